Context: an optimization exercise on an open-source flow, tuned for small area. The choices shown serve that exercise and are no tape-out recipe.
Only simulation tests tie the RTL to the original design; equivalence was not proved.
Order is by start time. A run may have started before the one above it ended, and the first run may already hold edits.
Not every run is shown, and edits may drop behaviour that the tests do not exercise.
No activity file was given, so power comes from the tool's default toggle rates.

## flow/config.mk

```make
export PLATFORM = sky130hd
export DESIGN_NAME = lwrf_rx_core
export DESIGN_NICKNAME = lwrf_rx_core
export VERILOG_FILES = /design/flow/design.v
export SDC_FILE = /design/flow/constraint.sdc
export NUM_CORES = 4
export LEC_CHECK = 0
export CAP_MARGIN = 20
export CELL_PAD_IN_SITES_DETAIL_PLACEMENT = 1
export CELL_PAD_IN_SITES_GLOBAL_PLACEMENT = 2
export CORE_MARGIN = 2
export CORE_UTILIZATION = 20
export PLACE_DENSITY = 0.3
export SLEW_MARGIN = 20
```

## flow/constraint.sdc

```tcl
create_clock -name core_clock -period 20.0 [get_ports {clk}]
set_input_delay 4.0000 -clock core_clock [delete_from_list [all_inputs] [get_ports {clk}]]
set_output_delay 4.0000 -clock core_clock [all_outputs]
set_load 0.01 [all_outputs]
```

## flow/design.v

```verilog
module lwrf_rx_core (
  input  wire         clk,
  input  wire         rst,         
  input  wire [31:0]  now,         
  input  wire         req_valid,
  input  wire [7:0]   req_op,
  input  wire [111:0] req_arg,     
  output reg          rsp_valid,
  output reg  [3:0]   rsp_status,
  output reg  [143:0] rsp_data     
);
  localparam [7:0] OP_RESET          = 8'h01;
  localparam [7:0] OP_RX_EDGE        = 8'h20;
  localparam [7:0] OP_RX_SET_TRANS   = 8'h21;
  localparam [7:0] OP_RX_HAS_MSG     = 8'h22;
  localparam [7:0] OP_RX_GET_MSG     = 8'h23;
  localparam [7:0] OP_RX_TIME_SINCE  = 8'h24;
  localparam [7:0] OP_RX_SET_FILTER  = 8'h25;
  localparam [7:0] OP_RX_SET_THR     = 8'h26;
  localparam [7:0] OP_CODEC_ENCODE   = 8'h30;
  localparam [7:0] OP_CODEC_DECODE   = 8'h31;
  localparam [7:0] OP_PAIR_ADD       = 8'h40;
  localparam [7:0] OP_PAIR_GET       = 8'h41;
  localparam [7:0] OP_PAIR_REMOVE    = 8'h42;
  localparam [7:0] OP_PAIR_CLEAR     = 8'h43;
  localparam [7:0] OP_PAIR_LEARN     = 8'h44;
  localparam [7:0] OP_PAIR_SET_MODE  = 8'h45;
  localparam [7:0] OP_STATS_ENABLE   = 8'h50;
  localparam [7:0] OP_STATS_RESET    = 8'h51;
  localparam [7:0] OP_STATS_RECORD   = 8'h52;
  localparam [7:0] OP_STATS_SNAPSHOT = 8'h53;
  localparam [3:0] ST_OK         = 4'd0;
  localparam [3:0] ST_CLAMPED    = 4'd2;
  localparam [3:0] ST_FULL       = 4'd3;
  localparam [3:0] ST_NO_MESSAGE = 4'd4;
  localparam [3:0] ST_BAD_LENGTH = 4'd5;
  localparam [3:0] ST_INVALID    = 4'd6;
  localparam [3:0] ST_BAD_ARG    = 4'd7;
  localparam [3:0] ST_ILLEGAL_OP = 4'd8;
  localparam [7:0] EV_NONE       = 8'd0;
  localparam [7:0] EV_ABORT      = 8'd1;
  localparam [7:0] EV_BAD_SYMBOL = 8'd2;
  localparam [7:0] EV_CANDIDATE  = 8'd3;
  localparam [7:0] EV_CONFIRMED  = 8'd4;
  localparam [7:0] EV_LEARNED    = 8'd5;
  localparam [7:0] EV_LEARN_FULL = 8'd6;
  localparam [7:0] EV_UNPAIRED   = 8'd7;
  localparam [2:0] C_MARK  = 3'd0;
  localparam [2:0] C_SHORT = 3'd1;
  localparam [2:0] C_LONG  = 3'd2;
  localparam [2:0] C_GAP   = 3'd3;
  localparam [2:0] C_INV   = 3'd4;
  localparam [1:0] RX_IDLE = 2'd0;
  localparam [1:0] RX_MSF  = 2'd1;    
  localparam [1:0] RX_BSF  = 2'd2;    
  localparam [1:0] RX_GB   = 2'd3;    
  localparam [127:0] NIBBLE = {8'h6F, 8'h77, 8'h7B, 8'h7D, 8'h7E, 8'hB7, 8'hBB, 8'hBD,
                               8'hBE, 8'hDB, 8'hDD, 8'hDE, 8'hEB, 8'hED, 8'hEE, 8'hF6};
  localparam [15:0] D_MARK_MIN  = 16'd140;
  localparam [15:0] D_MARK_MAX  = 16'd770;
  localparam [15:0] D_SHORT_MIN = 16'd140;
  localparam [15:0] D_SHORT_MAX = 16'd770;
  localparam [15:0] D_LONG_MIN  = 16'd771;
  localparam [15:0] D_LONG_MAX  = 16'd1750;
  localparam [15:0] D_GAP_MIN   = 16'd5460;
  reg [1:0]   rx_state;
  reg [3:0]   rx_nbytes;
  reg [3:0]   rx_nbits;
  reg [7:0]   rx_cur;
  reg [79:0]  rx_buf;         
  reg         rx_translate;
  reg [15:0]  rx_mark_min, rx_mark_max, rx_short_min, rx_short_max;
  reg [15:0]  rx_long_min, rx_long_max, rx_gap_min;
  reg [31:0]  rx_last_pkt;
  reg         rx_avail;
  reg [79:0]  rx_msg;
  reg [79:0]  rf_prev;
  reg [7:0]   rf_count;
  reg [31:0]  rf_time;
  reg [7:0]   rf_threshold;
  reg [7:0]   rf_timeout;
  reg [639:0] pr_tbl;         
  reg [3:0]   pr_count;
  reg         pr_enforce;
  reg         pr_base_only;
  reg         pr_learn;
  reg [31:0]  pr_learn_time;
  reg [7:0]   pr_learn_timeout;
  reg         st_en;
  reg [95:0]  st_avg16;
  reg [47:0]  st_max;
  reg [47:0]  st_min;
  wire [7:0] a1  = req_arg[111:104];
  wire [7:0] a2  = req_arg[103:96];
  wire [7:0] a3  = req_arg[95:88];
  wire [7:0] a4  = req_arg[87:80];
  wire [7:0] a5  = req_arg[79:72];
  wire [7:0] a6  = req_arg[71:64];
  wire [7:0] a7  = req_arg[63:56];
  wire [7:0] a8  = req_arg[55:48];
  wire [7:0] a9  = req_arg[47:40];
  wire [7:0] a10 = req_arg[39:32];
  wire [7:0] a11 = req_arg[31:24];
  wire [7:0] a12 = req_arg[23:16];
  wire [7:0] a13 = req_arg[15:8];
  wire [7:0] a14 = req_arg[7:0];
  wire        e_mark = |a1;
  wire [31:0] e_dur  = {a2, a3, a4, a5};
  reg [2:0] cls;
  always @* begin
    if (e_mark) begin
      if (e_dur >= {16'd0, rx_mark_min} && e_dur <= {16'd0, rx_mark_max}) cls = C_MARK;
      else cls = C_INV;
    end else begin
      if (e_dur >= {16'd0, rx_short_min} && e_dur <= {16'd0, rx_short_max}) cls = C_SHORT;
      else if (e_dur >= {16'd0, rx_long_min} && e_dur <= {16'd0, rx_long_max}) cls = C_LONG;
      else if (e_dur >= {16'd0, rx_gap_min}) cls = C_GAP;
      else cls = C_INV;
    end
  end
  wire        e_bit      = (cls == C_MARK);
  wire        e_is_bit   = (cls == C_MARK) || (cls == C_LONG);
  wire        frame_done = e_is_bit && (rx_state == RX_GB) &&
                           (rx_nbits == 4'd7) && (rx_nbytes == 4'd9);
  wire [79:0] fr_raw     = {{rx_cur[6:0], e_bit}, rx_buf[71:0]};
  reg [79:0] fr_dec;
  reg [9:0]  fr_ok;
  reg [79:0] fr_msg;
  reg        fr_valid;
  integer    fi, fv;
  always @* begin
    for (fi = 0; fi < 10; fi = fi + 1) begin
      fr_dec[fi*8 +: 8] = 8'hFF;
      fr_ok[fi] = 1'b0;
      for (fv = 0; fv < 16; fv = fv + 1) begin
        if (fr_raw[fi*8 +: 8] == NIBBLE[fv*8 +: 8]) begin
          fr_dec[fi*8 +: 8] = fv[7:0];
          fr_ok[fi] = 1'b1;
        end
      end
    end
    if (rx_translate) begin
      fr_msg   = fr_dec;
      fr_valid = &fr_ok;
    end else begin
      fr_msg   = fr_raw;
      fr_valid = 1'b1;
    end
  end
  reg [7:0] dec_val;
  reg       dec_ok;
  integer   dv;
  always @* begin
    dec_val = 8'hFF;
    dec_ok  = 1'b0;
    for (dv = 0; dv < 16; dv = dv + 1) begin
      if (a1 == NIBBLE[dv*8 +: 8]) begin
        dec_val = dv[7:0];
        dec_ok  = 1'b1;
      end
    end
  end
  wire        key_from_host = (req_op == OP_PAIR_ADD) || (req_op == OP_PAIR_REMOVE);
  wire [55:0] msg_key = {fr_msg[31:24], fr_msg[79:72], fr_msg[71:64], fr_msg[63:56],
                         fr_msg[55:48], fr_msg[47:40], fr_msg[39:32]};
  wire [55:0] host_key = {a7, a6, a5, a4, a3, a2, a1};
  wire [55:0] key = key_from_host ? host_key : msg_key;
  reg [9:0] pr_match;
  integer   mi;
  always @* begin
    for (mi = 0; mi < 10; mi = mi + 1) begin
      pr_match[mi] = (mi < pr_count) &&
                     (pr_tbl[mi*64 +: 40] == key[39:0]) &&
                     (pr_base_only || (pr_tbl[mi*64 + 40 +: 16] == key[55:40]));
    end
  end
  wire pr_any_match = |pr_match;
  reg [1:0]   n_rx_state;
  reg [3:0]   n_rx_nbytes, n_rx_nbits;
  reg [7:0]   n_rx_cur;
  reg [79:0]  n_rx_buf;
  reg         n_rx_translate;
  reg [15:0]  n_rx_mark_min, n_rx_mark_max, n_rx_short_min, n_rx_short_max;
  reg [15:0]  n_rx_long_min, n_rx_long_max, n_rx_gap_min;
  reg [31:0]  n_rx_last_pkt;
  reg         n_rx_avail;
  reg [79:0]  n_rx_msg;
  reg [79:0]  n_rf_prev;
  reg [7:0]   n_rf_count;
  reg [31:0]  n_rf_time;
  reg [7:0]   n_rf_threshold, n_rf_timeout;
  reg [639:0] n_pr_tbl;
  reg [3:0]   n_pr_count;
  reg         n_pr_enforce, n_pr_base_only, n_pr_learn;
  reg [31:0]  n_pr_learn_time;
  reg [7:0]   n_pr_learn_timeout;
  reg         n_st_en;
  reg [95:0]  n_st_avg16;
  reg [47:0]  n_st_max, n_st_min;
  reg [3:0]   n_status;
  reg [143:0] n_data;
  reg [7:0]   ev;
  reg         st_do;
  reg [1:0]   st_c;
  reg [15:0]  st_w;
  reg [31:0]  avg_old;
  reg         ins_do;
  reg [63:0]  ins_entry;
  reg         ins_full;
  reg         cand_same;
  reg         learn_hit;
  reg [639:0] rm_tmp;
  reg [3:0]   rm_k;
  reg [7:0]   p_byte;
  integer     i, c;
  always @* begin
    n_rx_state = rx_state;   n_rx_nbytes = rx_nbytes;   n_rx_nbits = rx_nbits;
    n_rx_cur = rx_cur;       n_rx_buf = rx_buf;         n_rx_translate = rx_translate;
    n_rx_mark_min = rx_mark_min;   n_rx_mark_max = rx_mark_max;
    n_rx_short_min = rx_short_min; n_rx_short_max = rx_short_max;
    n_rx_long_min = rx_long_min;   n_rx_long_max = rx_long_max;
    n_rx_gap_min = rx_gap_min;
    n_rx_last_pkt = rx_last_pkt; n_rx_avail = rx_avail; n_rx_msg = rx_msg;
    n_rf_prev = rf_prev;     n_rf_count = rf_count;     n_rf_time = rf_time;
    n_rf_threshold = rf_threshold; n_rf_timeout = rf_timeout;
    n_pr_tbl = pr_tbl;       n_pr_count = pr_count;
    n_pr_enforce = pr_enforce; n_pr_base_only = pr_base_only; n_pr_learn = pr_learn;
    n_pr_learn_time = pr_learn_time; n_pr_learn_timeout = pr_learn_timeout;
    n_st_en = st_en;         n_st_avg16 = st_avg16;     n_st_max = st_max;  n_st_min = st_min;
    n_status = ST_OK;
    n_data = 144'd0;
    ev = EV_NONE;
    st_do = 1'b0; st_c = 2'd0; st_w = 16'd0;
    ins_do = 1'b0; ins_entry = 64'd0; ins_full = 1'b0;
    cand_same = 1'b0; learn_hit = 1'b0;
    rm_tmp = 640'd0; rm_k = 4'd0;
    p_byte = 8'd0;
    avg_old = 32'd0;
    case (req_op)
      OP_RX_EDGE: begin
        if (st_en && rx_state != RX_IDLE && cls <= C_LONG) begin
          st_do = 1'b1;
          st_c  = cls[1:0];
          st_w  = (|e_dur[31:16]) ? 16'hFFFF : e_dur[15:0];
        end
        case (cls)
          C_INV: begin
            if (rx_state != RX_IDLE) ev = EV_ABORT;
            n_rx_state = RX_IDLE;
          end
          C_GAP: begin
            if (rx_state == RX_BSF || rx_state == RX_GB) ev = EV_ABORT;
            n_rx_state = RX_MSF;
          end
          C_SHORT: ;
          default: begin  
            case (rx_state)
              RX_IDLE: ;
              RX_MSF: begin
                if (e_bit) begin
                  n_rx_nbytes = 4'd0;
                  n_rx_state  = RX_BSF;
                end else begin
                  n_rx_state = RX_IDLE;
                  ev = EV_ABORT;
                end
              end
              RX_BSF: begin
                if (e_bit) begin
                  n_rx_nbits = 4'd0;
                  n_rx_cur   = 8'd0;
                  n_rx_state = RX_GB;
                end else begin
                  n_rx_state = RX_IDLE;
                  ev = EV_ABORT;
                end
              end
              default: begin  
                n_rx_cur   = {rx_cur[6:0], e_bit};
                n_rx_nbits = rx_nbits + 4'd1;
                if (rx_nbits == 4'd7) begin
                  n_rx_buf[rx_nbytes*8 +: 8] = {rx_cur[6:0], e_bit};
                  n_rx_nbytes = rx_nbytes + 4'd1;
                  n_rx_nbits  = 4'd0;
                  if (rx_nbytes != 4'd9) begin
                    n_rx_state = RX_BSF;
                  end else begin
                    n_rx_state = RX_IDLE;
                    if (!fr_valid) begin
                      ev = EV_BAD_SYMBOL;
                    end else begin
                      n_rx_last_pkt = now;
                      cand_same = (rf_count != 8'd0) && (fr_msg == rf_prev) &&
                                  ((now - rf_time) <= (32'd100 * {24'd0, rf_timeout}));
                      if (cand_same) begin
                        n_rf_count = (rf_count == 8'd255) ? 8'd255 : rf_count + 8'd1;
                      end else begin
                        n_rf_prev  = fr_msg;
                        n_rf_count = 8'd1;
                      end
                      n_rf_time = now;
                      if ({1'b0, n_rf_count} == {1'b0, rf_threshold} + 9'd1) begin
                        if (pr_learn) begin
                          n_pr_learn = 1'b0;
                          learn_hit = ((now - pr_learn_time) <=
                                       (32'd100 * {24'd0, pr_learn_timeout}));
                        end
                        if (learn_hit) begin
                          ins_do    = 1'b1;
                          ins_entry = {8'd0,
                                       pr_base_only ? 8'd0 : fr_msg[31:24],
                                       pr_base_only ? 8'd0 : fr_msg[79:72],
                                       msg_key[39:0]};
                        end else if (pr_enforce && !pr_any_match) begin
                          ev = EV_UNPAIRED;
                        end else begin
                          n_rx_msg   = fr_msg;
                          n_rx_avail = 1'b1;
                          ev = EV_CONFIRMED;
                        end
                      end else begin
                        ev = EV_CANDIDATE;
                      end
                    end
                  end
                end
              end
            endcase
          end
        endcase
        n_data[143:136] = ev;   
      end
      OP_RX_SET_TRANS: n_rx_translate = |a1;
      OP_RX_HAS_MSG: n_data[143:136] = {7'd0, rx_avail};
      OP_RX_GET_MSG: begin
        if (a1 != 8'd2 && a1 != 8'd4 && a1 != 8'd10) begin
          n_status = ST_BAD_LENGTH;
        end else if (!rx_avail) begin
          n_status = ST_NO_MESSAGE;
        end else begin
          p_byte = {rx_msg[11:8], rx_msg[19:16]};
          if (a1 == 8'd2) begin
            n_data[143:128] = {rx_msg[7:0], p_byte};
          end else if (a1 == 8'd4) begin
            n_data[143:112] = {rx_msg[7:0], p_byte, rx_msg[79:72], rx_msg[31:24]};
          end else begin
            for (i = 0; i < 10; i = i + 1)
              n_data[143 - 8*i -: 8] = rx_msg[i*8 +: 8];
          end
          n_rx_avail = 1'b0;
        end
      end
      OP_RX_TIME_SINCE: n_data[143:112] = now - rx_last_pkt;
      OP_RX_SET_FILTER: begin
        if (a1 <= 8'd40) n_rf_threshold = a1;
        else begin
          n_rf_threshold = 8'd2;
          n_status = ST_CLAMPED;
        end
        if (a2 >= 8'd1) n_rf_timeout = a2;
        else begin
          n_rf_timeout = 8'd20;
          n_status = ST_CLAMPED;
        end
      end
      OP_RX_SET_THR: begin
        if ({a1, a2} <= {a3, a4} && {a5, a6} <= {a7, a8} && {a7, a8} < {a9, a10} &&
            {a9, a10} <= {a11, a12} && {a11, a12} < {a13, a14}) begin
          n_rx_mark_min  = {a1, a2};   n_rx_mark_max  = {a3, a4};
          n_rx_short_min = {a5, a6};   n_rx_short_max = {a7, a8};
          n_rx_long_min  = {a9, a10};  n_rx_long_max  = {a11, a12};
          n_rx_gap_min   = {a13, a14};
        end else begin
          n_rx_mark_min  = D_MARK_MIN;  n_rx_mark_max  = D_MARK_MAX;
          n_rx_short_min = D_SHORT_MIN; n_rx_short_max = D_SHORT_MAX;
          n_rx_long_min  = D_LONG_MIN;  n_rx_long_max  = D_LONG_MAX;
          n_rx_gap_min   = D_GAP_MIN;
          n_status = ST_CLAMPED;
        end
      end
      OP_CODEC_ENCODE: n_data[143:136] = NIBBLE[a1[3:0]*8 +: 8];
      OP_CODEC_DECODE: begin
        n_data[143:136] = dec_val;
        if (!dec_ok) n_status = ST_INVALID;
      end
      OP_PAIR_ADD: begin
        ins_do    = 1'b1;
        ins_entry = {8'd0, host_key};
      end
      OP_PAIR_GET: begin
        n_data[143:136] = {4'd0, pr_count};
        if (a1 < {4'd0, pr_count}) begin
          for (i = 0; i < 8; i = i + 1)
            n_data[135 - 8*i -: 8] = pr_tbl[a1[3:0]*64 + i*8 +: 8];
        end else begin
          n_status = ST_BAD_ARG;
        end
      end
      OP_PAIR_REMOVE: begin
        for (i = 0; i < 10; i = i + 1) begin
          if (i < pr_count && !pr_match[i]) begin
            rm_tmp[rm_k*64 +: 64] = pr_tbl[i*64 +: 64];
            rm_k = rm_k + 4'd1;
          end
        end
        n_pr_tbl   = rm_tmp;
        n_pr_count = rm_k;
        n_data[143:136] = {4'd0, rm_k};
      end
      OP_PAIR_CLEAR: begin
        n_pr_tbl   = 640'd0;
        n_pr_count = 4'd0;
      end
      OP_PAIR_LEARN: begin
        if (a1 == 8'd0) begin
          n_pr_learn = 1'b0;
        end else begin
          n_pr_learn = 1'b1;
          n_pr_learn_time = now;
          n_pr_learn_timeout = a1;
        end
      end
      OP_PAIR_SET_MODE: begin
        n_pr_enforce   = |a1;
        n_pr_base_only = |a2;
      end
      OP_STATS_ENABLE: n_st_en = |a1;
      OP_STATS_RESET: begin
        n_st_avg16 = 96'd0;
        n_st_max   = 48'd0;
        n_st_min   = {3{16'hFFFF}};
      end
      OP_STATS_RECORD: begin
        if (a1 > 8'd2) begin
          n_status = ST_BAD_ARG;
        end else if (st_en) begin
          st_do = 1'b1;
          st_c  = a1[1:0];
          st_w  = {a2, a3};
        end
      end
      OP_STATS_SNAPSHOT: begin
        for (c = 0; c < 3; c = c + 1) begin
          n_data[143 - 48*c -: 16] = st_avg16[c*32 + 4 +: 16];
          n_data[127 - 48*c -: 16] = st_max[c*16 +: 16];
          n_data[111 - 48*c -: 16] = st_min[c*16 +: 16];
        end
      end
      default: n_status = ST_ILLEGAL_OP;
    endcase
    if (ins_do) begin
      if (pr_any_match) begin
        ins_full = 1'b0;
      end else if (pr_count == 4'd10) begin
        ins_full = 1'b1;
      end else begin
        n_pr_tbl[pr_count*64 +: 64] = ins_entry;
        n_pr_count = pr_count + 4'd1;
      end
      if (req_op == OP_PAIR_ADD) begin
        n_data[143:136] = {4'd0, n_pr_count};
        if (ins_full) n_status = ST_FULL;
      end else begin
        n_data[143:136] = ins_full ? EV_LEARN_FULL : EV_LEARNED;
      end
    end
    if (st_do) begin
      avg_old = st_avg16[st_c*32 +: 32];
      n_st_avg16[st_c*32 +: 32] = avg_old - (avg_old >> 4) + {16'd0, st_w};
      if (st_w > st_max[st_c*16 +: 16]) n_st_max[st_c*16 +: 16] = st_w;
      if (st_w < st_min[st_c*16 +: 16]) n_st_min[st_c*16 +: 16] = st_w;
    end
  end
  wire do_reset = rst || (req_valid && req_op == OP_RESET);
  always @(posedge clk) begin
    if (do_reset) begin
      rx_state <= RX_IDLE;  rx_nbytes <= 4'd0;  rx_nbits <= 4'd0;
      rx_cur <= 8'd0;       rx_buf <= 80'd0;    rx_translate <= 1'b1;
      rx_mark_min <= D_MARK_MIN;   rx_mark_max <= D_MARK_MAX;
      rx_short_min <= D_SHORT_MIN; rx_short_max <= D_SHORT_MAX;
      rx_long_min <= D_LONG_MIN;   rx_long_max <= D_LONG_MAX;
      rx_gap_min <= D_GAP_MIN;
      rx_last_pkt <= 32'd0; rx_avail <= 1'b0; rx_msg <= 80'd0;
      rf_prev <= 80'd0;     rf_count <= 8'd0;   rf_time <= 32'd0;
      rf_threshold <= 8'd2; rf_timeout <= 8'd20;
      pr_tbl <= 640'd0;     pr_count <= 4'd0;
      pr_enforce <= 1'b0;   pr_base_only <= 1'b0; pr_learn <= 1'b0;
      pr_learn_time <= 32'd0; pr_learn_timeout <= 8'd0;
      st_en <= 1'b0;        st_avg16 <= 96'd0;  st_max <= 48'd0;
      st_min <= {3{16'hFFFF}};
      rsp_valid  <= !rst;    
      rsp_status <= ST_OK;
      rsp_data   <= 144'd0;
    end else begin
      rsp_valid <= req_valid;
      if (req_valid) begin
        rx_state <= n_rx_state;  rx_nbytes <= n_rx_nbytes;  rx_nbits <= n_rx_nbits;
        rx_cur <= n_rx_cur;      rx_buf <= n_rx_buf;        rx_translate <= n_rx_translate;
        rx_mark_min <= n_rx_mark_min;   rx_mark_max <= n_rx_mark_max;
        rx_short_min <= n_rx_short_min; rx_short_max <= n_rx_short_max;
        rx_long_min <= n_rx_long_min;   rx_long_max <= n_rx_long_max;
        rx_gap_min <= n_rx_gap_min;
        rx_last_pkt <= n_rx_last_pkt; rx_avail <= n_rx_avail; rx_msg <= n_rx_msg;
        rf_prev <= n_rf_prev;    rf_count <= n_rf_count;    rf_time <= n_rf_time;
        rf_threshold <= n_rf_threshold; rf_timeout <= n_rf_timeout;
        pr_tbl <= n_pr_tbl;      pr_count <= n_pr_count;
        pr_enforce <= n_pr_enforce; pr_base_only <= n_pr_base_only; pr_learn <= n_pr_learn;
        pr_learn_time <= n_pr_learn_time; pr_learn_timeout <= n_pr_learn_timeout;
        st_en <= n_st_en;        st_avg16 <= n_st_avg16;    st_max <= n_st_max;
        st_min <= n_st_min;
        rsp_status <= n_status;
        rsp_data   <= n_data;
      end
    end
  end
endmodule
```

## flow/run.sh

```bash
#!/bin/bash
# synth_recipe.tcl (not shown) runs the flow's synth.tcl, then flattens the netlist and writes it again
# the make line also repeats each setting of config.mk as NAME=value (left out here)
make -C /OpenROAD-flow-scripts/flow DESIGN_CONFIG=/design/flow/config.mk WORK_HOME=/design/flow/orfs CLKGATE_MAP_FILE= SYNTH_SCRIPT=/design/flow/synth_recipe.tcl finish
```

==> impl_metrics.yaml, run 1 <==
clock_tree:
  cts_post_setup_buffers_inserted: 0
  max-clock-path-buffers: 4
  clk_latency_ps: 1090
  total_clock_buffers_created_by_cts: 236
  clockRootBuffer: "sky130_fd_sc_hd__clkbuf_16"
  ctsHoldBuffers: 0
  clock_tree.htree_level_count: 4
  clkSlewWorstSetupHoldPaths_ps: 60
  tritoncts_clock_tree: "built"
  cts_resized: 0
  cts_num_sinks: 1448
floorplanning:
  die_w_um: 833
  num_rows: 304
  die_height_um: 833
  floorplan.io_pins: 304
  die_area_mm2: 0.693
  initial_core_util_pct: 20.1
  core_region_area_mm2: 0.685
synth:
  synth_sequential_area_ratio_pct: 21.1
  postSynthNetCount: 20350
  synth.ff_latch_count: 1448
  synth_largest_area_cell: "sky130_fd_sc_hd__dfxtp_1"
  netlist-cell-type-count: 123
  mappedNetlistArea_mm2: 0.137
  synthesis.area_per_instance_um2: 6.97
  synth.yosys.warnings: 1
  synth_top_cells_by_area: "sky130_fd_sc_hd__dfxtp_1 21%, sky130_fd_sc_hd__a21oi_1 6.2%, sky130_fd_sc_hd__nor2_1 5.9%"
  yosysTopAreaCellShare_pct: 21.1
  synth_async_sr_flop_share_pct: 0
  synth_edf_count: 0
  synthesis.instances: 19701
  ys_dominant_reg_cell: "sky130_fd_sc_hd__dfxtp_1"
placed_design:
  buffer_ports.inserted: 303
  cell_count_post_placement: 28165
  gp_routability_congestion: 1.02
  place.detailed.hpwl_mm: 1100
  pre_cts_slack_ps: 303
routing:
  drt-wirelength-per-cell_um: 52.5
  route.detailed.vias_per_inst: 6.36
  firstDrtPassIters: 9
  initialDrtViolationCount: 25454
  drc: 0
  vias: 182551
  postRouteWirelength_mm: 1510
  antenna_violating_nets_post_route: 0
grt:
  total_global_routing_track_utilization_pct: 41.4
  grt_start_max_net_pins: 139
  use_met2_pct: 61.3
  antenna_found_initial: 250
  grt_pass1_wl_mm: 1910
  grt_pass1_vias: 171482
  grt_overflow_total: 0
  grt.busiest_layer: "met2"
  met1_usage_pct: 53.6
  groute.layer.met3.usage_pct: 10.9
setup_path:
  path_max_fanout: 29
  r2r_end: "pr_tbl[92]"
  reg2reg_depth: 51
  critical_path_required_ps: 20930
  worst_setup_path_end_kind: "flop"
  crit_path_top_delay_cell: "sky130_fd_sc_hd__nor3_1"
  max_stage_delay_ps: 920
  critPathLaunch: "req_op[5]"
  worst_ep_arrival_time_ps: 20190
  crit_path_end: "pr_tbl[92]"
  timing.rr.start: "rx_translate"
  timing.critical_path.from_type: "input pin"
  rrSetupSlack_ps: 3310
  timing.setup.critical_path_class: "in -> reg"
power_and_ir_drop:
  seqPwrFrac_pct: 29.3
  cellInternalPower_mw: 6.06
  share_comb_of_total_power_pct: 24.2
  clockPowerShare_pct: 46.6
  vdd_drop_max_mv: 0.0805
  p_per_cell_area_mw_per_mm2: 59.8
  power.static_leakage_nw: 58.0
  switching_share_pct: 38.8
  net-switching-power_mw: 3.84
  power_mw: 9.90
timing:
  timing_max_transition_violations_final: 0
  worst_slew_margin_rel_pct: 9.79
  rsz_0062_raised_after_global_routing: "false"
  timing.final.crit_period_ps: 19250
  maxClockFrequency_mhz: 51.9
  timing_hold_violations_final: 0
  finalSetupViolations: 0
  timing.hold.ws_ps: 449
  postLayoutSetupSlackWorst_ps: 746
  slew_at_the_pin_closest_to_its_max_slew_limit_ps: 1340
  worst_clock_skew_ps: 103
  post-route-period-util_pct: 96.3
layout:
  fin_nets: 20029
  nFillCells: 81822
  final_layout_size_suffix_gt1_share_pct: 13.4
  final-seq-area_mm2: 0.0290
  postLayoutCoreUtil_pct: 24.2
  syn_to_layout_area_delta_pct: 20.5
  final_cell_count_no_fill: 28712
  multi_input_comb_area_mm2: 0.0991
run:
  drv_cap: 0
run_status:
  run_status: "complete, no violations"
hold_path:
  min_path_type: "reg -> reg"
  worst_hold_startpoint: "rx_last_pkt[27]"
  holdPathStages: 2
[per-stage QoR]
stage	area (um2)	TNS, ps
2_1_floorplan	137000	0
3_3_place_gp	157000	-602
3_5_place_dp	157000	0
4_1_cts	165000	0
5_1_grt	165000	0
6_report	165000	0
[power by group through the flow]
stage | Clock, mW | Sequential [mW] | Combinational [mW]
floorplan | 0 | 2.96 | 1.02
global placement | 0 | 2.96 | 2.31
detailed placement | 0 | 2.96 | 2.30
CTS | 4.70 | 2.90 | 2.31
global route | 4.77 | 2.90 | 2.42
finish | 4.61 | 2.90 | 2.39
[sequential cells by signal, summed over array words and instances (netlist names), 16 cells and up]
name and flops:
rx_short_max 16, pr_learn_time 32, rx_mark_max 16, rx_mark_min 16, st_max 48, rx_long_min 16, rx_last_pkt 32, st_avg16 96
rsp_data 144, rx_msg 80, rx_buf 72, rx_long_max 16, rf_prev 80, pr_tbl 640, rx_short_min 16, st_min 48
rx_gap_min 16
[area by class of cell]
type                            instances  area share (%)
Antenna cell                          114           0.172
Clock buffer                          347            4.21
Clock inverter                         82           0.630
Inverter                              548            1.25
Multi-Input combinational cell      15343            59.9
Sequential cell                      1448            17.5
Tap cell                             9027            6.83
Timing Repair Buffer                 1803            9.48
[worst max-delay path: cells and delay by family]
kind	cells	cell delay [ps]
AOI/OAI and AO/OA	9	2510
adders and majority gates	6	1910
muxes	1	430
xor gates and xnor gates	3	570
and+or+nand+nor	20	6670
buffers and inverters	15	3850
[synth_stat cells, types with 331 or more instances]
library cell,n
sky130_fd_sc_hd__nor2_1,2176
sky130_fd_sc_hd__nand2_1,1991
sky130_fd_sc_hd__clkbuf_1,1894
sky130_fd_sc_hd__a21oi_1,1688
sky130_fd_sc_hd__dfxtp_1,1448
sky130_fd_sc_hd__o21ai_0,1119
sky130_fd_sc_hd__a22oi_1,956
sky130_fd_sc_hd__a211oi_1,788
sky130_fd_sc_hd__nor3_1,581
sky130_fd_sc_hd__nand3_1,541
sky130_fd_sc_hd__inv_1,534
sky130_fd_sc_hd__ha_1,470
sky130_fd_sc_hd__o211ai_1,452
sky130_fd_sc_hd__xnor2_1,397
sky130_fd_sc_hd__a221oi_1,331
[cell usage in the layout (no fill, tap or decap), types with 92 or more instances in the layout]
cell type / instances
sky130_fd_sc_hd__a211oi_1: 780
sky130_fd_sc_hd__a21o_1: 119
sky130_fd_sc_hd__a21oi_1: 1675
sky130_fd_sc_hd__a221o_1: 103
sky130_fd_sc_hd__a221oi_1: 330
sky130_fd_sc_hd__a22o_1: 110
sky130_fd_sc_hd__a22oi_1: 956
sky130_fd_sc_hd__a31oi_1: 110
sky130_fd_sc_hd__a32oi_1: 92
sky130_fd_sc_hd__buf_12: 119
sky130_fd_sc_hd__buf_4: 1377
sky130_fd_sc_hd__clkbuf_16: 238
sky130_fd_sc_hd__clkdlybuf4s50_1: 269
sky130_fd_sc_hd__dfxtp_1: 1421
sky130_fd_sc_hd__diode_2: 114
sky130_fd_sc_hd__ha_1: 469
sky130_fd_sc_hd__inv_1: 532
sky130_fd_sc_hd__mux2i_1: 188
sky130_fd_sc_hd__mux4_2: 129
sky130_fd_sc_hd__nand2_1: 1976
sky130_fd_sc_hd__nand2b_1: 148
sky130_fd_sc_hd__nand3_1: 528
sky130_fd_sc_hd__nand4_1: 155
sky130_fd_sc_hd__nor2_1: 2116
sky130_fd_sc_hd__nor2b_1: 153
sky130_fd_sc_hd__nor3_1: 552
sky130_fd_sc_hd__nor4_1: 128
sky130_fd_sc_hd__o211ai_1: 452
sky130_fd_sc_hd__o21ai_0: 1063
sky130_fd_sc_hd__o221ai_1: 97
sky130_fd_sc_hd__o22ai_1: 244
sky130_fd_sc_hd__o311ai_0: 108
sky130_fd_sc_hd__xnor2_1: 394
sky130_fd_sc_hd__xor2_1: 274
[logic make-up after synthesis]
group           after synthesis  share of synthesized area (%)
mux                         393                           4.12
compound gates             7249                           35.8
buf+inv                    2910                           8.20
xor+xnor                    687                           4.52
fa+ha+maj                   494                           4.63
simple gates               6520                           21.6
flops                      1448                           21.1
[layer usage]
metal / vias up / wire, um
li1: 72549 / -
met1: 95783 / 632000
met2: 11203 / 628000
met3: 2946 / 137000
met4: 70 / 109000
met5: - / 498
[how the worst min path moves through the flow]
| stage | endpoint | slack [ps] |
|---|---|---|
| after floorplan | rx_last_pkt[10] | 430 |
| after global placement | rx_short_min[10] | 440 |
| after global routing | rx_short_min[14] | 470 |
| final | rx_last_pkt[27] | 450 |
| after detailed placement | rx_last_pkt[1] | 440 |
| after CTS | rx_last_pkt[1] | 450 |
==> run 2: changes to the inputs <==
==> flow/design.v (replaced) <==
module lwrf_rx_core (
  input  wire         clk,
  input  wire         rst,         
  input  wire [31:0]  now,         
  input  wire         req_valid,
  input  wire [7:0]   req_op,
  input  wire [111:0] req_arg,     
  output reg          rsp_valid,
  output reg  [3:0]   rsp_status,
  output reg  [143:0] rsp_data     
);
  localparam [7:0] OP_RESET          = 8'h01;
  localparam [7:0] OP_RX_EDGE        = 8'h20;
  localparam [7:0] OP_RX_SET_TRANS   = 8'h21;
  localparam [7:0] OP_RX_HAS_MSG     = 8'h22;
  localparam [7:0] OP_RX_GET_MSG     = 8'h23;
  localparam [7:0] OP_RX_TIME_SINCE  = 8'h24;
  localparam [7:0] OP_RX_SET_FILTER  = 8'h25;
  localparam [7:0] OP_RX_SET_THR     = 8'h26;
  localparam [7:0] OP_CODEC_ENCODE   = 8'h30;
  localparam [7:0] OP_CODEC_DECODE   = 8'h31;
  localparam [7:0] OP_PAIR_ADD       = 8'h40;
  localparam [7:0] OP_PAIR_GET       = 8'h41;
  localparam [7:0] OP_PAIR_REMOVE    = 8'h42;
  localparam [7:0] OP_PAIR_CLEAR     = 8'h43;
  localparam [7:0] OP_PAIR_LEARN     = 8'h44;
  localparam [7:0] OP_PAIR_SET_MODE  = 8'h45;
  localparam [7:0] OP_STATS_ENABLE   = 8'h50;
  localparam [7:0] OP_STATS_RESET    = 8'h51;
  localparam [7:0] OP_STATS_RECORD   = 8'h52;
  localparam [7:0] OP_STATS_SNAPSHOT = 8'h53;
  localparam [3:0] ST_OK         = 4'd0;
  localparam [3:0] ST_CLAMPED    = 4'd2;
  localparam [3:0] ST_FULL       = 4'd3;
  localparam [3:0] ST_NO_MESSAGE = 4'd4;
  localparam [3:0] ST_BAD_LENGTH = 4'd5;
  localparam [3:0] ST_INVALID    = 4'd6;
  localparam [3:0] ST_BAD_ARG    = 4'd7;
  localparam [3:0] ST_ILLEGAL_OP = 4'd8;
  localparam [2:0] EV_NONE       = 3'd0;
  localparam [2:0] EV_ABORT      = 3'd1;
  localparam [2:0] EV_BAD_SYMBOL = 3'd2;
  localparam [2:0] EV_CANDIDATE  = 3'd3;
  localparam [2:0] EV_CONFIRMED  = 3'd4;
  localparam [2:0] EV_LEARNED    = 3'd5;
  localparam [2:0] EV_LEARN_FULL = 3'd6;
  localparam [2:0] EV_UNPAIRED   = 3'd7;
  localparam [1:0] RX_IDLE = 2'd0;
  localparam [1:0] RX_MSF  = 2'd1;    
  localparam [1:0] RX_BSF  = 2'd2;    
  localparam [1:0] RX_GB   = 2'd3;    
  localparam [127:0] NIBBLE = {8'h6F, 8'h77, 8'h7B, 8'h7D, 8'h7E, 8'hB7, 8'hBB, 8'hBD,
                               8'hBE, 8'hDB, 8'hDD, 8'hDE, 8'hEB, 8'hED, 8'hEE, 8'hF6};
  localparam [15:0] D_MARK_MIN  = 16'd140;
  localparam [15:0] D_MARK_MAX  = 16'd770;
  localparam [15:0] D_SHORT_MIN = 16'd140;
  localparam [15:0] D_SHORT_MAX = 16'd770;
  localparam [15:0] D_LONG_MIN  = 16'd771;
  localparam [15:0] D_LONG_MAX  = 16'd1750;
  localparam [15:0] D_GAP_MIN   = 16'd5460;
  reg [1:0]   rx_state;
  reg [3:0]   rx_nbytes;
  reg [2:0]   rx_nbits;
  reg [78:0]  rx_sh;          
  reg         rx_translate;
  reg [15:0]  rx_mark_min, rx_mark_max, rx_short_min, rx_short_max;
  reg [15:0]  rx_long_min, rx_long_max, rx_gap_min;
  reg         rx_avail;
  reg [79:0]  rx_msg;         
  reg [79:0]  rf_prev;
  reg [5:0]   rf_count;       
  reg [31:0]  rf_time;
  reg [5:0]   rf_thr1;        
  reg [7:0]   rf_timeout;
  reg [559:0] pr_tbl;
  reg [9:0]   pr_valid;
  reg [44:0]  pr_age;         
  reg         pr_enforce;
  reg         pr_base_only;
  reg         pr_learn;
  reg [31:0]  pr_learn_time;
  reg [7:0]   pr_learn_timeout;
  reg         st_en;
  reg [59:0]  st_avg16;
  reg [47:0]  st_max;
  reg [47:0]  st_min;
  reg [31:0]  r_d;            
  reg         r_snap;         
  reg         r_msg;          
  reg         r_len10;        
  reg         r_len4;         
  reg         r_pg;           
  reg         r_cnt;          
  reg  [3:0]  r_status;
  reg [3:0]   r_idx;
  wire [7:0] a1  = req_arg[111:104];
  wire [7:0] a2  = req_arg[103:96];
  wire [7:0] a3  = req_arg[95:88];
  wire [7:0] a4  = req_arg[87:80];
  wire [7:0] a5  = req_arg[79:72];
  wire [7:0] a6  = req_arg[71:64];
  wire [7:0] a7  = req_arg[63:56];
  wire [7:0] a8  = req_arg[55:48];
  wire [7:0] a9  = req_arg[47:40];
  wire [7:0] a10 = req_arg[39:32];
  wire [7:0] a11 = req_arg[31:24];
  wire [7:0] a12 = req_arg[23:16];
  wire [7:0] a13 = req_arg[15:8];
  wire [7:0] a14 = req_arg[7:0];
  wire op_edge   = (req_op == OP_RX_EDGE);
  wire op_add    = (req_op == OP_PAIR_ADD);
  wire op_remove = (req_op == OP_PAIR_REMOVE);
  wire        e_mark = |a1;
  wire [31:0] e_dur  = {a2, a3, a4, a5};
  wire        e_hi   = |e_dur[31:16];
  wire [15:0] e_lo   = e_dur[15:0];
  wire c_mark  = !e_hi && e_lo >= rx_mark_min && e_lo <= rx_mark_max;
  wire c_short = !e_hi && e_lo >= rx_short_min && e_lo <= rx_short_max;
  wire c_long  = !e_hi && e_lo >= rx_long_min && e_lo <= rx_long_max;
  wire c_gap   = e_hi || e_lo >= rx_gap_min;
  wire cl_mark  = e_mark && c_mark;
  wire cl_short = !e_mark && c_short;
  wire cl_long  = !e_mark && !c_short && c_long;
  wire cl_gap   = !e_mark && !c_short && !c_long && c_gap;
  wire cl_inv   = !cl_mark && !cl_short && !cl_long && !cl_gap;
  wire e_bit    = cl_mark;
  wire e_is_bit = cl_mark || cl_long;
  wire        frame_done = e_is_bit && (rx_state == RX_GB) &&
                           (rx_nbits == 3'd7) && (rx_nbytes == 4'd9);
  wire [79:0] fr_bits = {rx_sh, e_bit};       
  reg [79:0] fr_raw;
  reg [79:0] fr_msg;
  reg [9:0]  fr_ok;
  reg [3:0]  sym;
  reg        ok;
  integer    fi, fv;
  always @* begin
    for (fi = 0; fi < 10; fi = fi + 1) begin
      fr_raw[fi*8 +: 8] = fr_bits[79 - fi*8 -: 8];
      sym = 4'd0;
      ok  = 1'b0;
      for (fv = 0; fv < 16; fv = fv + 1) begin
        if (fr_raw[fi*8 +: 8] == NIBBLE[fv*8 +: 8]) begin
          sym = fv[3:0];
          ok  = 1'b1;
        end
      end
      fr_ok[fi] = ok;
      fr_msg[fi*8 +: 8] = rx_translate ? {4'd0, sym} : fr_raw[fi*8 +: 8];
    end
  end
  wire fr_valid = !rx_translate || (&fr_ok);
  reg [7:0] dec_val;
  reg       dec_ok;
  integer   dv;
  always @* begin
    dec_val = 8'hFF;
    dec_ok  = 1'b0;
    for (dv = 0; dv < 16; dv = dv + 1) begin
      if (a1 == NIBBLE[dv*8 +: 8]) begin
        dec_val = dv[7:0];
        dec_ok  = 1'b1;
      end
    end
  end
  wire        key_from_host = op_add || op_remove;
  wire [55:0] msg_key  = {fr_msg[31:24], fr_msg[79:72], fr_msg[71:64], fr_msg[63:56],
                          fr_msg[55:48], fr_msg[47:40], fr_msg[39:32]};
  wire [55:0] host_key = {a7, a6, a5, a4, a3, a2, a1};
  wire [55:0] key = key_from_host ? host_key : msg_key;
  reg [9:0] pr_match;
  integer   mi;
  always @* begin
    for (mi = 0; mi < 10; mi = mi + 1)
      pr_match[mi] = pr_valid[mi] && (pr_tbl[mi*56 +: 40] == key[39:0]) &&
                     (pr_base_only || (pr_tbl[mi*56 + 40 +: 16] == key[55:40]));
  end
  wire pr_any_match = |pr_match;
  wire pr_full      = &pr_valid;
  reg [9:0] pr_free;
  reg       seen;
  integer   ff;
  always @* begin
    seen = 1'b0;
    for (ff = 0; ff < 10; ff = ff + 1) begin
      pr_free[ff] = !pr_valid[ff] && !seen;
      seen = seen || !pr_valid[ff];
    end
  end
  function [3:0] pop10(input [9:0] v);
    integer k;
    begin
      pop10 = 4'd0;
      for (k = 0; k < 10; k = k + 1) pop10 = pop10 + {3'd0, v[k]};
    end
  endfunction
  wire [3:0] pr_count = pop10(pr_valid);
  function integer age_idx(input integer lo, input integer hi);
    age_idx = lo * 10 - (lo * (lo + 1)) / 2 + (hi - lo - 1);
  endfunction
  reg [9:0] bef;
  reg [3:0] rank [0:9];
  integer   rs, rt;
  always @* begin
    for (rs = 0; rs < 10; rs = rs + 1) begin
      for (rt = 0; rt < 10; rt = rt + 1) begin
        if (rt < rs)      bef[rt] = pr_valid[rt] &&  pr_age[age_idx(rt, rs)];
        else if (rt > rs) bef[rt] = pr_valid[rt] && !pr_age[age_idx(rs, rt)];
        else              bef[rt] = 1'b0;
      end
      rank[rs] = pop10(bef);
    end
  end
  reg [1:0]   n_rx_state;
  reg [3:0]   n_rx_nbytes;
  reg [2:0]   n_rx_nbits;
  reg         sh_en;
  reg         n_rx_translate;
  reg         band_wr, band_def;
  reg         n_rx_avail;
  reg         msg_wr;
  reg         prev_wr;
  reg [5:0]   n_rf_count;
  reg         time_wr;
  reg         filt_wr;
  reg [5:0]   n_rf_thr1;
  reg [7:0]   n_rf_timeout;
  reg [9:0]   n_pr_valid;
  reg         n_pr_enforce, n_pr_base_only, n_pr_learn;
  reg         learn_wr;
  reg         n_st_en;
  reg         st_clr;
  reg [3:0]   n_status;
  reg [31:0]  n_d;
  reg         n_snap, n_msg, n_len10, n_len4, n_pg, n_cnt;
  reg [2:0]   ev;
  reg         st_do;
  reg [1:0]   st_c;
  reg [15:0]  st_w;
  reg         ins_do, ins_learn;
  reg         cand_same;
  reg         learn_hit;
  wire [31:0] since_rf    = now - rf_time;
  wire [31:0] since_learn = now - pr_learn_time;
  wire        rf_in_time    = since_rf    <= 32'd100 * {24'd0, rf_timeout};
  wire        learn_in_time = since_learn <= 32'd100 * {24'd0, pr_learn_timeout};
  wire [5:0]  rf_count_inc  = (rf_count == 6'd63) ? 6'd63 : rf_count + 6'd1;
  always @* begin
    n_rx_state = rx_state;  n_rx_nbytes = rx_nbytes;  n_rx_nbits = rx_nbits;
    sh_en = 1'b0;
    n_rx_translate = rx_translate;
    band_wr = 1'b0; band_def = 1'b0;
    n_rx_avail = rx_avail;  msg_wr = 1'b0;
    prev_wr = 1'b0;  n_rf_count = rf_count;  time_wr = 1'b0;
    filt_wr = 1'b0;  n_rf_thr1 = rf_thr1;    n_rf_timeout = rf_timeout;
    n_pr_valid = pr_valid;
    n_pr_enforce = pr_enforce; n_pr_base_only = pr_base_only; n_pr_learn = pr_learn;
    learn_wr = 1'b0;
    n_st_en = st_en;  st_clr = 1'b0;
    n_status = ST_OK;
    n_d = 32'd0;
    n_snap = 1'b0; n_msg = 1'b0; n_len10 = 1'b0; n_len4 = 1'b0; n_pg = 1'b0; n_cnt = 1'b0;
    ev = EV_NONE;
    st_do = 1'b0; st_c = 2'd0; st_w = 16'd0;
    ins_do = 1'b0; ins_learn = 1'b0;
    cand_same = 1'b0; learn_hit = 1'b0;
    case (req_op)
      OP_RX_EDGE: begin
        if (st_en && rx_state != RX_IDLE && !cl_gap && !cl_inv) begin
          st_do = 1'b1;
          st_c  = cl_mark ? 2'd0 : cl_short ? 2'd1 : 2'd2;
          st_w  = e_hi ? 16'hFFFF : e_lo;
        end
        if (cl_inv) begin
          if (rx_state != RX_IDLE) ev = EV_ABORT;
          n_rx_state = RX_IDLE;
        end else if (cl_gap) begin
          if (rx_state == RX_BSF || rx_state == RX_GB) ev = EV_ABORT;
          n_rx_state = RX_MSF;
        end else if (e_is_bit) begin
          case (rx_state)
            RX_IDLE: ;
            RX_MSF: begin
              if (e_bit) begin
                n_rx_nbytes = 4'd0;
                n_rx_state  = RX_BSF;
              end else begin
                n_rx_state = RX_IDLE;
                ev = EV_ABORT;
              end
            end
            RX_BSF: begin
              if (e_bit) begin
                n_rx_nbits = 3'd0;
                n_rx_state = RX_GB;
              end else begin
                n_rx_state = RX_IDLE;
                ev = EV_ABORT;
              end
            end
            default: begin  
              sh_en = 1'b1;
              n_rx_nbits = rx_nbits + 3'd1;
              if (rx_nbits == 3'd7) begin
                n_rx_nbytes = rx_nbytes + 4'd1;
                if (rx_nbytes != 4'd9) begin
                  n_rx_state = RX_BSF;
                end else begin
                  n_rx_state = RX_IDLE;
                  if (!fr_valid) begin
                    ev = EV_BAD_SYMBOL;
                  end else begin
                    time_wr = 1'b1;
                    cand_same = (rf_count != 6'd0) && (fr_msg == rf_prev) && rf_in_time;
                    if (cand_same) begin
                      n_rf_count = rf_count_inc;
                    end else begin
                      prev_wr    = 1'b1;
                      n_rf_count = 6'd1;
                    end
                    if (n_rf_count == rf_thr1) begin
                      if (pr_learn) begin
                        n_pr_learn = 1'b0;
                        learn_hit = learn_in_time;
                      end
                      if (learn_hit) begin
                        ins_do    = 1'b1;
                        ins_learn = 1'b1;
                        ev = (pr_any_match || !pr_full) ? EV_LEARNED : EV_LEARN_FULL;
                      end else if (pr_enforce && !pr_any_match) begin
                        ev = EV_UNPAIRED;
                      end else begin
                        msg_wr     = 1'b1;
                        n_rx_avail = 1'b1;
                        ev = EV_CONFIRMED;
                      end
                    end else begin
                      ev = EV_CANDIDATE;
                    end
                  end
                end
              end
            end
          endcase
        end
        n_d[31:24] = {5'd0, ev};
      end
      OP_RX_SET_TRANS: n_rx_translate = |a1;
      OP_RX_HAS_MSG: n_d[31:24] = {7'd0, rx_avail};
      OP_RX_GET_MSG: begin
        if (a1 != 8'd2 && a1 != 8'd4 && a1 != 8'd10) begin
          n_status = ST_BAD_LENGTH;
        end else if (!rx_avail) begin
          n_status = ST_NO_MESSAGE;
        end else begin
          n_msg   = 1'b1;
          n_len10 = a1[3];
          n_len4  = a1[2];
          n_rx_avail = 1'b0;
        end
      end
      OP_RX_TIME_SINCE: n_d = since_rf;
      OP_RX_SET_FILTER: begin
        filt_wr = 1'b1;
        if (a1 <= 8'd40) n_rf_thr1 = a1[5:0] + 6'd1;
        else begin
          n_rf_thr1 = 6'd3;
          n_status = ST_CLAMPED;
        end
        if (a2 >= 8'd1) n_rf_timeout = a2;
        else begin
          n_rf_timeout = 8'd20;
          n_status = ST_CLAMPED;
        end
      end
      OP_RX_SET_THR: begin
        band_wr = 1'b1;
        if ({a1, a2} <= {a3, a4} && {a5, a6} <= {a7, a8} && {a7, a8} < {a9, a10} &&
            {a9, a10} <= {a11, a12} && {a11, a12} < {a13, a14}) begin
          band_def = 1'b0;
        end else begin
          band_def = 1'b1;
          n_status = ST_CLAMPED;
        end
      end
      OP_CODEC_ENCODE: n_d[31:24] = NIBBLE[a1[3:0]*8 +: 8];
      OP_CODEC_DECODE: begin
        n_d[31:24] = dec_val;
        if (!dec_ok) n_status = ST_INVALID;
      end
      OP_PAIR_ADD: begin
        ins_do = 1'b1;
        n_cnt  = 1'b1;
        if (!pr_any_match && pr_full) n_status = ST_FULL;
      end
      OP_PAIR_GET: begin
        n_cnt = 1'b1;
        if (a1 < {4'd0, pr_count}) begin
          n_pg = 1'b1;
        end else begin
          n_status = ST_BAD_ARG;
        end
      end
      OP_PAIR_REMOVE: begin
        n_pr_valid = pr_valid & ~pr_match;
        n_cnt = 1'b1;
      end
      OP_PAIR_CLEAR: n_pr_valid = 10'd0;
      OP_PAIR_LEARN: begin
        if (a1 == 8'd0) begin
          n_pr_learn = 1'b0;
        end else begin
          n_pr_learn = 1'b1;
          learn_wr = 1'b1;
        end
      end
      OP_PAIR_SET_MODE: begin
        n_pr_enforce   = |a1;
        n_pr_base_only = |a2;
      end
      OP_STATS_ENABLE: n_st_en = |a1;
      OP_STATS_RESET: st_clr = 1'b1;
      OP_STATS_RECORD: begin
        if (a1 > 8'd2) begin
          n_status = ST_BAD_ARG;
        end else if (st_en) begin
          st_do = 1'b1;
          st_c  = a1[1:0];
          st_w  = {a2, a3};
        end
      end
      OP_STATS_SNAPSHOT: n_snap = 1'b1;
      default: n_status = ST_ILLEGAL_OP;
    endcase
  end
  wire        ins_en    = ins_do && !pr_any_match && !pr_full;
  wire [55:0] ins_entry = {(ins_learn && pr_base_only) ? 16'd0 : key[55:40], key[39:0]};
  reg  [19:0] avg_old;
  reg  [15:0] max_old, min_old;
  always @* begin
    case (st_c)
      2'd0:    begin avg_old = st_avg16[19:0];  max_old = st_max[15:0];  min_old = st_min[15:0];  end
      2'd1:    begin avg_old = st_avg16[39:20]; max_old = st_max[31:16]; min_old = st_min[31:16]; end
      default: begin avg_old = st_avg16[59:40]; max_old = st_max[47:32]; min_old = st_min[47:32]; end
    endcase
  end
  wire [19:0] avg_new = avg_old - {4'd0, avg_old[19:4]} + {4'd0, st_w};
  wire        max_up  = st_w > max_old;
  wire        min_up  = st_w < min_old;
  wire do_reset = rst || (req_valid && req_op == OP_RESET);
  wire take     = req_valid && !do_reset;
  integer s, t, k;
  always @(posedge clk) begin
    if (take) begin
      if (sh_en) rx_sh <= {rx_sh[77:0], e_bit};
      rx_nbytes <= n_rx_nbytes;
      rx_nbits  <= n_rx_nbits;
      if (msg_wr)  rx_msg  <= fr_msg;
      if (prev_wr) rf_prev <= fr_msg;
      if (learn_wr) begin
        pr_learn_time    <= now;
        pr_learn_timeout <= a1;
      end
      for (s = 0; s < 10; s = s + 1)
        if (ins_en && pr_free[s]) pr_tbl[s*56 +: 56] <= ins_entry;
      k = 0;
      for (s = 0; s < 10; s = s + 1)
        for (t = s + 1; t < 10; t = t + 1) begin
          if (ins_en && pr_free[t]) pr_age[k] <= 1'b1;
          else if (ins_en && pr_free[s]) pr_age[k] <= 1'b0;
          k = k + 1;
        end
    end
    if (do_reset) begin
      rx_state <= RX_IDLE;
      rx_translate <= 1'b1;
      rx_mark_min <= D_MARK_MIN;   rx_mark_max <= D_MARK_MAX;
      rx_short_min <= D_SHORT_MIN; rx_short_max <= D_SHORT_MAX;
      rx_long_min <= D_LONG_MIN;   rx_long_max <= D_LONG_MAX;
      rx_gap_min <= D_GAP_MIN;
      rx_avail <= 1'b0;
      rf_count <= 6'd0;   rf_time <= 32'd0;
      rf_thr1 <= 6'd3;    rf_timeout <= 8'd20;
      pr_valid <= 10'd0;
      pr_enforce <= 1'b0; pr_base_only <= 1'b0; pr_learn <= 1'b0;
      st_en <= 1'b0;      st_avg16 <= 60'd0;  st_max <= 48'd0;
      st_min <= {3{16'hFFFF}};
      rsp_valid  <= !rst;    
      r_status   <= ST_OK;
      r_d        <= 32'd0;
      r_snap <= 1'b0; r_msg <= 1'b0; r_len10 <= 1'b0; r_len4 <= 1'b0; r_pg <= 1'b0; r_cnt <= 1'b0;
    end else begin
      rsp_valid <= req_valid;
      if (req_valid) begin
        rx_state <= n_rx_state;
        rx_translate <= n_rx_translate;
        if (band_wr) begin
          if (band_def) begin
            rx_mark_min <= D_MARK_MIN;   rx_mark_max <= D_MARK_MAX;
            rx_short_min <= D_SHORT_MIN; rx_short_max <= D_SHORT_MAX;
            rx_long_min <= D_LONG_MIN;   rx_long_max <= D_LONG_MAX;
            rx_gap_min <= D_GAP_MIN;
          end else begin
            rx_mark_min  <= {a1, a2};   rx_mark_max  <= {a3, a4};
            rx_short_min <= {a5, a6};   rx_short_max <= {a7, a8};
            rx_long_min  <= {a9, a10};  rx_long_max  <= {a11, a12};
            rx_gap_min   <= {a13, a14};
          end
        end
        rx_avail <= n_rx_avail;
        rf_count <= n_rf_count;
        if (time_wr) rf_time <= now;
        if (filt_wr) begin
          rf_thr1 <= n_rf_thr1;
          rf_timeout <= n_rf_timeout;
        end
        pr_valid <= ins_en ? (pr_valid | pr_free) : n_pr_valid;
        pr_enforce <= n_pr_enforce; pr_base_only <= n_pr_base_only; pr_learn <= n_pr_learn;
        st_en <= n_st_en;
        if (st_clr) begin
          st_avg16 <= 60'd0;
          st_max   <= 48'd0;
          st_min   <= {3{16'hFFFF}};
        end else if (st_do) begin
          st_avg16[st_c*20 +: 20] <= avg_new;
          if (max_up) st_max[st_c*16 +: 16] <= st_w;
          if (min_up) st_min[st_c*16 +: 16] <= st_w;
        end
        r_status <= n_status;
        r_d      <= n_d;
        r_snap <= n_snap; r_msg <= n_msg; r_len10 <= n_len10; r_len4 <= n_len4; r_pg <= n_pg; r_cnt <= n_cnt;
        r_idx  <= a1[3:0];
      end
    end
  end
  reg  [55:0] pg_entry;
  reg  [7:0]  m [0:9];
  integer     os, oc, ob;
  always @* begin
    pg_entry = 56'd0;
    for (os = 0; os < 10; os = os + 1)
      if (pr_valid[os] && rank[os] == r_idx) pg_entry = pg_entry | pr_tbl[os*56 +: 56];
    for (ob = 0; ob < 10; ob = ob + 1) m[ob] = rx_msg[ob*8 +: 8];
    rsp_status = r_status;
    rsp_data = {r_d, 112'd0};
    if (r_cnt) rsp_data[143:136] = {4'd0, pr_count};
    if (r_pg) begin
      for (ob = 0; ob < 7; ob = ob + 1)
        rsp_data[135 - 8*ob -: 8] = pg_entry[ob*8 +: 8];
    end
    if (r_snap) begin
      for (oc = 0; oc < 3; oc = oc + 1) begin
        rsp_data[143 - 48*oc -: 16] = st_avg16[oc*20 + 4 +: 16];
        rsp_data[127 - 48*oc -: 16] = st_max[oc*16 +: 16];
        rsp_data[111 - 48*oc -: 16] = st_min[oc*16 +: 16];
      end
    end
    if (r_msg) begin
      if (r_len10) begin
        for (ob = 0; ob < 10; ob = ob + 1)
          rsp_data[143 - 8*ob -: 8] = m[ob];
      end else if (r_len4) begin
        rsp_data[143:112] = {m[0], m[1][3:0], m[2][3:0], m[9], m[3]};
      end else begin
        rsp_data[143:128] = {m[0], m[1][3:0], m[2][3:0]};
      end
    end
  end
endmodule
==> impl_metrics.yaml, run 2 <==
synth:
  leading_cell_type_by_number_of_instances_after_synthesis: "sky130_fd_sc_hd__edfxtp_1"
  synth_async_sr_flop_share_pct: 0
  synth_sequential_area_ratio_pct: 41.4
  ys_dominant_reg_cell: "sky130_fd_sc_hd__edfxtp_1"
  synth.ff_latch_count: 1276
  netlist-cell-type-count: 99
  synth.yosys.warnings: 3
  synthesis.instances: 8990
  mappedNetlistArea_mm2: 0.0833
  synth_edf_count: 895
  synthesis.area_per_instance_um2: 9.26
  yosysTopAreaCellShare_pct: 32.3
  synth_largest_area_cell: "sky130_fd_sc_hd__edfxtp_1"
  synth.top_cells.by_count: "895 x sky130_fd_sc_hd__edfxtp_1, 822 x sky130_fd_sc_hd__nand2_1, 610 x sky130_fd_sc_hd__inv_1, 580 x sky130_fd_sc_hd__nor2_1, 562 x sky130_fd_sc_hd__a21oi_1"
  synth_top_cells_by_area: "sky130_fd_sc_hd__edfxtp_1 32%, sky130_fd_sc_hd__dfxtp_1 9.2%, sky130_fd_sc_hd__ha_1 6.6%"
  postSynthNetCount: 9662
routing:
  initialDrtViolationCount: 7886
  postRouteWirelength_mm: 615
  antenna_violating_nets_post_route: 0
  drt-wirelength-per-cell_um: 41.0
  firstDrtPassIters: 6
  vias: 79301
  route.detailed.vias_per_inst: 5.29
  drc: 0
setup_path:
  worst_setup_path_end_kind: "flop"
  worst_ep_arrival_time_ps: 14070
  timing.setup.critical_path_class: "in -> reg"
  timing.critical_path.from_type: "input pin"
  max_stage_delay_ps: 790
  critical_path_required_ps: 20590
  crit_path_top_delay_cell: "sky130_fd_sc_hd__or4_1"
  path_max_fanout: 30
timing:
  worst_slew_margin_rel_pct: 10.7
  post-route-period-util_pct: 67.4
  timing.final.crit_period_ps: 13490
  slew_at_the_pin_closest_to_its_max_slew_limit_ps: 1340
  finalSetupViolations: 0
  timing_max_transition_violations_final: 0
  worst_clock_skew_ps: 113
  tns_ps: 0
  maxClockFrequency_mhz: 74.1
  rsz_0062_raised_after_global_routing: "false"
  timing_hold_violations_final: 0
grt:
  total_global_routing_track_utilization_pct: 28.2
  groute.layer.met3.usage_pct: 3.47
  use_met2_pct: 44.9
  grt_start_max_net_pins: 116
  antenna_found_initial: 85
  met1_usage_pct: 39.3
  grt.busiest_layer: "met2"
  grt_pass1_vias: 79119
  grt_pass1_wl_mm: 803
  grt_overflow_total: 0
clock_tree:
  total_clock_buffers_created_by_cts: 188
  ctsHoldBuffers: 0
  max-clock-path-buffers: 4
  clkSlewWorstSetupHoldPaths_ps: 60
  clock_tree.htree_level_count: 4
  tritoncts_clock_tree: "built"
  clk_latency_ps: 980
  clockRootBuffer: "sky130_fd_sc_hd__clkbuf_16"
  cts_num_sinks: 1276
  cts_post_setup_buffers_inserted: 0
  cts_resized: 0
run_status:
  run_status: "complete, no violations"
layout:
  syn_to_layout_area_delta_pct: 20.9
  largest-register: "pr_tbl"
  layout.cells.most_common: "sky130_fd_sc_hd__edfxtp_1"
  top_regs: "pr_tbl: 560 flops, rf_prev: 80 flops, rx_msg: 80 flops"
  final_layout_size_suffix_gt1_share_pct: 8.79
  postLayoutCellArea_mm2: 0.101
  largest_reg_flops: 560
  most-common-layout-cells: "895 x sky130_fd_sc_hd__edfxtp_1, 820 x sky130_fd_sc_hd__nand2_1, 607 x sky130_fd_sc_hd__inv_1, 562 x sky130_fd_sc_hd__nor2_1, 557 x sky130_fd_sc_hd__a21oi_1"
  fin_nets: 9980
placed_design:
  gp_routability_congestion: 0.959
  dpl-instance-area_mm2: 0.0945
  place.detailed.hpwl_mm: 476
  buffer_ports.inserted: 303
run:
  drv_cap: 0
floorplanning:
  initial_core_util_pct: 20.1
  core_region_area_mm2: 0.414
  floorplan.io_pins: 304
  num_rows: 236
  die_height_um: 649
  die_area_mm2: 0.422
  die_w_um: 649
hold_path:
  min_path_type: "reg -> reg"
power_and_ir_drop:
  p_per_cell_area_mw_per_mm2: 66.3
  vdd_drop_max_mv: 0.0670
  power.static_leakage_nw: 36.0
==> run 2: path summary, 6_finish.rpt <==
| kind | startpoint | end | slack, ps | cells past startpoint |
|---|---|---|---|---|
| min reg2reg | rf_time[11] | rf_time[11] | 450 | 2 |
| min | rf_time[11] | rf_time[11] | 450 | 2 |
| max | now[0] | pr_tbl[212] | 6510 | 30 |
| max reg2reg | rx_translate | pr_tbl[212] | 9520 | 21 |
==> run 2: worst max-delay path: cells and delay by family <==
kind | cells | cell delay, ps
simple gates | 12 | 4010
compound gates | 9 | 2880
buf+inv | 6 | 2220
fa+ha+maj | 3 | 840
==> run 2: cell families (layout without fill, tap and decap cells) <==
family	Yosys count	count (layout)	share of synthesized area, %
flip-flops	1276	1276	41.4
adder cells (fa/ha/maj)	517	517	8.48
XOR/XNOR	673	673	7.08
multiplexers	50	50	0.618
AO/OA/AOI/OAI	2390	2390	19.5
buffers and inverters	1167	1642	5.36
other	0	41	0
AND/OR/NAND/NOR	2917	2917	17.6
==> run 2: metrics by stage <==
| step | utilization, % | instances | total power [mW] | setup slack, ps | hold slack, ps |
|---|---|---|---|---|---|
| floorplan | - | 8990 | 3.04 | 6650 | 421 |
| global placement | 22.8 | 14584 | 3.28 | 4760 | 439 |
| detailed placement | 22.8 | 14590 | 3.28 | 5200 | 444 |
| CTS | 24.3 | 14937 | 6.79 | 6200 | 452 |
| global route | 24.3 | 14943 | 6.89 | 5770 | 470 |
| finish | 24.3 | 14980 | 6.67 | 6510 | 450 |
==> run 2: final cells by class <==
type / instances / area [um2]
Fill cell: 47376 / 313000
Clock buffer: 257 / 5160
Antenna cell: 41 / 103
Tap cell: 5474 / 6850
Timing Repair Buffer: 675 / 5930
Sequential cell: 1276 / 34500
Inverter: 620 / 2330
Multi-Input combinational cell: 6547 / 44900
Clock inverter: 90 / 882
==> run 2: metal layers <==
layer	part of all wire, %	wire length (um)	vias to the layer above
met1	46	284000	41949
met2	45	276000	2761
met4	3.8	23200	16
met3	5.1	31200	656
met5	0.017	103	-
li1	-	-	33919
==> run 2: power breakdown <==
part / total, mW / switching, mW / leakage, nW / internal [mW]
Sequential: 2.81 / 0.00527 / 11.3 / 2.80
Clock: 3.46 / 1.48 / 2.95 / 1.98
Combinational: 0.408 / 0.281 / 21.7 / 0.127
==> run 3: changes to the inputs <==
==> flow/config.mk (replaced) <==
export PLATFORM = sky130hd
export DESIGN_NAME = lwrf_rx_core
export DESIGN_NICKNAME = lwrf_rx_core
export VERILOG_FILES = /design/flow/design.v
export SDC_FILE = /design/flow/constraint.sdc
export NUM_CORES = 4
export LEC_CHECK = 0
export ABC_AREA = 1
export CAP_MARGIN = 20
export CELL_PAD_IN_SITES_DETAIL_PLACEMENT = 0
export CELL_PAD_IN_SITES_GLOBAL_PLACEMENT = 1
export CORE_MARGIN = 2
export CORE_UTILIZATION = 60
export PLACE_DENSITY = 0.7
export SLEW_MARGIN = 20
==> impl_metrics.yaml, run 3 <==
clock_tree:
  tritoncts_clock_tree: "built"
  cts_num_sinks: 1276
  clk_latency_ps: 830
  cts_post_setup_buffers_inserted: 0
  total_clock_buffers_created_by_cts: 147
  clkSlewWorstSetupHoldPaths_ps: 60
  ctsHoldBuffers: 0
  clock_tree.htree_level_count: 4
  cts_resized: 0
  max-clock-path-buffers: 3
  clockRootBuffer: "sky130_fd_sc_hd__clkbuf_16"
timing:
  worst_clock_skew_ps: 52.2
  slew_at_the_pin_closest_to_its_max_slew_limit_ps: 1250
  post-route-period-util_pct: 68.0
  rsz_0062_raised_after_global_routing: "false"
  timing.final.crit_period_ps: 13590
  finalSetupViolations: 0
  maxClockFrequency_mhz: 73.6
  worst_slew_margin_rel_pct: 17.0
  tns_ps: 0
  timing_hold_violations_final: 0
  timing_max_transition_violations_final: 0
power_and_ir_drop:
  clockPowerShare_pct: 47.0
  power_mw: 5.99
  net-switching-power_mw: 1.46
  p_per_cell_area_mw_per_mm2: 64.9
  cellInternalPower_mw: 4.53
  vdd_drop_max_mv: 0.0837
  share_comb_of_total_power_pct: 6.1
  switching_share_pct: 24.3
  seqPwrFrac_pct: 46.9
  power.static_leakage_nw: 39.1
setup_path:
  worst_ep_arrival_time_ps: 9590
  critical_path_required_ps: 16000
  timing.critical_path.from_type: "flop"
  timing.setup.critical_path_class: "reg -> out"
  path_max_fanout: 34
  worst_setup_path_end_kind: "output pin"
synth:
  mappedNetlistArea_mm2: 0.0821
  synth_top_cells_by_area: "sky130_fd_sc_hd__edfxtp_1 33%, sky130_fd_sc_hd__nand2_1 11%, sky130_fd_sc_hd__dfxtp_1 9.3%"
  synth_largest_area_cell: "sky130_fd_sc_hd__edfxtp_1"
  synthesis.area_per_instance_um2: 7.98
  synth.top_cells.by_count: "2436 x sky130_fd_sc_hd__nand2_1, 1405 x sky130_fd_sc_hd__inv_1, 895 x sky130_fd_sc_hd__edfxtp_1, 761 x sky130_fd_sc_hd__nor2_1, 758 x sky130_fd_sc_hd__a21oi_1"
  synth_async_sr_flop_share_pct: 0
  postSynthNetCount: 10958
  synthesis.instances: 10286
  netlist-cell-type-count: 79
  synth.ff_latch_count: 1276
  ys_dominant_reg_cell: "sky130_fd_sc_hd__edfxtp_1"
  leading_cell_type_by_number_of_instances_after_synthesis: "sky130_fd_sc_hd__nand2_1"
  synth_edf_count: 895
  yosysTopAreaCellShare_pct: 32.7
  synth_sequential_area_ratio_pct: 42.0
  synth.yosys.warnings: 3
routing:
  firstDrtPassIters: 10
  initialDrtViolationCount: 12168
  route.detailed.vias_per_inst: 6.31
  postRouteWirelength_mm: 320
  antenna_violating_nets_post_route: 0
  vias: 78367
  drc: 0
  drt-wirelength-per-cell_um: 25.7
placed_design:
  buffer_ports.inserted: 303
  place.detailed.hpwl_mm: 236
  gp_routability_congestion: 1.08
grt:
  grt_start_max_net_pins: 139
  grt_pass1_vias: 73563
  total_global_routing_track_utilization_pct: 44.6
  grt_overflow_total: 0
  grt_pass1_wl_mm: 468
  antenna_found_initial: 16
floorplanning:
  initial_core_util_pct: 60.5
  floorplan.io_pins: 304
  die_area_mm2: 0.140
  die_height_um: 374
  num_rows: 135
  core_region_area_mm2: 0.136
  die_w_um: 374
layout:
  nFillCells: 11244
  final-seq-area_mm2: 0.0345
  layout.cells.most_common: "sky130_fd_sc_hd__nand2_1"
  top_regs: "pr_tbl: 560 flops, rf_prev: 80 flops, rx_msg: 80 flops"
  fin_nets: 11174
  postLayoutCoreUtil_pct: 68.0
  largest-register: "pr_tbl"
  syn_to_layout_area_delta_pct: 12.4
  most-common-layout-cells: "2432 x sky130_fd_sc_hd__nand2_1, 1403 x sky130_fd_sc_hd__inv_1, 895 x sky130_fd_sc_hd__edfxtp_1, 757 x sky130_fd_sc_hd__a21oi_1, 743 x sky130_fd_sc_hd__nor2_1"
  final_layout_size_suffix_gt1_share_pct: 6.17
  largest_reg_flops: 560
  multi_input_comb_area_mm2: 0.0407
run:
  drv_cap: 0
hold_path:
  min_path_type: "reg -> reg"
run_status:
  run_status: "complete, no violations"
## run 3: changes by cell type after synthesis, sizes merged, moves of 123 or more
| cell | change |
|---|---|
| nand3 | +123 |
| nand2 | +1632 |
| a21oi | +199 |
| nand2b | -134 |
| a22oi | -213 |
| clkbuf | -126 |
| nor2 | +200 |
| xnor2 | -284 |
| o21ai | +202 |
| inv | +834 |
## run 3: cell families (layout without fill, tap and decap cells)
family,after synthesis,count (layout),share of synthesized area [%]
and+or+nand+nor,4173,4173,21.5
AOI/OAI and AO/OA,2043,2043,14.7
buffers and inverters,1871,2209,8.78
DFF,1276,1276,42.0
adders and majority gates,517,517,8.60
xor gates and xnor gates,405,405,4.32
muxes,1,1,0.0122
other,0,8,0
## run 3: metrics by stage
step / cells / instance area [um2] / setup WS [ps] / hold WS (ps)
finish: 12413 / 92300 / 6410 / 455
CTS: 12402 / 92200 / 6900 / 460
global route: 12405 / 92200 / 5560 / 475
detailed placement: 12131 / 87300 / 6090 / 451
floorplan: 10286 / 82100 / 6300 / 424
global placement: 12131 / 87300 / 6290 / 443
## run 3: routing by layer
metal  share of wire (%)  vias to the layer above  GRT usage (%)
li1                    -                    35077              -
met1                  37                    36593           57.5
met2                  42                     5553           65.4
met3                  15                     1128           14.8
met4                 6.7                       16           25.6
met5               0.028                        -              0
## run 3: final timing paths
check	from	endpoint	slack (ps)	cells after the start
worst max-delay path	pr_valid[6]	rsp_data[135]	6410	14
worst min register to register	rf_time[12]	rf_time[12]	460	2
worst max register to register	rx_short_min[1]	st_avg16[56]	10580	56
worst min-delay path	rf_time[12]	rf_time[12]	460	2
## run 3: critical path, cell delays in order (launching register included)
cell and delay [ps]:
sky130_fd_sc_hd__dfxtp_1 810, sky130_fd_sc_hd__clkinv_1 570, sky130_fd_sc_hd__or2_2 450, sky130_fd_sc_hd__fa_1 490
sky130_fd_sc_hd__fa_1 540, sky130_fd_sc_hd__fa_1 470, sky130_fd_sc_hd__fa_1 400, sky130_fd_sc_hd__xnor2_1 150
sky130_fd_sc_hd__xor2_1 170, sky130_fd_sc_hd__or4_2 1180, sky130_fd_sc_hd__buf_4 450, sky130_fd_sc_hd__o211ai_1 960
sky130_fd_sc_hd__a21boi_0 490, sky130_fd_sc_hd__o21ai_0 920, sky130_fd_sc_hd__clkdlybuf4s50_1 700
## run 3: final cells by class
type,instances,area share [%]
repair buffers,472,4.70
clock inverters,89,1.08
well taps,1781,2.42
inverters,1466,5.99
multi-input cells,7139,44.1
diodes,8,0.0217
flip-flops and latches,1276,37.4
clock buffers,182,4.26
## run 3: power by group through the flow
stage                     Combinational [mW]  Sequential (mW)  Clock (mW)
final                                  0.367             2.81        2.81
after floorplan                        0.184             2.86           0
after global placement                 0.346             2.86           0
after detailed placement               0.354             2.86           0
after global routing                   0.392             2.81        2.90
after CTS                              0.356             2.81        2.80
==> run 4: changes to the inputs <==
--- a/flow/design.v
+++ b/flow/design.v
@@ -64,2 +64,4 @@
   reg [78:0]  rx_sh;          
+  reg [35:0]  rx_sym;         
+  reg         rx_sym_ok;      
   reg         rx_translate;
@@ -130,33 +132,12 @@
   wire [79:0] fr_bits = {rx_sh, e_bit};       
-  reg [79:0] fr_raw;
-  reg [79:0] fr_msg;
-  reg [9:0]  fr_ok;
-  reg [3:0]  sym;
-  reg        ok;
-  integer    fi, fv;
+  wire [7:0] dec_in = op_edge ? {rx_sh[6:0], e_bit} : a1;
+  reg  [3:0] dec_sym;
+  reg        dec_ok;
+  integer    dv;
   always @* begin
-    for (fi = 0; fi < 10; fi = fi + 1) begin
-      fr_raw[fi*8 +: 8] = fr_bits[79 - fi*8 -: 8];
-      sym = 4'd0;
-      ok  = 1'b0;
-      for (fv = 0; fv < 16; fv = fv + 1) begin
-        if (fr_raw[fi*8 +: 8] == NIBBLE[fv*8 +: 8]) begin
-          sym = fv[3:0];
-          ok  = 1'b1;
-        end
-      end
-      fr_ok[fi] = ok;
-      fr_msg[fi*8 +: 8] = rx_translate ? {4'd0, sym} : fr_raw[fi*8 +: 8];
-    end
-  end
-  wire fr_valid = !rx_translate || (&fr_ok);
-  reg [7:0] dec_val;
-  reg       dec_ok;
-  integer   dv;
-  always @* begin
-    dec_val = 8'hFF;
+    dec_sym = 4'd0;
     dec_ok  = 1'b0;
     for (dv = 0; dv < 16; dv = dv + 1) begin
-      if (a1 == NIBBLE[dv*8 +: 8]) begin
-        dec_val = dv[7:0];
+      if (dec_in == NIBBLE[dv*8 +: 8]) begin
+        dec_sym = dv[3:0];
         dec_ok  = 1'b1;
@@ -165,2 +146,11 @@
   end
+  wire [7:0] dec_val = dec_ok ? {4'd0, dec_sym} : 8'hFF;
+  wire [79:0] fr_dec = {rx_sym, dec_sym};     
+  reg  [79:0] fr_msg;
+  integer     fi;
+  always @* begin
+    for (fi = 0; fi < 10; fi = fi + 1)
+      fr_msg[fi*8 +: 8] = rx_translate ? {4'd0, fr_dec[39 - fi*4 -: 4]} : fr_bits[79 - fi*8 -: 8];
+  end
+  wire fr_valid = !rx_translate || (rx_sym_ok && dec_ok);
   wire        key_from_host = op_add || op_remove;
@@ -216,3 +206,3 @@
   reg [2:0]   n_rx_nbits;
-  reg         sh_en;
+  reg         sh_en, sym_en, sym_init;
   reg         n_rx_translate;
@@ -250,2 +240,3 @@
     sh_en = 1'b0;
+    sym_en = 1'b0; sym_init = 1'b0;
     n_rx_translate = rx_translate;
@@ -285,2 +276,3 @@
                 n_rx_nbytes = 4'd0;
+                sym_init    = 1'b1;
                 n_rx_state  = RX_BSF;
@@ -304,2 +296,3 @@
               if (rx_nbits == 3'd7) begin
+                sym_en      = 1'b1;
                 n_rx_nbytes = rx_nbytes + 4'd1;
@@ -347,2 +340,3 @@
       end
+      OP_RESET: ;   
       OP_RX_SET_TRANS: n_rx_translate = |a1;
@@ -455,2 +449,5 @@
       if (sh_en) rx_sh <= {rx_sh[77:0], e_bit};
+      if (sym_en) rx_sym <= {rx_sym[31:0], dec_sym};
+      if (sym_init) rx_sym_ok <= 1'b1;
+      else if (sym_en) rx_sym_ok <= rx_sym_ok && dec_ok;
       rx_nbytes <= n_rx_nbytes;
@@ -487,8 +484,3 @@
       st_min <= {3{16'hFFFF}};
-      rsp_valid  <= !rst;    
-      r_status   <= ST_OK;
-      r_d        <= 32'd0;
-      r_snap <= 1'b0; r_msg <= 1'b0; r_len10 <= 1'b0; r_len4 <= 1'b0; r_pg <= 1'b0; r_cnt <= 1'b0;
     end else begin
-      rsp_valid <= req_valid;
       if (req_valid) begin
@@ -528,8 +520,9 @@
         end
-        r_status <= n_status;
-        r_d      <= n_d;
-        r_snap <= n_snap; r_msg <= n_msg; r_len10 <= n_len10; r_len4 <= n_len4; r_pg <= n_pg; r_cnt <= n_cnt;
-        r_idx  <= a1[3:0];
       end
     end
+    rsp_valid <= req_valid && !rst;
+    r_status <= n_status;
+    r_d      <= n_d;
+    r_snap <= n_snap; r_msg <= n_msg; r_len10 <= n_len10; r_len4 <= n_len4; r_pg <= n_pg; r_cnt <= n_cnt;
+    r_idx  <= a1[3:0];
   end
@@ -537,2 +530,3 @@
   reg  [7:0]  m [0:9];
+  reg  [143:0] o_snap, o_msg, o_pg;
   integer     os, oc, ob;
@@ -541,28 +535,22 @@
     for (os = 0; os < 10; os = os + 1)
-      if (pr_valid[os] && rank[os] == r_idx) pg_entry = pg_entry | pr_tbl[os*56 +: 56];
+      pg_entry = pg_entry | ({56{pr_valid[os] && rank[os] == r_idx}} & pr_tbl[os*56 +: 56]);
     for (ob = 0; ob < 10; ob = ob + 1) m[ob] = rx_msg[ob*8 +: 8];
-    rsp_status = r_status;
-    rsp_data = {r_d, 112'd0};
-    if (r_cnt) rsp_data[143:136] = {4'd0, pr_count};
-    if (r_pg) begin
-      for (ob = 0; ob < 7; ob = ob + 1)
-        rsp_data[135 - 8*ob -: 8] = pg_entry[ob*8 +: 8];
-    end
-    if (r_snap) begin
-      for (oc = 0; oc < 3; oc = oc + 1) begin
-        rsp_data[143 - 48*oc -: 16] = st_avg16[oc*20 + 4 +: 16];
-        rsp_data[127 - 48*oc -: 16] = st_max[oc*16 +: 16];
-        rsp_data[111 - 48*oc -: 16] = st_min[oc*16 +: 16];
-      end
-    end
-    if (r_msg) begin
-      if (r_len10) begin
-        for (ob = 0; ob < 10; ob = ob + 1)
-          rsp_data[143 - 8*ob -: 8] = m[ob];
-      end else if (r_len4) begin
-        rsp_data[143:112] = {m[0], m[1][3:0], m[2][3:0], m[9], m[3]};
-      end else begin
-        rsp_data[143:128] = {m[0], m[1][3:0], m[2][3:0]};
-      end
+    for (oc = 0; oc < 3; oc = oc + 1) begin
+      o_snap[143 - 48*oc -: 16] = st_avg16[oc*20 + 4 +: 16];
+      o_snap[127 - 48*oc -: 16] = st_max[oc*16 +: 16];
+      o_snap[111 - 48*oc -: 16] = st_min[oc*16 +: 16];
     end
+    o_msg = 144'd0;
+    o_msg[143:136] = m[0];
+    o_msg[135:128] = r_len10 ? m[1] : {m[1][3:0], m[2][3:0]};
+    o_msg[127:120] = r_len10 ? m[2] : r_len4 ? m[9] : 8'd0;
+    o_msg[119:112] = (r_len10 || r_len4) ? m[3] : 8'd0;
+    for (ob = 4; ob < 10; ob = ob + 1)
+      o_msg[143 - 8*ob -: 8] = r_len10 ? m[ob] : 8'd0;
+    o_pg = 144'd0;
+    for (ob = 0; ob < 7; ob = ob + 1)
+      o_pg[135 - 8*ob -: 8] = pg_entry[ob*8 +: 8];
+    rsp_status = r_status;
+    rsp_data = {r_d, 112'd0} | {(r_cnt ? {4'd0, pr_count} : 8'd0), 136'd0} |
+               ({144{r_snap}} & o_snap) | ({144{r_msg}} & o_msg) | ({144{r_pg}} & o_pg);
   end
==> flow/flow/run.sh (new file) <==
#!/bin/bash
# Own layout flow: the standard flow (standard.sh) with three changes:
#  - synthesis maps logic with an area-oriented ABC script (flow/synth.tcl,
#    flow/area.abc) and without full-adder extraction (ADDER_MAP_FILE empty);
#  - clock tree synthesis uses small clock buffers and no dummy loads;
#  - every input and output port still gets its buffer, a buf_1.
# Each tool's output is in orfs/logs/; make's own output is in flow_make.log.
set -euo pipefail
W=$(pwd)
export FLOW_ABC_SCRIPT=$W/flow/area.abc
bash standard.sh \
  SYNTH_SCRIPT=$W/flow/synth.tcl \
  ADDER_MAP_FILE= \
  "BUFFER_PORTS_ARGS=-inputs -outputs -buffer_cell sky130_fd_sc_hd__buf_1" \
  "CTS_ARGS=-sink_clustering_enable -repair_clock_nets -dont_use_dummy_load -buf_list sky130_fd_sc_hd__clkbuf_8 -sink_clustering_size 14 -sink_clustering_max_diameter 50" \
  finish > "$W/flow_make.log" 2>&1
==> flow/flow/area.abc (new file) <==
strash
dc2
&get -n
&syn2
&dch -f
&nf -R 1000
&put
mfs2
strash
dch -f
&get -n
&nf -R 1000
&put
mfs2
strash
dch -f
&get -n
&nf -R 1000
&put
==> flow/flow/synth.tcl (new file) <==
# The standard synthesis script (synth_recipe.tcl) with two changes: the final
# technology mapping uses flow/area.abc, an area-oriented ABC script, instead
# of the flow's own ABC script; and Yosys's plain carry lookahead stands in
# for the Kogge-Stone one. Registers are mapped before ABC runs and ABC does
# not touch them.
proc synth {args} { yosys synth -nofsm -noshare {*}$args }
proc abc {args} {
  foreach opt {-script -D -constr} {
    set i [lsearch -exact $args $opt]
    if {$i >= 0} { set args [lreplace $args $i [expr {$i + 1}]] }
  }
  yosys abc -script $::env(FLOW_ABC_SCRIPT) {*}$args
}
set ::env(SYNTH_OPERATIONS_ARGS) "-nofsm"
source $::env(SCRIPTS_DIR)/synth.tcl
# left out here: clear keep_hierarchy, flatten, clean up, hide names made inside functions, write 1_2_yosys.v
==> flow/standard.sh (new file) <==
#!/bin/bash
# synth_recipe.tcl (not shown) runs the flow's synth.tcl, then flattens the netlist and writes it again
# the make line also repeats each setting of config.mk as NAME=value (left out here)
make -C /OpenROAD-flow-scripts/flow DESIGN_CONFIG=/design/flow/config.mk WORK_HOME=/design/flow/orfs CLKGATE_MAP_FILE= SYNTH_SCRIPT=/design/flow/synth_recipe.tcl "${@:-finish}"
==> flow/config.mk (replaced) <==
export PLATFORM = sky130hd
export DESIGN_NAME = lwrf_rx_core
export DESIGN_NICKNAME = lwrf_rx_core
export VERILOG_FILES = /design/flow/design.v
export SDC_FILE = /design/flow/constraint.sdc
export NUM_CORES = 4
export LEC_CHECK = 0
export CAP_MARGIN = 20
export CELL_PAD_IN_SITES_DETAIL_PLACEMENT = 1
export CELL_PAD_IN_SITES_GLOBAL_PLACEMENT = 2
export CORE_MARGIN = 2
export CORE_UTILIZATION = 40
export PLACE_DENSITY = 0.55
export SLEW_MARGIN = 20
removed: flow/run.sh
==> impl_metrics.yaml, run 4 <==
routing:
  firstDrtPassIters: 9
  antenna_violating_nets_post_route: 0
  postRouteWirelength_mm: 343
  drc: 0
  vias: 63084
  initialDrtViolationCount: 9384
  drt-wirelength-per-cell_um: 36.8
  route.detailed.vias_per_inst: 6.76
setup_path:
  timing.critical_path.from_type: "input pin"
  crit_path_top_delay_cell: "sky130_fd_sc_hd__or4_1"
  reg2reg_depth: 64
  timing.setup.critical_path_class: "in -> reg"
  max_stage_delay_ps: 630
  worst_ep_arrival_time_ps: 19310
  path_max_fanout: 15
  critical_path_required_ps: 20600
  critical-path-top-cell-by-count: "sky130_fd_sc_hd__maj3_1"
  worst_setup_path_end_kind: "flop"
grt:
  antenna_found_initial: 38
  total_global_routing_track_utilization_pct: 39.7
  grt_pass1_wl_mm: 472
  grt_start_max_net_pins: 157
  grt_overflow_total: 0
  grt_pass1_vias: 60088
power_and_ir_drop:
  vdd_drop_max_mv: 0.0730
  power.static_leakage_nw: 24.0
  p_per_cell_area_mw_per_mm2: 65.1
layout:
  postLayoutCoreUtil_pct: 45.6
  layout.cells.most_common: "sky130_fd_sc_hd__edfxtp_1"
  syn_to_layout_area_delta_pct: 13.0
  largest-register: "pr_tbl"
  most-common-layout-cells: "928 x sky130_fd_sc_hd__edfxtp_1, 851 x sky130_fd_sc_hd__nand2_1, 620 x sky130_fd_sc_hd__nor2_1, 405 x sky130_fd_sc_hd__a21oi_1, 394 x sky130_fd_sc_hd__o21ai_0"
  fin_nets: 7299
  top_regs: "pr_tbl: 560 flops, rf_prev: 80 flops, rx_msg: 80 flops"
  postLayoutCellArea_mm2: 0.0742
  nFillCells: 18340
  final_layout_size_suffix_gt1_share_pct: 6.82
  largest_reg_flops: 560
timing:
  worst_slew_margin_rel_pct: 16.2
  timing_max_transition_violations_final: 0
  maxClockFrequency_mhz: 53.4
  worst_clock_skew_ps: 104
  rsz_0062_raised_after_global_routing: "false"
  finalSetupViolations: 0
  tns_ps: 0
  timing.final.crit_period_ps: 18710
  postLayoutSetupSlackWorst_ps: 1290
  slew_at_the_pin_closest_to_its_max_slew_limit_ps: 1260
  post-route-period-util_pct: 93.5
  timing_hold_violations_final: 0
clock_tree:
  cts_resized: 0
  ctsHoldBuffers: 0
  tritoncts_clock_tree: "built"
  max-clock-path-buffers: 3
  clk_latency_ps: 960
  clkSlewWorstSetupHoldPaths_ps: 80
  cts_num_sinks: 1313
  cts_post_setup_buffers_inserted: 0
  total_clock_buffers_created_by_cts: 162
  clock_tree.htree_level_count: 4
  clockRootBuffer: "sky130_fd_sc_hd__clkbuf_8"
placed_design:
  buffer_ports.inserted: 303
  pre_cts_slack_ps: 514
  gp_routability_congestion: 1.07
  dpl-instance-area_mm2: 0.0719
  place.detailed.hpwl_mm: 252
run_status:
  run_status: "complete, no violations"
synth:
  synth_async_sr_flop_share_pct: 0
  synth_sequential_area_ratio_pct: 54.1
  synthesis.instances: 6456
  mappedNetlistArea_mm2: 0.0657
  synth_edf_count: 928
  synth.ff_latch_count: 1313
  yosysTopAreaCellShare_pct: 42.4
  leading_cell_type_by_number_of_instances_after_synthesis: "sky130_fd_sc_hd__edfxtp_1"
  postSynthNetCount: 6611
  ys_dominant_reg_cell: "sky130_fd_sc_hd__edfxtp_1"
  synth.top_cells.by_count: "928 x sky130_fd_sc_hd__edfxtp_1, 851 x sky130_fd_sc_hd__nand2_1, 633 x sky130_fd_sc_hd__nor2_1, 439 x sky130_fd_sc_hd__a21oi_1, 401 x sky130_fd_sc_hd__o21ai_0"
  synth_largest_area_cell: "sky130_fd_sc_hd__edfxtp_1"
  synthesis.area_per_instance_um2: 10.2
  synth_top_cells_by_area: "sky130_fd_sc_hd__edfxtp_1 42%, sky130_fd_sc_hd__dfxtp_1 12%, sky130_fd_sc_hd__nand2_1 4.9%"
  synth.yosys.warnings: 3
  netlist-cell-type-count: 68
hold_path:
  min_path_type: "reg -> reg"
  holdPathStages: 0
floorplanning:
  floorplan.io_pins: 304
  die_w_um: 409
  die_area_mm2: 0.168
  num_rows: 148
  initial_core_util_pct: 40.3
  core_region_area_mm2: 0.163
  die_height_um: 409
run:
  drv_cap: 0
-- run 4: cell types whose count changed after synthesis, moves of 247 or more --
cell,before,now
sky130_fd_sc_hd__clkbuf_1,300,0
sky130_fd_sc_hd__ha_1,438,0
sky130_fd_sc_hd__clkinv_1,18,265
sky130_fd_sc_hd__inv_1,1405,0
sky130_fd_sc_hd__a21oi_1,758,439
sky130_fd_sc_hd__nand3_1,433,174
sky130_fd_sc_hd__nand2_1,2436,851
-- run 4: critical path: cells and delay by family --
| kind | cells | cell delay (ps) |
|---|---|---|
| compound gates | 25 | 4140 |
| simple gates | 23 | 5210 |
| xor+xnor | 1 | 160 |
| buf+inv | 4 | 850 |
| fa+ha+maj | 12 | 4870 |
-- run 4: layout make-up --
cell class / count / area (um2) / share of cell area, %
repair buffers: 524 / 2930 / 3.95
multi-input cells: 4878 / 29700 / 40.1
flip-flops and latches: 1313 / 35600 / 47.9
diodes: 17 / 42.5 / 0.0573
well taps: 2175 / 2720 / 3.67
clock buffers: 162 / 2230 / 3.00
inverters: 265 / 995 / 1.34
-- run 4: per-layer routing --
layer | GRT usage, % | wire [um]
met5 | 0 | 65
met4 | 15.3 | 15400
met3 | 11.9 | 42000
met2 | 57.8 | 144000
met1 | 55.2 | 142000
-- run 4: cells by family after synthesis --
group	after synthesis	synth area share, %
AO/OA/AOI/OAI	2011	20.6
XOR/XNOR	388	5.30
adder cells (fa/ha/maj)	71	1.08
buffers and inverters	265	1.51
flip-flops	1313	54.1
multiplexers	77	1.20
AND/OR/NAND/NOR	2331	16.2
-- run 4: per-stage QoR --
stage / std cells / total power, mW / hold WS, ps
6_report: 9334 / 4.83 / 392
5_1_grt: 9319 / 4.95 / 412
4_1_cts: 9313 / 4.85 / 400
3_5_place_dp: 9151 / 3.17 / 424
3_3_place_gp: 9151 / 3.17 / 421
2_1_floorplan: 6456 / 3.04 / 418
-- run 4: worst paths after layout --
| path | from | end | slack, ps |
|---|---|---|---|
| setup / recovery | now[0] | pr_tbl[435] | 1290 |
| hold / removal | rx_sh[48] | rx_sh[49] | 390 |
| setup reg to reg | rf_time[0] | pr_tbl[435] | 4250 |
| hold reg to reg | rx_sh[48] | rx_sh[49] | 390 |
-- run 4: power breakdown --
part / switching (mW) / internal [mW]
Sequential: 0.00637 / 2.88
Combinational: 0.169 / 0.0608
Clock: 0.999 / 0.715
==> run 5: changes to the inputs <==
--- a/flow/flow/run.sh
+++ b/flow/flow/run.sh
@@ -14,3 +14,3 @@
   "BUFFER_PORTS_ARGS=-inputs -outputs -buffer_cell sky130_fd_sc_hd__buf_1" \
-  "CTS_ARGS=-sink_clustering_enable -repair_clock_nets -dont_use_dummy_load -buf_list sky130_fd_sc_hd__clkbuf_8 -sink_clustering_size 14 -sink_clustering_max_diameter 50" \
+  "CTS_ARGS=-sink_clustering_enable -repair_clock_nets -dont_use_dummy_load -buf_list sky130_fd_sc_hd__clkbuf_4 -sink_clustering_size 8 -sink_clustering_max_diameter 40" \
   finish > "$W/flow_make.log" 2>&1
--- a/flow/config.mk
+++ b/flow/config.mk
@@ -7,3 +7,3 @@
 export LEC_CHECK = 0
-export CAP_MARGIN = 20
+export CAP_MARGIN = 0
 export CELL_PAD_IN_SITES_DETAIL_PLACEMENT = 1
@@ -13,2 +13,2 @@
 export PLACE_DENSITY = 0.55
-export SLEW_MARGIN = 20
+export SLEW_MARGIN = 0
==> impl_metrics.yaml, run 5 <==
run_status:
  run_status: "complete, no violations"
hold_path:
  min_path_type: "reg -> reg"
  worst_hold_startpoint: "rx_sh[19]"
  holdPathStages: 0
routing:
  firstDrtPassIters: 13
  initialDrtViolationCount: 9519
  vias: 63050
  drc: 0
  antenna_violating_nets_post_route: 0
  postRouteWirelength_mm: 342
  drt-wirelength-per-cell_um: 36.4
  route.detailed.vias_per_inst: 6.70
timing:
  timing.final.crit_period_ps: 18340
  worst_slew_margin_rel_pct: 3.96
  finalSetupViolations: 0
  post-route-period-util_pct: 91.7
  timing_hold_violations_final: 0
  slew_at_the_pin_closest_to_its_max_slew_limit_ps: 1440
  tns_ps: 0
  timing_max_transition_violations_final: 0
  maxClockFrequency_mhz: 54.5
  rsz_0062_raised_after_global_routing: "false"
  worst_clock_skew_ps: 176
synth:
  synth_async_sr_flop_share_pct: 0
  synth.ff_latch_count: 1313
  leading_cell_type_by_number_of_instances_after_synthesis: "sky130_fd_sc_hd__edfxtp_1"
  postSynthNetCount: 6611
  ys_dominant_reg_cell: "sky130_fd_sc_hd__edfxtp_1"
  netlist-cell-type-count: 68
  mappedNetlistArea_mm2: 0.0657
  synth.top_cells.by_count: "928 x sky130_fd_sc_hd__edfxtp_1, 851 x sky130_fd_sc_hd__nand2_1, 633 x sky130_fd_sc_hd__nor2_1, 439 x sky130_fd_sc_hd__a21oi_1, 401 x sky130_fd_sc_hd__o21ai_0"
  yosysTopAreaCellShare_pct: 42.4
  synth_largest_area_cell: "sky130_fd_sc_hd__edfxtp_1"
  synthesis.area_per_instance_um2: 10.2
  synth_top_cells_by_area: "sky130_fd_sc_hd__edfxtp_1 42%, sky130_fd_sc_hd__dfxtp_1 12%, sky130_fd_sc_hd__nand2_1 4.9%"
  synth.yosys.warnings: 3
  synthesis.instances: 6456
  synth_edf_count: 928
  synth_sequential_area_ratio_pct: 54.1
clock_tree:
  tritoncts_clock_tree: "built"
  clock_tree.htree_level_count: 4
  cts_post_setup_buffers_inserted: 0
  clk_latency_ps: 1400
  cts_resized: 0
  clkSlewWorstSetupHoldPaths_ps: 90
  clockRootBuffer: "sky130_fd_sc_hd__clkbuf_4"
  max-clock-path-buffers: 3
  total_clock_buffers_created_by_cts: 237
  cts_num_sinks: 1313
  ctsHoldBuffers: 0
setup_path:
  timing.setup.critical_path_class: "in -> reg"
  critPathLaunch: "now[0]"
  path_max_fanout: 15
  critical_path_required_ps: 20950
  r2r_end: "pr_tbl[435]"
  reg2reg_depth: 64
  rrSetupSlack_ps: 4260
  crit_path_end: "pr_tbl[435]"
  worst_setup_path_end_kind: "flop"
  max_stage_delay_ps: 630
  timing.rr.start: "rf_time[0]"
  worst_ep_arrival_time_ps: 19300
  critical-path-top-cell-by-count: "sky130_fd_sc_hd__maj3_1"
  crit_path_top_delay_cell: "sky130_fd_sc_hd__or4_1"
  timing.critical_path.from_type: "input pin"
placed_design:
  place.detailed.hpwl_mm: 252
  buffer_ports.inserted: 303
  gp_routability_congestion: 1.07
power_and_ir_drop:
  power.static_leakage_nw: 23.9
  p_per_cell_area_mw_per_mm2: 62.9
  share_comb_of_total_power_pct: 4.9
  cellInternalPower_mw: 3.47
  seqPwrFrac_pct: 62.2
  vdd_drop_max_mv: 0.0705
  power_mw: 4.64
  clockPowerShare_pct: 32.9
  net-switching-power_mw: 1.17
  switching_share_pct: 25.1
layout:
  largest-register: "pr_tbl"
  layout.cells.most_common: "sky130_fd_sc_hd__edfxtp_1"
  most-common-layout-cells: "928 x sky130_fd_sc_hd__edfxtp_1, 851 x sky130_fd_sc_hd__nand2_1, 621 x sky130_fd_sc_hd__nor2_1, 405 x sky130_fd_sc_hd__a21oi_1, 397 x sky130_fd_sc_hd__o21ai_0"
  largest_reg_flops: 560
  postLayoutCoreUtil_pct: 45.3
  fin_nets: 7371
  syn_to_layout_area_delta_pct: 12.2
  final_layout_size_suffix_gt1_share_pct: 7.73
  top_regs: "pr_tbl: 560 flops, rf_prev: 80 flops, rx_msg: 80 flops"
floorplanning:
  die_w_um: 409
  initial_core_util_pct: 40.3
  core_region_area_mm2: 0.163
  num_rows: 148
  die_area_mm2: 0.168
  die_height_um: 409
  floorplan.io_pins: 304
grt:
  total_global_routing_track_utilization_pct: 39.6
  grt_pass1_wl_mm: 471
  antenna_found_initial: 28
  grt_pass1_vias: 60402
  grt_overflow_total: 0
  grt_start_max_net_pins: 157
run:
  drv_cap: 0
run 5: cell types whose count changed in the layout (fill, tap and decap cells not counted), sizes merged:
cell,delta
buf,-1
diode,-2
clkbuf,+73
run 5: per-layer routing:
layer | wire, um | vias to the layer above | global-route usage, %
li1 | - | 26433 | -
met1 | 139000 | 31700 | 54.5
met2 | 143000 | 4163 | 57.4
met3 | 43500 | 742 | 12.4
met4 | 16200 | 12 | 16.3
met5 | 459 | - | 2.10
run 5: critical path: cells and delay by family:
kind	cells	cell delay, ps
AND/OR/NAND/NOR	23	5190
adder cells (fa/ha/maj)	12	4890
AO/OA/AOI/OAI	25	4190
buffers and inverters	4	830
XOR/XNOR	1	160
run 5: metrics by stage:
step	std cells	setup slack [ps]	hold WS, ps	instance area, um2
2_1_floorplan	6456	865	418	65700
3_3_place_gp	9151	688	421	71900
3_5_place_dp	9151	489	424	71900
4_1_cts	9388	1870	353	73700
5_1_grt	9390	767	359	73700
6_report	9404	1660	361	73700
run 5: kinds of logic (layout without fill, tap and decap cells):
family	after synthesis	count (layout)	synth area share [%]
xor gates and xnor gates	388	388	5.30
and+or+nand+nor	2331	2331	16.2
adders and majority gates	71	71	1.08
other	0	15	0
buffers and inverters	265	1023	1.51
AOI/OAI and AO/OA	2011	2011	20.6
DFF	1313	1313	54.1
muxes	77	77	1.20
run 5: power by group through the flow:
stage               Combinational [mW]  Sequential, mW  Clock (mW)
finish                           0.229            2.89        1.53
global route                     0.241            2.89        1.65
CTS                              0.225            2.89        1.55
detailed placement               0.224            2.95           0
global placement                 0.222            2.95           0
floorplan                       0.0953            2.95           0
run 5: area by class of cell:
class	instances	area, um2
antenna	15	37.5
clock buffer	237	1780
fill	18498	89200
inverter	265	995
multi-input combinational	4878	29700
sequential	1313	35600
tap	2175	2720
timing repair buffer	521	2890
run 5: worst min-delay path by stage:
stage          slack [ps]        end
2_1_floorplan         420  rx_sh[12]
3_3_place_gp          420  rx_sh[38]
3_5_place_dp          420  rx_sh[44]
4_1_cts               350  rx_sh[20]
5_1_grt               360  rx_sh[20]
6_report              360  rx_sh[20]
==> run 6: changes to the inputs <==
--- a/flow/design.v
+++ b/flow/design.v
@@ -76,5 +76,4 @@
   reg [7:0]   rf_timeout;
-  reg [559:0] pr_tbl;
+  reg [559:0] pr_tbl;         
   reg [9:0]   pr_valid;
-  reg [44:0]  pr_age;         
   reg         pr_enforce;
@@ -169,36 +168,18 @@
   wire pr_full      = &pr_valid;
-  reg [9:0] pr_free;
-  reg       seen;
+  reg [9:0] pr_shift;
   integer   ff;
   always @* begin
-    seen = 1'b0;
-    for (ff = 0; ff < 10; ff = ff + 1) begin
-      pr_free[ff] = !pr_valid[ff] && !seen;
-      seen = seen || !pr_valid[ff];
-    end
+    pr_shift[0] = 1'b1;
+    for (ff = 1; ff < 10; ff = ff + 1)
+      pr_shift[ff] = pr_shift[ff - 1] && pr_valid[ff - 1];
   end
-  function [3:0] pop10(input [9:0] v);
-    integer k;
-    begin
-      pop10 = 4'd0;
-      for (k = 0; k < 10; k = k + 1) pop10 = pop10 + {3'd0, v[k]};
-    end
-  endfunction
-  wire [3:0] pr_count = pop10(pr_valid);
-  function integer age_idx(input integer lo, input integer hi);
-    age_idx = lo * 10 - (lo * (lo + 1)) / 2 + (hi - lo - 1);
-  endfunction
-  reg [9:0] bef;
-  reg [3:0] rank [0:9];
-  integer   rs, rt;
+  reg [3:0] pr_older [0:10];
+  integer   rs;
   always @* begin
-    for (rs = 0; rs < 10; rs = rs + 1) begin
-      for (rt = 0; rt < 10; rt = rt + 1) begin
-        if (rt < rs)      bef[rt] = pr_valid[rt] &&  pr_age[age_idx(rt, rs)];
-        else if (rt > rs) bef[rt] = pr_valid[rt] && !pr_age[age_idx(rs, rt)];
-        else              bef[rt] = 1'b0;
-      end
-      rank[rs] = pop10(bef);
-    end
+    pr_older[9] = 4'd0;
+    for (rs = 8; rs >= 0; rs = rs - 1)
+      pr_older[rs] = pr_older[rs + 1] + {3'd0, pr_valid[rs + 1]};
+    pr_older[10] = pr_older[0] + {3'd0, pr_valid[0]};
   end
+  wire [3:0] pr_count = pr_older[10];
   reg [1:0]   n_rx_state;
@@ -460,11 +441,5 @@
       end
-      for (s = 0; s < 10; s = s + 1)
-        if (ins_en && pr_free[s]) pr_tbl[s*56 +: 56] <= ins_entry;
-      k = 0;
-      for (s = 0; s < 10; s = s + 1)
-        for (t = s + 1; t < 10; t = t + 1) begin
-          if (ins_en && pr_free[t]) pr_age[k] <= 1'b1;
-          else if (ins_en && pr_free[s]) pr_age[k] <= 1'b0;
-          k = k + 1;
-        end
+      if (ins_en) pr_tbl[55:0] <= ins_entry;
+      for (s = 1; s < 10; s = s + 1)
+        if (ins_en && pr_shift[s]) pr_tbl[s*56 +: 56] <= pr_tbl[(s-1)*56 +: 56];
     end
@@ -508,3 +483,3 @@
         end
-        pr_valid <= ins_en ? (pr_valid | pr_free) : n_pr_valid;
+        pr_valid <= ins_en ? (pr_valid | pr_shift) : n_pr_valid;
         pr_enforce <= n_pr_enforce; pr_base_only <= n_pr_base_only; pr_learn <= n_pr_learn;
@@ -535,3 +510,3 @@
     for (os = 0; os < 10; os = os + 1)
-      pg_entry = pg_entry | ({56{pr_valid[os] && rank[os] == r_idx}} & pr_tbl[os*56 +: 56]);
+      pg_entry = pg_entry | ({56{pr_valid[os] && pr_older[os] == r_idx}} & pr_tbl[os*56 +: 56]);
     for (ob = 0; ob < 10; ob = ob + 1) m[ob] = rx_msg[ob*8 +: 8];
==> impl_metrics.yaml, run 6 <==
layout:
  largest-register: "pr_tbl"
  postLayoutCellArea_mm2: 0.0694
  largest_reg_flops: 560
  fin_nets: 6830
  top_regs: "pr_tbl: 560 flops, rf_prev: 80 flops, rx_msg: 80 flops"
  layout.cells.most_common: "sky130_fd_sc_hd__edfxtp_1"
  syn_to_layout_area_delta_pct: 11.9
  most-common-layout-cells: "883 x sky130_fd_sc_hd__edfxtp_1, 745 x sky130_fd_sc_hd__nand2_1, 567 x sky130_fd_sc_hd__nor2_1, 383 x sky130_fd_sc_hd__dfxtp_1, 348 x sky130_fd_sc_hd__a21oi_1"
  final_layout_size_suffix_gt1_share_pct: 7.94
run_status:
  run_status: "complete, no violations"
setup_path:
  timing.setup.critical_path_class: "in -> reg"
  max_stage_delay_ps: 640
  worst_setup_path_end_kind: "flop"
  critical_path.top_delay_family: "compound AO/OA/AOI/OAI gates"
  path_max_fanout: 59
  critical_path_required_ps: 20870
  crit_path_top_delay_cell: "sky130_fd_sc_hd__buf_4"
  worst_ep_arrival_time_ps: 17700
  cp.buffers_inverters: 3
  timing.critical_path.from_type: "input pin"
placed_design:
  dpl-instance-area_mm2: 0.0675
  buffer_ports.inserted: 303
  gp_routability_congestion: 0.950
  place.detailed.hpwl_mm: 220
power_and_ir_drop:
  power.static_leakage_nw: 22.6
  p_per_cell_area_mw_per_mm2: 64.9
  vdd_drop_max_mv: 0.0617
timing:
  timing_max_transition_violations_final: 0
  maxClockFrequency_mhz: 59.4
  timing_hold_violations_final: 0
  post-route-period-util_pct: 84.1
  finalSetupViolations: 0
  timing.final.crit_period_ps: 16830
  worst_clock_skew_ps: 165
  rsz_0062_raised_after_global_routing: "false"
  slew_at_the_pin_closest_to_its_max_slew_limit_ps: 1390
  tns_ps: 0
  worst_slew_margin_rel_pct: 6.69
routing:
  antenna_violating_nets_post_route: 0
  vias: 57960
  firstDrtPassIters: 9
  initialDrtViolationCount: 7843
  drt-wirelength-per-cell_um: 34.5
  drc: 0
  postRouteWirelength_mm: 301
  route.detailed.vias_per_inst: 6.64
synth:
  synth_sequential_area_ratio_pct: 55.2
  leading_cell_type_by_number_of_instances_after_synthesis: "sky130_fd_sc_hd__edfxtp_1"
  synth_edf_count: 883
  synth_top_cells_by_area: "sky130_fd_sc_hd__edfxtp_1 43%, sky130_fd_sc_hd__dfxtp_1 12%, sky130_fd_sc_hd__nand2_1 4.5%"
  synthesis.area_per_instance_um2: 10.4
  postSynthNetCount: 6099
  synth_largest_area_cell: "sky130_fd_sc_hd__edfxtp_1"
  ys_dominant_reg_cell: "sky130_fd_sc_hd__edfxtp_1"
  mappedNetlistArea_mm2: 0.0620
  synth.ff_latch_count: 1268
  synthesis.instances: 5944
  synth.yosys.warnings: 3
  synth.top_cells.by_count: "883 x sky130_fd_sc_hd__edfxtp_1, 746 x sky130_fd_sc_hd__nand2_1, 574 x sky130_fd_sc_hd__nor2_1, 393 x sky130_fd_sc_hd__a21oi_1, 385 x sky130_fd_sc_hd__dfxtp_1"
  yosysTopAreaCellShare_pct: 42.8
  synth_async_sr_flop_share_pct: 0
  netlist-cell-type-count: 66
clock_tree:
  clockRootBuffer: "sky130_fd_sc_hd__clkbuf_4"
  clock_tree.htree_level_count: 4
  cts_num_sinks: 1268
  total_clock_buffers_created_by_cts: 240
  clkSlewWorstSetupHoldPaths_ps: 100
  cts_post_setup_buffers_inserted: 0
  ctsHoldBuffers: 0
  clk_latency_ps: 1340
  max-clock-path-buffers: 3
  tritoncts_clock_tree: "built"
  cts_resized: 0
grt:
  total_global_routing_track_utilization_pct: 37.1
  grt_pass1_wl_mm: 422
  grt_pass1_vias: 55367
  grt_overflow_total: 0
  grt_start_max_net_pins: 99
  antenna_found_initial: 9
floorplanning:
  die_area_mm2: 0.158
  num_rows: 144
  floorplan.io_pins: 304
  die_height_um: 398
  initial_core_util_pct: 40.2
  core_region_area_mm2: 0.154
  die_w_um: 398
hold_path:
  min_path_type: "reg -> reg"
run:
  drv_cap: 0
## run 6: changes by cell type in the layout (fill, tap and decap cells not counted), sizes merged, moves of 53 or more
cell   previous run  this run
a221o            35       182
nand2           851       746
a22oi           246       161
o21ai           401       339
nor2            633       574
nand4           119        66
## run 6: metrics by stage
step,total power [mW],worst slack [ps],instances,util [%],hold WS [ps]
3_5_place_dp,3.03,1810,8477,43.8,427
4_1_cts,4.52,3110,8717,45.0,400
6_report,4.50,3170,8732,45.0,396
3_3_place_gp,3.03,2080,8477,43.8,420
5_1_grt,4.63,1830,8726,45.0,408
2_1_floorplan,2.92,755,5944,-,418
## run 6: per-layer routing
metal / share of wire, % / wire length, um / up-vias / GRT usage (%)
met4: 3.6 / 10900 / 6 / 12.2
met5: 0.0086 / 26 / - / 0
li1: - / - / 24489 / -
met2: 44 / 133000 / 3328 / 56.9
met3: 10 / 31100 / 509 / 8.22
met1: 42 / 126000 / 29628 / 52.0
## run 6: worst paths after layout
path | start | to | slack [ps] | cells past startpoint
setup / recovery | now[1] | pr_tbl[65] | 3170 | 60
hold / removal | rx_sym[10] | rx_sym[14] | 400 | 0
setup reg to reg | rf_time[1] | pr_tbl[65] | 5770 | 59
hold reg to reg | rx_sym[10] | rx_sym[14] | 400 | 0
## run 6: cells by family (layout without fill, tap and decap cells)
logic type                 after synthesis  in the layout  share of synthesized area (%)
buffers and inverters                  299           1028                           1.81
xor gates and xnor gates               360            360                           5.20
other                                    0             15                              0
muxes                                   55             55                          0.896
adders and majority gates               45             45                          0.727
and+or+nand+nor                       2004           2004                           14.6
AOI/OAI and AO/OA                     1913           1913                           21.5
DFF                                   1268           1268                           55.2
## run 6: final cells by class
class | instances | area (um2)
Antenna cell | 15 | 37.5
Clock buffer | 240 | 1800
Fill cell | 17292 | 84700
Inverter | 299 | 1120
Multi-Input combinational cell | 4377 | 27100
Sequential cell | 1268 | 34200
Tap cell | 2044 | 2560
Timing Repair Buffer | 489 | 2540
## run 6: power breakdown
| group | internal [mW] | total [mW] | leakage (nW) | switching (mW) |
|---|---|---|---|---|
| clock | 0.540 | 1.53 | 1.10 | 0.987 |
| sequential | 2.77 | 2.77 | 11.2 | 0.00260 |
| combinational | 0.0550 | 0.199 | 10.3 | 0.144 |
==> run 7: changes to the inputs <==
--- a/flow/design.v
+++ b/flow/design.v
@@ -117,6 +117,13 @@
   wire [15:0] e_lo   = e_dur[15:0];
-  wire c_mark  = !e_hi && e_lo >= rx_mark_min && e_lo <= rx_mark_max;
-  wire c_short = !e_hi && e_lo >= rx_short_min && e_lo <= rx_short_max;
-  wire c_long  = !e_hi && e_lo >= rx_long_min && e_lo <= rx_long_max;
-  wire c_gap   = e_hi || e_lo >= rx_gap_min;
+  function le16(input [15:0] x, input [15:0] y);
+    reg [16:0] d;
+    begin
+      d = {1'b0, y} - {1'b0, x};
+      le16 = !d[16];
+    end
+  endfunction
+  wire c_mark  = !e_hi && le16(rx_mark_min, e_lo) && le16(e_lo, rx_mark_max);
+  wire c_short = !e_hi && le16(rx_short_min, e_lo) && le16(e_lo, rx_short_max);
+  wire c_long  = !e_hi && le16(rx_long_min, e_lo) && le16(e_lo, rx_long_max);
+  wire c_gap   = e_hi || le16(rx_gap_min, e_lo);
   wire cl_mark  = e_mark && c_mark;
@@ -184,2 +191,8 @@
   wire [3:0] pr_count = pr_older[10];
+  wire [16:0] thr_d1 = {1'b0, a3, a4}   - {1'b0, a1, a2};
+  wire [16:0] thr_d2 = {1'b0, a7, a8}   - {1'b0, a5, a6};
+  wire [16:0] thr_d3 = {1'b0, a9, a10}  - {1'b0, a7, a8} - 17'd1;
+  wire [16:0] thr_d4 = {1'b0, a11, a12} - {1'b0, a9, a10};
+  wire [16:0] thr_d5 = {1'b0, a13, a14} - {1'b0, a11, a12} - 17'd1;
+  wire        thr_ok = !(thr_d1[16] | thr_d2[16] | thr_d3[16] | thr_d4[16] | thr_d5[16]);
   reg [1:0]   n_rx_state;
@@ -213,6 +226,10 @@
   reg         learn_hit;
-  wire [31:0] since_rf    = now - rf_time;
+  wire [31:0] last_cand   = (rf_count != 6'd0) ? rf_time : 32'd0;
+  wire [31:0] since_rf    = now - last_cand;
   wire [31:0] since_learn = now - pr_learn_time;
-  wire        rf_in_time    = since_rf    <= 32'd100 * {24'd0, rf_timeout};
-  wire        learn_in_time = since_learn <= 32'd100 * {24'd0, pr_learn_timeout};
+  wire [14:0] rf_window     = {rf_timeout, 6'd0} + {1'b0, rf_timeout, 5'd0} + {5'd0, rf_timeout, 2'd0};
+  wire [14:0] learn_window  = {pr_learn_timeout, 6'd0} + {1'b0, pr_learn_timeout, 5'd0} +
+                              {5'd0, pr_learn_timeout, 2'd0};
+  wire        rf_in_time    = !(|since_rf[31:15]) && since_rf[14:0] <= rf_window;
+  wire        learn_in_time = !(|since_learn[31:15]) && since_learn[14:0] <= learn_window;
   wire [5:0]  rf_count_inc  = (rf_count == 6'd63) ? 6'd63 : rf_count + 6'd1;
@@ -352,4 +369,3 @@
         band_wr = 1'b1;
-        if ({a1, a2} <= {a3, a4} && {a5, a6} <= {a7, a8} && {a7, a8} < {a9, a10} &&
-            {a9, a10} <= {a11, a12} && {a11, a12} < {a13, a14}) begin
+        if (thr_ok) begin
           band_def = 1'b0;
@@ -453,3 +469,3 @@
       rx_avail <= 1'b0;
-      rf_count <= 6'd0;   rf_time <= 32'd0;
+      rf_count <= 6'd0;
       rf_thr1 <= 6'd3;    rf_timeout <= 8'd20;
@@ -510,3 +526,3 @@
     for (os = 0; os < 10; os = os + 1)
-      pg_entry = pg_entry | ({56{pr_valid[os] && pr_older[os] == r_idx}} & pr_tbl[os*56 +: 56]);
+      pg_entry = pg_entry | ({56{r_pg && pr_valid[os] && pr_older[os] == r_idx}} & pr_tbl[os*56 +: 56]);
     for (ob = 0; ob < 10; ob = ob + 1) m[ob] = rx_msg[ob*8 +: 8];
@@ -529,3 +545,3 @@
     rsp_data = {r_d, 112'd0} | {(r_cnt ? {4'd0, pr_count} : 8'd0), 136'd0} |
-               ({144{r_snap}} & o_snap) | ({144{r_msg}} & o_msg) | ({144{r_pg}} & o_pg);
+               ({144{r_snap}} & o_snap) | ({144{r_msg}} & o_msg) | o_pg;
   end
==> impl_metrics.yaml, run 7 <==
synth:
  synth_top_cells_by_area: "sky130_fd_sc_hd__edfxtp_1 45%, sky130_fd_sc_hd__dfxtp_1 12%, sky130_fd_sc_hd__a221o_1 4.6%"
  synthesis.area_per_instance_um2: 10.7
  leading_cell_type_by_number_of_instances_after_synthesis: "sky130_fd_sc_hd__edfxtp_1"
  synth.yosys.warnings: 3
  netlist-cell-type-count: 66
  synth_async_sr_flop_share_pct: 0
  synth_sequential_area_ratio_pct: 56.3
  synth.ff_latch_count: 1268
  mappedNetlistArea_mm2: 0.0614
  ys_dominant_reg_cell: "sky130_fd_sc_hd__edfxtp_1"
  synth_largest_area_cell: "sky130_fd_sc_hd__edfxtp_1"
  synth_edf_count: 915
  postSynthNetCount: 5876
  yosysTopAreaCellShare_pct: 44.8
  synth.top_cells.by_count: "915 x sky130_fd_sc_hd__edfxtp_1, 672 x sky130_fd_sc_hd__nand2_1, 565 x sky130_fd_sc_hd__nor2_1, 369 x sky130_fd_sc_hd__a21oi_1, 353 x sky130_fd_sc_hd__dfxtp_1"
  synthesis.instances: 5721
placed_design:
  cell_count_post_placement: 8237
  buffer_ports.inserted: 303
  gp_routability_congestion: 0.966
  dpl-instance-area_mm2: 0.0668
  place.detailed.hpwl_mm: 211
run:
  drv_cap: 0
clock_tree:
  tritoncts_clock_tree: "built"
  clock_tree.htree_level_count: 4
  cts_num_sinks: 1268
  clk_latency_ps: 1350
  cts_resized: 0
  clkSlewWorstSetupHoldPaths_ps: 90
  cts_post_setup_buffers_inserted: 0
  total_clock_buffers_created_by_cts: 229
  max-clock-path-buffers: 3
  ctsHoldBuffers: 0
  clockRootBuffer: "sky130_fd_sc_hd__clkbuf_4"
power_and_ir_drop:
  power_mw: 4.44
  vdd_drop_max_mv: 0.0564
  p_per_cell_area_mw_per_mm2: 64.8
  power.static_leakage_nw: 22.4
routing:
  vias: 55828
  antenna_violating_nets_post_route: 0
  drt-wirelength-per-cell_um: 34.1
  postRouteWirelength_mm: 289
  firstDrtPassIters: 6
  drc: 0
  initialDrtViolationCount: 6694
  route.detailed.vias_per_inst: 6.59
layout:
  largest-register: "pr_tbl"
  postLayoutCellArea_mm2: 0.0686
  fin_nets: 6593
  syn_to_layout_area_delta_pct: 11.8
  top_regs: "pr_tbl: 560 flops, rf_prev: 80 flops, rx_msg: 80 flops"
  final_cell_count_no_fill: 8478
  largest_reg_flops: 560
  nFillCells: 17010
  final_layout_size_suffix_gt1_share_pct: 7.92
  layout.cells.most_common: "sky130_fd_sc_hd__edfxtp_1"
  most-common-layout-cells: "915 x sky130_fd_sc_hd__edfxtp_1, 671 x sky130_fd_sc_hd__nand2_1, 561 x sky130_fd_sc_hd__nor2_1, 351 x sky130_fd_sc_hd__dfxtp_1, 330 x sky130_fd_sc_hd__a21oi_1"
grt:
  grt_pass1_wl_mm: 407
  grt_pass1_vias: 54293
  total_global_routing_track_utilization_pct: 35.9
  grt_overflow_total: 0
  antenna_found_initial: 16
  grt_start_max_net_pins: 93
setup_path:
  path_max_fanout: 24
  worst_setup_path_end_kind: "flop"
  timing.setup.critical_path_class: "in -> reg"
  critical-path-top-cell-by-count: "sky130_fd_sc_hd__maj3_1"
  max_stage_delay_ps: 720
  timing.rr.start: "rf_count[4]"
  crit_path_top_delay_cell: "sky130_fd_sc_hd__or4_1"
  timing.critical_path.from_type: "input pin"
  critical_path_required_ps: 20940
  r2r_end: "pr_tbl[432]"
  worst_ep_arrival_time_ps: 19210
  rrSetupSlack_ps: 3660
  reg2reg_depth: 55
floorplanning:
  initial_core_util_pct: 40.3
  die_height_um: 396
  floorplan.io_pins: 304
  die_w_um: 396
  die_area_mm2: 0.157
  core_region_area_mm2: 0.152
  num_rows: 143
timing:
  timing_hold_violations_final: 0
  finalSetupViolations: 0
  timing.hold.ws_ps: 321
  post-route-period-util_pct: 91.4
  maxClockFrequency_mhz: 54.7
  rsz_0062_raised_after_global_routing: "false"
  slew_at_the_pin_closest_to_its_max_slew_limit_ps: 1160
  worst_slew_margin_rel_pct: 22.3
  worst_clock_skew_ps: 170
  timing.final.crit_period_ps: 18270
  timing_max_transition_violations_final: 0
hold_path:
  holdPathStages: 0
  min_delay_worst_endpoint: "rx_sh[56]"
  min_path_type: "reg -> reg"
  worst_hold_startpoint: "rx_sh[55]"
run_status:
  run_status: "complete, no violations"
==> run 7: final cells by class <==
type / count / area, um2 / area share (%)
antenna: 12 / 30.0 / 0.0438
tap: 2030 / 2540 / 3.70
multi-input combinational: 4212 / 26300 / 38.4
sequential: 1268 / 34600 / 50.4
clock buffer: 229 / 1720 / 2.51
timing repair buffer: 486 / 2520 / 3.68
inverter: 241 / 905 / 1.32
==> run 7: worst max-delay path, delay by kind of cell <==
family	cells	cell delay, ps
compound gates	19	4100
simple gates	15	3670
xor+xnor	2	280
buf+inv	2	570
fa+ha+maj	16	6570
==> run 7: how the worst max path moves through the flow <==
stage                     depth (start not counted)   start     endpoint  slack, ps
final                                            54  now[0]  pr_tbl[432]       1730
after global routing                             54  now[0]  pr_tbl[432]        860
after CTS                                        54  now[0]  pr_tbl[432]       1860
after detailed placement                         54  now[0]  pr_tbl[439]        510
after global placement                           54  now[0]  pr_tbl[439]        700
after floorplan                                  44  now[0]    rx_msg[0]        -50
==> run 7: logic make-up (layout without fill, tap and decap cells) <==
family,Yosys count,count (layout),synth area share (%)
AND/OR/NAND/NOR,1895,1895,14.0
XOR/XNOR,339,339,4.84
buffers and inverters,241,956,1.47
other,0,12,0
adder cells (fa/ha/maj),59,59,0.963
AO/OA/AOI/OAI,1854,1854,21.4
flip-flops,1268,1268,56.3
multiplexers,65,65,1.07
==> run 7: layer usage <==
layer / track usage [%] / share of wire (%)
met3: 7.26 / 9.0
met2: 55.6 / 45
met4: 16.6 / 5.4
met1: 48.3 / 41
met5: 0 / 0.027
==> run 7: report_power, final <==
part / switching [mW] / internal (mW)
combinational: 0.129 / 0.0502
sequential: 0.00236 / 2.78
clock: 0.964 / 0.517
==> run 7: stage by stage <==
step	setup WS, ps	TNS, ps	util, %
4_1_cts	1860	0	45.1
3_3_place_gp	702	0	44.0
6_report	1730	0	45.1
5_1_grt	858	0	45.1
2_1_floorplan	-45.0	-3770	-
3_5_place_dp	512	0	44.0
==> run 8: changes to the inputs <==
--- a/flow/config.mk
+++ b/flow/config.mk
@@ -11,4 +11,5 @@
 export CORE_MARGIN = 2
-export CORE_UTILIZATION = 40
-export PLACE_DENSITY = 0.55
+export CORE_UTILIZATION = 45
+export GPL_TIMING_DRIVEN = 0
+export PLACE_DENSITY = 0.6
 export SLEW_MARGIN = 0
==> impl_metrics.yaml, run 8 <==
floorplanning:
  die_area_mm2: 0.139
  core_region_area_mm2: 0.135
  die_w_um: 373
  initial_core_util_pct: 45.3
  num_rows: 135
  floorplan.io_pins: 304
  die_height_um: 373
setup_path:
  critical_path_required_ps: 20840
  worst_setup_path_end_kind: "flop"
  critical-path-top-cell-by-count: "sky130_fd_sc_hd__maj3_1"
  timing.critical_path.from_type: "input pin"
  crit_path_top_delay_cell: "sky130_fd_sc_hd__or4_4"
  timing.setup.critical_path_class: "in -> reg"
  max_stage_delay_ps: 620
  path_max_fanout: 28
  worst_ep_arrival_time_ps: 19740
synth:
  dominant_combinational_cell_family_by_area_after_synthesis: "compound AO/OA/AOI/OAI gates"
  synth.yosys.warnings: 3
  synthesis.area_per_instance_um2: 10.7
  post_synthesis_compound_gate_area_fraction_pct: 21.4
  leading_cell_type_by_number_of_instances_after_synthesis: "sky130_fd_sc_hd__edfxtp_1"
  synth.top_cells.by_count: "915 x sky130_fd_sc_hd__edfxtp_1, 672 x sky130_fd_sc_hd__nand2_1, 565 x sky130_fd_sc_hd__nor2_1, 369 x sky130_fd_sc_hd__a21oi_1, 353 x sky130_fd_sc_hd__dfxtp_1"
  synth_sequential_area_ratio_pct: 56.3
  postSynthNetCount: 5876
  ys_dominant_reg_cell: "sky130_fd_sc_hd__edfxtp_1"
  synthesis.instances: 5721
  post_synth_mux_area_share_pct: 1.07
  yosys.area_share.simple_pct: 14.0
  netlist-cell-type-count: 66
  synth_top_cells_by_area: "sky130_fd_sc_hd__edfxtp_1 45%, sky130_fd_sc_hd__dfxtp_1 12%, sky130_fd_sc_hd__a221o_1 4.6%"
  synth_xor_area_share_pct: 4.84
  synth_async_sr_flop_share_pct: 0
  mappedNetlistArea_mm2: 0.0614
  synth_edf_count: 915
  synth.ff_latch_count: 1268
  yosysTopAreaCellShare_pct: 44.8
  synth_largest_area_cell: "sky130_fd_sc_hd__edfxtp_1"
  synthAdderAreaFrac_pct: 0.963
timing:
  post-route-period-util_pct: 94.5
  finalSetupViolations: 0
  maxClockFrequency_mhz: 52.9
  worst_slew_margin_rel_pct: -0.876
  tns_ps: 0
  timing_hold_violations_final: 0
  rsz_0062_raised_after_global_routing: "false"
  slew_at_the_pin_closest_to_its_max_slew_limit_ps: 1470
  timing.final.crit_period_ps: 18900
  timing_max_transition_violations_final: 1
  worst_clock_skew_ps: 120
grt:
  grt_pass1_wl_mm: 399
  antenna_found_initial: 16
  grt_start_max_net_pins: 95
  grt_pass1_vias: 55179
  grt_overflow_total: 0
  total_global_routing_track_utilization_pct: 39.2
layout:
  syn_to_layout_area_delta_pct: 13.8
  largest_reg_flops: 560
  most-common-layout-cells: "915 x sky130_fd_sc_hd__edfxtp_1, 670 x sky130_fd_sc_hd__nand2_1, 559 x sky130_fd_sc_hd__nor2_1, 351 x sky130_fd_sc_hd__dfxtp_1, 330 x sky130_fd_sc_hd__a21oi_1"
  layout.cells.most_common: "sky130_fd_sc_hd__edfxtp_1"
  final_layout_size_suffix_gt1_share_pct: 7.84
  final_cell_count_no_fill: 8201
  fin_nets: 6564
  top_regs: "pr_tbl: 560 flops, rf_prev: 80 flops, rx_msg: 80 flops"
  largest-register: "pr_tbl"
placed_design:
  cell_count_post_placement: 7962
  place.detailed.hpwl_mm: 208
  gp_routability_congestion: 0.975
  buffer_ports.inserted: 303
power_and_ir_drop:
  seqPwrFrac_pct: 63.2
  power.static_leakage_nw: 22.8
  p_per_cell_area_mw_per_mm2: 63.1
  clockPowerShare_pct: 32.7
  net-switching-power_mw: 1.08
  cellInternalPower_mw: 3.32
  share_comb_of_total_power_pct: 4.2
  power_mw: 4.40
  vdd_drop_max_mv: 0.0461
  switching_share_pct: 24.6
clock_tree:
  clockRootBuffer: "sky130_fd_sc_hd__clkbuf_4"
  tritoncts_clock_tree: "built"
  total_clock_buffers_created_by_cts: 216
  clk_latency_ps: 1270
  ctsHoldBuffers: 0
  max-clock-path-buffers: 3
  cts_num_sinks: 1268
  clkSlewWorstSetupHoldPaths_ps: 80
  clock_tree.htree_level_count: 4
routing:
  initialDrtViolationCount: 7491
  firstDrtPassIters: 8
  postRouteWirelength_mm: 281
  drc: 0
  drt-wirelength-per-cell_um: 34.2
  vias: 56100
  antenna_violating_nets_post_route: 0
  route.detailed.vias_per_inst: 6.84
run:
  drv_cap: 1
hold_path:
  min_path_type: "reg -> reg"
run_status:
  layout.failed_checks: "capacitance limit, slew limit"
  run_status: "finished with violations"
run 8: cell counts after synthesis:
No cell type changed its count.
run 8: power groups by stage:
stage | Sequential (mW) | Combinational, mW | Clock, mW
3_5_place_dp | 2.84 | 0.179 | 0
2_1_floorplan | 2.84 | 0.0801 | 0
3_3_place_gp | 2.84 | 0.165 | 0
5_1_grt | 2.78 | 0.194 | 1.55
4_1_cts | 2.78 | 0.180 | 1.46
6_report | 2.78 | 0.183 | 1.44
run 8: path summary, 6_finish.rpt:
check | from | endpoint | slack [ps] | cells past startpoint
max | now[0] | pr_tbl[454] | 1100 | 54
min | rx_sh[75] | rx_sh[76] | 390 | 0
max reg2reg | rf_count[4] | pr_tbl[454] | 2820 | 54
min reg2reg | rx_sh[75] | rx_sh[76] | 390 | 0
run 8: per-layer routing:
layer	part of all wire (%)	up-vias	track usage (%)
met5	0.035	-	0
met2	44	3422	59.9
met1	39	28232	51.2
met4	6.1	14	21.4
met3	11	710	10.0
li1	-	23722	-
run 8: critical path, delay by kind of cell:
kind	cells	cell delay, ps
xor+xnor	2	310
simple gates	15	4130
buf+inv	2	320
fa+ha+maj	16	6670
compound gates	19	4190
run 8: cell type report:
| type | count | area (um2) |
|---|---|---|
| antenna | 13 | 32.5 |
| clock buffer | 216 | 1620 |
| fill | 14775 | 65600 |
| inverter | 241 | 906 |
| multi-input combinational | 4218 | 26800 |
| sequential | 1268 | 34600 |
| tap | 1781 | 2230 |
| timing repair buffer | 464 | 3640 |
run 8: stage by stage:
step	util, %	hold WS [ps]	cell area [um2]	worst slack [ps]
floorplan	-	418	61400	-45.0
global placement	47.8	421	64700	-4700
detailed placement	50.2	428	68100	-1850
CTS	51.5	393	69800	445
global route	51.5	421	69800	263
finish	51.5	385	69800	1100
run 8: cells by family (layout without fill, tap and decap cells):
group | count (synthesis) | in the layout
other cells | 0 | 13
xor+xnor | 339 | 339
flops | 1268 | 1268
compound gates | 1854 | 1854
buf+inv | 241 | 921
fa+ha+maj | 59 | 59
simple gates | 1895 | 1901
mux | 65 | 65
run 8: repair_timing:
item                       in CTS  in global routing
resized for setup               3                  3
cloned                          5                  1
setup buffers                   3                  0
setup endpoints to repair     168                304
pin swaps                       3                  0

==> port drivers added, routing unchanged <==
The flow's constraints put no driver on any port. The routed layouts listed below were extracted and timed again, unchanged, in two steps. Step 1 sets driving cells, clkbuf_16 on the clock port and buf_2 on the other inputs (assumed; they add their load-dependent delay and slew). Step 2 moves the port delays by t, midway between the first and last clock arrival at a register: inputs arrive t later, outputs are due t later. That takes back most of the time a late clock gives input paths. Slacks: no drivers / after step 1 / after step 2; pairs: no drivers / after step 1.
run	shift t [ns]	setup slack, ns	latest minus earliest clock arrival (ns)
run 1	1.159	0.746 / 0.844 / -0.314	0.103 / 0.103
run 2	1.043	6.513 / 6.416 / 5.562	0.112 / 0.112
run 3	0.893	6.409 / 6.317 / 5.788	0.052 / 0.052
run 4	1.006	1.291 / 1.363 / 0.357	0.104 / 0.103
run 5	1.392	1.656 / 1.715 / 0.323	0.175 / 0.176
run 6	1.337	3.173 / 3.209 / 1.871	0.165 / 0.165
run 7	1.341	1.727 / 1.787 / 0.446	0.175 / 0.175
run 8	1.289	1.098 / 1.147 / -0.142	0.120 / 0.120
For run 5, which loses most, drivers alone change the setup slack by +0.059 ns; drivers and shift together by -1.333 ns.
